Context: an optimization exercise on an open-source flow, tuned for small area, a short achievable clock period and few clock cycles per item. The choices shown serve that exercise and are no tape-out recipe.
Where RTL was checked, it was by simulation tests only, not by an equivalence proof against the original.
Runs are listed by start time; runs that overlapped did not see each other's results, and the first one shown may already differ from the original design.
Some runs may be left out. An edit can pass the tests and still lose a function that they never use.
No functional check of the RTL was part of run 2.

--- flow/run.sh ---
#!/bin/bash
# synth_recipe.tcl (not shown) runs the flow's synth.tcl, then flattens the netlist and writes it again
# the make line also repeats each setting of config.mk as NAME=value (left out here)
make -C /OpenROAD-flow-scripts/flow DESIGN_CONFIG=/design/flow/config.mk WORK_HOME=/design/flow/orfs CLKGATE_MAP_FILE= SYNTH_SCRIPT=/design/flow/synth_recipe.tcl finish
--- flow/config.mk ---
export PLATFORM = sky130hd
export DESIGN_NAME = cau_chacha_core
export DESIGN_NICKNAME = cau_chacha_core
export VERILOG_FILES = /design/flow/design.v
export SDC_FILE = /design/flow/constraint.sdc
export NUM_CORES = 4
export LEC_CHECK = 0
export CAP_MARGIN = 20
export CORE_MARGIN = 2
export CORE_UTILIZATION = 40
export PLACE_DENSITY = 0.6
export SLEW_MARGIN = 20
--- flow/constraint.sdc ---
create_clock -name core_clock -period 20.0 [get_ports {clk}]
set_input_delay 4.0000 -clock core_clock [delete_from_list [all_inputs] [get_ports {clk}]]
set_output_delay 4.0000 -clock core_clock [all_outputs]
set_load 0.01 [all_outputs]
--- flow/design.v ---
module cau_qr (
    input  wire [31:0] a_i,
    input  wire [31:0] b_i,
    input  wire [31:0] c_i,
    input  wire [31:0] d_i,
    output wire [31:0] a_o,
    output wire [31:0] b_o,
    output wire [31:0] c_o,
    output wire [31:0] d_o
);
    wire [31:0] a1 = a_i + b_i;
    wire [31:0] d1x = d_i ^ a1;
    wire [31:0] d1 = {d1x[15:0], d1x[31:16]};
    wire [31:0] c1 = c_i + d1;
    wire [31:0] b1x = b_i ^ c1;
    wire [31:0] b1 = {b1x[19:0], b1x[31:20]};
    wire [31:0] a2 = a1 + b1;
    wire [31:0] d2x = d1 ^ a2;
    wire [31:0] d2 = {d2x[23:0], d2x[31:24]};
    wire [31:0] c2 = c1 + d2;
    wire [31:0] b2x = b1 ^ c2;
    wire [31:0] b2 = {b2x[24:0], b2x[31:25]};
    assign a_o = a2;
    assign b_o = b2;
    assign c_o = c2;
    assign d_o = d2;
endmodule
module cau_chacha_core (
    input  wire         clk,
    input  wire         rst,
    input  wire         start,
    output wire         ready,
    input  wire [255:0] key,
    input  wire [95:0]  nonce,
    input  wire [31:0]  counter,
    output reg          done,
    output reg  [511:0] block
);
    localparam [31:0] C0 = 32'h61707865;
    localparam [31:0] C1 = 32'h3320646e;
    localparam [31:0] C2 = 32'h79622d32;
    localparam [31:0] C3 = 32'h6b206574;
    reg         busy;
    reg [4:0]   round;
    reg [31:0]  x [0:15];      
    reg [255:0] key_q;         
    reg [95:0]  nonce_q;
    reg [31:0]  counter_q;
    assign ready = !busy;
    wire accept = start && ready;
    function [31:0] be32(input [31:0] v);
        be32 = {v[7:0], v[15:8], v[23:16], v[31:24]};
    endfunction
    wire [31:0] s0 [0:15];
    assign s0[0]  = C0;
    assign s0[1]  = C1;
    assign s0[2]  = C2;
    assign s0[3]  = C3;
    genvar g;
    generate
        for (g = 0; g < 8; g = g + 1) begin : g_key
            assign s0[4+g] = key_q[32*g +: 32];
        end
        for (g = 0; g < 3; g = g + 1) begin : g_nonce
            assign s0[13+g] = be32(nonce_q[32*g +: 32]);
        end
    endgenerate
    assign s0[12] = counter_q;
    wire diag = round[0];
    wire [31:0] qa [0:3];
    wire [31:0] qb [0:3];
    wire [31:0] qc [0:3];
    wire [31:0] qd [0:3];
    wire [31:0] ra [0:3];
    wire [31:0] rb [0:3];
    wire [31:0] rc [0:3];
    wire [31:0] rd [0:3];
    generate
        for (g = 0; g < 4; g = g + 1) begin : g_qr
            assign qa[g] = x[g];
            assign qb[g] = diag ? x[4 + ((g + 1) % 4)]  : x[4 + g];
            assign qc[g] = diag ? x[8 + ((g + 2) % 4)]  : x[8 + g];
            assign qd[g] = diag ? x[12 + ((g + 3) % 4)] : x[12 + g];
            cau_qr u_qr (
                .a_i(qa[g]), .b_i(qb[g]), .c_i(qc[g]), .d_i(qd[g]),
                .a_o(ra[g]), .b_o(rb[g]), .c_o(rc[g]), .d_o(rd[g])
            );
        end
    endgenerate
    wire [31:0] nx [0:15];
    generate
        for (g = 0; g < 4; g = g + 1) begin : g_back
            assign nx[g]      = ra[g];
            assign nx[4 + g]  = diag ? rb[(g + 3) % 4] : rb[g];
            assign nx[8 + g]  = diag ? rc[(g + 2) % 4] : rc[g];
            assign nx[12 + g] = diag ? rd[(g + 1) % 4] : rd[g];
        end
    endgenerate
    integer i;
    always @(posedge clk) begin
        if (rst) begin
            busy  <= 1'b0;
            done  <= 1'b0;
            round <= 5'd0;
        end else begin
            done <= 1'b0;
            if (accept) begin
                busy  <= 1'b1;
                round <= 5'd0;
            end else if (busy) begin
                if (round == 5'd19) begin
                    busy <= 1'b0;
                    done <= 1'b1;
                end
                round <= round + 5'd1;
            end
        end
    end
    always @(posedge clk) begin
        if (accept) begin
            key_q     <= key;
            nonce_q   <= nonce;
            counter_q <= counter;
            x[0]  <= C0;
            x[1]  <= C1;
            x[2]  <= C2;
            x[3]  <= C3;
            for (i = 0; i < 8; i = i + 1)
                x[4+i] <= key[32*i +: 32];
            x[12] <= counter;
            for (i = 0; i < 3; i = i + 1)
                x[13+i] <= be32(nonce[32*i +: 32]);
        end else if (busy) begin
            for (i = 0; i < 16; i = i + 1)
                x[i] <= nx[i];
        end
    end
    always @(posedge clk) begin
        if (busy && round == 5'd19) begin
            for (i = 0; i < 16; i = i + 1)
                block[32*i +: 32] <= nx[i] + s0[i];
        end
    end
endmodule
==> out/qor.txt, run 1 <==
Netlist cell types = 115
Routability congestion estimate = 1.104
Fraction of layout cells with a size suffix above 1 = 0.1528
Routed length on met1 = 223900 µm
Grt total ovfl = 0
Cells after Synth = 10410
Final nets = 13500
Total track usage = 0.4350
Ys Warns = 3
CP arrival = 19.66 ns
Setup violators final = 0
CP Capture Type = flip-flop
Largest net degree at the start of global routing = 150
Die footprint = 264200 µm²
Routed len/inst = 37.74 µm
H-tree Lvls = 4
Mapped Area = 104000 µm²
Status = timing/DRC/antenna clean
Final ANT Viol Nets = 0
Clock root buffer = clkbuf_16
Via density = 6.022
Vias in the first global route = 89760
FMAX = 52.51 MHz
Max_cap viols = 0
Synth top area share = 0.3695
Number of remaining DRC errors = 0
Relative slew slack = 0.09751
First-pass DRT Iterations = 6
TritonCTS Buffers = 169
Sequential fraction of the synthesis area = 0.3955
Met2 wire len = 260200 µm
Clock slew at reported path FFs = 0.06 ns
Fraction of registers with async set/reset = 0
Count leader, synth = edfxtp_1
Max layer used = met5
Clk_skew = 0.07225 ns
HP Class = reg -> reg
Final cell count without fillers = 15800
Final Max Slew Viols = 0
Clock latency on the worst-skew pair = 0.89 ns
1st-iter DRT viols = 12290
CP Class = reg -> reg
Critical Path RT = 20.61 ns
Clk sinks = 1415
Initial antenna violation count = 68
Number of synthesized flops with an enable pin = 1280
Die height = 514.0 µm
Post-synth top area cell = edfxtp_1
First-pass GRT wire length = 773800 µm
Period minus WS final = 19.04 ns
Half-perimeter wire length after placement = 510900 µm
Core Region = 259000 µm²
Worst Hold Depth = 2
Area Overhead vs Synth = 25.49%
R2R cell count = 87
# IOs = 901
CTS tree = done
Crit path launch type = flip-flop
Slew of the pin with the lowest slew margin = 1.349 ns
Top post-synthesis cells by count = 1280 x edfxtp_1, 1182 x nor2_1, 944 x xnor2_1
Post-synth net total = 11690
Initial Util = 0.4016
Yosys reg bits = 1415
Maximum clock path buffer count = 4
Hold Vio Cnt, Final = 0
Ranking of synthesized cells by area = edfxtp_1 37%, ha_1 10%, xnor2_1 7.9%
Final WL = 596500 µm
Crit path largest cell delay = 0.52 ns
Die Width = 514.0 µm
Metal3 WL = 54190 µm
Primary FF master, synth = edfxtp_1
Synthesized area per cell = 9.992 µm²
Final period utilization = 0.9521
Crit-path slowest cell = xnor2_1
Placed cell count = 15440
Number of I/O port buffers = 900
Row Count = 187
CP Max Fanout = 20
Via count = 95160
==> metrics by stage <==
stage	setup slack [ns]	area, µm²	hold WS (ns)	util	setup TNS [ns]
2_1_floorplan	0.9537	104000	0.4315	-	0
3_3_place_gp	0.1543	124100	0.4541	0.4791	0
3_5_place_dp	0.1296	124300	0.4500	0.4801	0
4_1_cts	0.08331	130000	0.4678	0.5018	0
5_1_grt	-0.05317	130500	0.4908	0.5038	-0.07472
6_report	0.9572	130500	0.4690	0.5040	0
==> per-layer routing <==
layer,vias to the layer above,track usage
met5,-,0
met4,30,0.3507
met3,1431,0.09549
met2,5622,0.6710
met1,46710,0.5231
li1,41370,-
==> state kept, by name, indices dropped and copies added (netlist names) <==
register,cells
key_q,256
block,512
done,1
counter_q,32
busy,1
round,5
nonce_q,96
x,512
==> cell usage in the layout (no fill, tap or decap), types with 93 or more instances in the layout <==
cell and instances:
edfxtp_1 1280, o21bai_1 112, nand2b_1 93, clkdlybuf4s50_1 900, ha_1 862, nand2_1 912, xor2_1 457, o21a_1 110
nand3_1 159, a21o_1 253, nor3_1 180, clkbuf_16 171, dfxtp_1 133, nor2_1 1181, nor2b_1 95, inv_1 450
mux2i_1 231, a21oi_1 679, mux2_2 415, o21ai_0 412, xnor2_1 889, buf_4 977
==> path summary, 6_finish.rpt <==
kind	from	endpoint	slack, ns
max	round[0]$_SDFFE_PP0P_	block[189]$_DFFE_PP_	0.96
min	x[2][9]$_SDFFE_PP0P_	x[2][9]$_SDFFE_PP0P_	0.47
max reg2reg	round[0]$_SDFFE_PP0P_	block[189]$_DFFE_PP_	0.96
min reg2reg	x[2][9]$_SDFFE_PP0P_	x[2][9]$_SDFFE_PP0P_	0.47
==> layout make-up <==
type                    instances  area, µm²
flip-flops and latches       1415      41150
clock buffers                 197       4375
inverters                     456       1743
diodes                         43      107.6
well taps                    3402       4257
fillers                     23540     128500
multi-input cells            8289      61080
clock inverters               110       1262
repair buffers               1891      16570
==> cell families (layout without fill, tap and decap cells) <==
logic type,Yosys count,in the layout,share of synthesized area
simple gates,3006,3006,0.1279
mux,669,669,0.06944
compound gates,2258,2258,0.1429
buf+inv,707,2654,0.02573
fa+ha+maj,895,895,0.1096
xor+xnor,1461,1461,0.1290
other cells,0,43,0
flops,1415,1415,0.3955
==> worst max-delay path, delay by kind of cell, from the launching register on <==
family | cells | cell delay, ns
AO/OA/AOI/OAI | 47 | 9.24
XOR/XNOR | 9 | 2.54
adder cells (fa/ha/maj) | 6 | 1.90
buffers and inverters | 13 | 2.33
flip-flops | 1 | 0.47
multiplexers | 1 | 0.51
AND/OR/NAND/NOR | 11 | 1.74
==> timing repair <==
item	CTS	global route
setup buffers	0	15
hold buffers	0	0
endpoints found under the setup margin	1	52
pin swaps	0	8
hold endpoints to repair	0	0
gates resized for setup	1	45
cloned	0	1
Testbench counts, summed over its fixed seeds: cycles 16,136, blocks 768.
Power of run 1 is left out: the tool's default activity adds up to more than one toggle a clock period on the data nets, which glitch-free logic cannot reach.
==> inputs of run 2 (changes only) <==
==> flow/design.v (replaced) <==
module cau_qr (
    input  wire [31:0] a_i,
    input  wire [31:0] b_i,
    input  wire [31:0] c_i,
    input  wire [31:0] d_i,
    output wire [31:0] a_o,
    output wire [31:0] b_o,
    output wire [31:0] c_o,
    output wire [31:0] d_o
);
    wire [31:0] a1 = a_i + b_i;
    wire [31:0] d1x = d_i ^ a1;
    wire [31:0] d1 = {d1x[15:0], d1x[31:16]};
    wire [31:0] c1 = c_i + d1;
    wire [31:0] b1x = b_i ^ c1;
    wire [31:0] b1 = {b1x[19:0], b1x[31:20]};
    wire [31:0] a2 = a1 + b1;
    wire [31:0] d2x = d1 ^ a2;
    wire [31:0] d2 = {d2x[23:0], d2x[31:24]};
    wire [31:0] c2 = c1 + d2;
    wire [31:0] b2x = b1 ^ c2;
    wire [31:0] b2 = {b2x[24:0], b2x[31:25]};
    assign a_o = a2;
    assign b_o = b2;
    assign c_o = c2;
    assign d_o = d2;
endmodule
module cau_chacha_core (
    input  wire         clk,
    input  wire         rst,
    input  wire         start,
    output wire         ready,
    input  wire [255:0] key,
    input  wire [95:0]  nonce,
    input  wire [31:0]  counter,
    output reg          done,
    output wire [511:0] block
);
    localparam [127:0] CONST = {32'h6b206574, 32'h79622d32, 32'h3320646e, 32'h61707865};
    reg         run;           
    reg [4:0]   rnd;           
    reg [511:0] x;             
    reg [255:0] key_q;         
    reg [95:0]  nonce_q;
    reg [31:0]  counter_q;
    assign ready = !run;
    function [31:0] be32(input [31:0] v);
        be32 = {v[7:0], v[15:8], v[23:16], v[31:24]};
    endfunction
    function [95:0] be96(input [95:0] v);
        be96 = {be32(v[95:64]), be32(v[63:32]), be32(v[31:0])};
    endfunction
    wire [511:0] s_in = {be96(nonce), counter, key, CONST};
    wire [511:0] s_q  = {be96(nonce_q), counter_q, key_q, CONST};
    wire [511:0] o;
    genvar g;
    generate
        for (g = 0; g < 4; g = g + 1) begin : g_qr
            cau_qr u_qr (
                .a_i(x[32*g +: 32]),      .b_i(x[32*(4+g) +: 32]),
                .c_i(x[32*(8+g) +: 32]),  .d_i(x[32*(12+g) +: 32]),
                .a_o(o[32*g +: 32]),      .b_o(o[32*(4+g) +: 32]),
                .c_o(o[32*(8+g) +: 32]),  .d_o(o[32*(12+g) +: 32])
            );
        end
    endgenerate
    wire [511:0] nx;
    generate
        for (g = 0; g < 4; g = g + 1) begin : g_wb
            assign nx[32*g +: 32]      = o[32*g +: 32];
            assign nx[32*(8+g) +: 32]  = o[32*(8 + (g+2)%4) +: 32];
            assign nx[32*(4+g) +: 32]  = rnd[0] ? o[32*(4 + (g+3)%4) +: 32]
                                                : o[32*(4 + (g+1)%4) +: 32];
            assign nx[32*(12+g) +: 32] = rnd[0] ? o[32*(12 + (g+1)%4) +: 32]
                                                : o[32*(12 + (g+3)%4) +: 32];
        end
    endgenerate
    always @(posedge clk) begin
        if (rst) begin
            run  <= 1'b0;
            done <= 1'b0;
        end else begin
            done <= 1'b0;
            if (!run) begin
                if (start) begin
                    run <= 1'b1;
                    rnd <= 5'd0;
                end
            end else begin
                rnd <= rnd + 5'd1;
                if (rnd == 5'd19) begin
                    run  <= 1'b0;
                    done <= 1'b1;
                end
            end
        end
    end
    always @(posedge clk) begin
        if (!run) begin
            x         <= s_in;
            key_q     <= key;
            nonce_q   <= nonce;
            counter_q <= counter;
        end else begin
            x <= nx;
        end
    end
    generate
        for (g = 0; g < 16; g = g + 1) begin : g_ff
            assign block[32*g +: 32] = x[32*g +: 32] + s_q[32*g +: 32];
        end
    endgenerate
endmodule
==> run 2 against run 1 <==
Compared with the run above:
- now fails the layout checks on antenna violations
- synthesized cell count is 16% lower
- routed wire length is 16% lower
- cell area is 28% lower
- register-to-register slack better by 1.9 ns
- synthesized area is 25% lower
- highest routed layer unchanged
- fmax is 11% higher
- critical path depth is 41 lower
==> out/qor.txt, run 2 <==
Final nets = 10940
CP arrival = 17.64 ns
Synth top area share = 0.1507
Resized cells post-CTS = 0
Layout Check Failures = antenna violations
Largest Register = x
Crit-path slowest cell = o31ai_1
Area Overhead vs Synth = 21.71%
Status = finished with violations
Grt total ovfl = 0
Clk_skew = 0.05522 ns
Critical Path RT = 20.51 ns
1st-iter DRT viols = 10700
Sequential fraction of the synthesis area = 0.2835
Count leader, synth = ha_1
Primary FF master, synth = dfxtp_1
Yosys reg bits = 903
Clk sinks = 903
RSZ-0062 raised after global routing = no
Cells after Synth = 8713
Total track usage = 0.4871
Setup tns final = 0 ns
Ys Warns = 1
Setup violators final = 0
Via density = 6.482
Initial Util = 0.4025
Ranking of synthesized cells by area = edfxtp_1 15%, ha_1 14%, dfxtp_1 13%
Die footprint = 197300 µm²
Post-synth top area cell = edfxtp_1
Via count = 80030
Final WL = 501500 µm
Die height = 444.2 µm
CP Capture Type = flip-flop
CP Class = reg -> reg
Half-perimeter wire length after placement = 428600 µm
Fraction of registers with async set/reset = 0
Clock latency on the worst-skew pair = 0.85 ns
Slew of the pin with the lowest slew margin = 1.387 ns
Routed len/inst = 40.61 µm
Crit path launch type = flip-flop
Number of synthesized flops with an enable pin = 389
TritonCTS Buffers = 109
Final ANT Viol Nets = 1
Largest net degree at the start of global routing = 142
Number of remaining DRC errors = 0
Netlist cell types = 98
Routability congestion estimate = 1.185
CP Max Fanout = 5
Hold Vio Cnt, Final = 0
Fraction of layout cells with a size suffix above 1 = 0.05911
Commonest non-fill, non-tap cells in the layout = 900 x clkdlybuf4s50_1, 881 x ha_1, 810 x a21oi_1
# IOs = 901
Crit path largest cell delay = 0.95 ns
Total area of sequential cells = 21970 µm²
First-pass DRT Iterations = 6
Row Count = 161
Die Width = 444.2 µm
H-tree Lvls = 3
Largest registers = x: 512 flops, key_q: 256 flops, nonce_q: 96 flops
Clock root buffer = clkbuf_16
Util after Layout = 0.4898
Commonest non-fill, non-tap cell in the layout = clkdlybuf4s50_1
Area of the multi-input gates = 53910 µm²
FMAX = 58.38 MHz
Post-synth net total = 10010
Period minus WS final = 17.13 ns
Final Max Slew Viols = 0
Fillers = 18080
Mapped Area = 77510 µm²
Max reg flops = 512
Top post-synthesis cells by count = 881 x ha_1, 817 x a21oi_1, 745 x xnor2_1
Relative slew slack = 0.06566
Max_cap viols = 0
# Post-CTS Setup Buffers = 0
Clock slew at reported path FFs = 0.07 ns
Initial antenna violation count = 126
CTS Hold Bufs = 0
Number of I/O port buffers = 900
HP Class = reg -> reg
CTS tree = done
Synthesized area per cell = 8.896 µm²
Core Region = 192600 µm²
Maximum clock path buffer count = 3
Vias in the first global route = 73790
Final period utilization = 0.8564
First-pass GRT wire length = 648500 µm
-- run 2: changes by cell type after synthesis, moves of 148 or more --
cell / previous run / this run
dfxtp_1: 135 / 514
edfxtp_1: 1280 / 389
mux2_2: 417 / 116
mux2i_1: 251 / 27
nand2_1: 913 / 527
nor2_1: 1182 / 688
xnor2_1: 944 / 745
xor2_1: 471 / 619
-- run 2: cell type report --
cell class | count | area share
clock inverter | 70 | 0.007972
antenna | 77 | 0.002043
sequential | 903 | 0.2330
multi-input combinational | 7262 | 0.5715
timing repair buffer | 1012 | 0.1050
inverter | 360 | 0.01444
tap | 2526 | 0.03350
clock buffer | 137 | 0.03256
-- run 2: worst max-delay path: cells and delay by family, from the launching register on --
| kind | cells | cell delay (ns) |
|---|---|---|
| AND/OR/NAND/NOR | 7 | 2.36 |
| buffers and inverters | 2 | 0.22 |
| flip-flops | 1 | 0.58 |
| adder cells (fa/ha/maj) | 5 | 1.89 |
| XOR/XNOR | 7 | 4.40 |
| AO/OA/AOI/OAI | 25 | 7.29 |
-- run 2: layer usage --
layer	wire (µm)	GRT usage
met1	180400	0.5626
met2	208200	0.7141
met3	53010	0.1374
met4	59110	0.4810
met5	736	0
-- run 2: kinds of logic after synthesis --
logic type,synth area share
AO/OA/AOI/OAI,0.2171
adder cells (fa/ha/maj),0.1495
multiplexers,0.02034
XOR/XNOR,0.1663
buffers and inverters,0.02677
AND/OR/NAND/NOR,0.1366
flip-flops,0.2835
-- run 2: worst paths after layout --
kind                   start               end  slack, ns  depth (start not counted)
max          x[0]$_SDFF_PN1_    x[166]$_DFF_P_       2.87                         46
min           run$_SDFF_PP0_  x[24]$_SDFF_PN1_       0.62                          1
max reg2reg  x[0]$_SDFF_PN1_    x[166]$_DFF_P_       2.87                         46
min reg2reg   run$_SDFF_PP0_  x[24]$_SDFF_PN1_       0.62                          1
-- run 2: per-stage QoR --
stage	cell area (µm²)	hold slack, ns	setup slack, ns	cells
after floorplan	77510	0.5454	4.592	8713
after global placement	90080	0.5778	3.742	12060
after detailed placement	90230	0.5866	3.892	12060
after CTS	94050	0.6130	3.751	12270
after global routing	94200	0.6172	2.896	12290
final	94330	0.6152	2.871	12350
Power of run 2 is left out for the same reason.
==> inputs of run 3 (changes only) <==
==> flow/design.v (replaced) <==
module cau_qr_h1 (
    input  wire        ff,
    input  wire [31:0] a_i,
    input  wire [31:0] b_i,
    input  wire [31:0] c_i,
    input  wire [31:0] d_i,
    input  wire [31:0] s_c,
    output wire [31:0] a_o,
    output wire [31:0] b_o,
    output wire [31:0] c_o,
    output wire [31:0] d_o
);
    wire [31:0] a1 = a_i + b_i;
    wire [31:0] d1x = d_i ^ a1;
    wire [31:0] d1 = {d1x[15:0], d1x[31:16]};
    wire [31:0] c1 = c_i + (ff ? s_c : d1);
    wire [31:0] b1x = b_i ^ c1;
    wire [31:0] b1 = {b1x[19:0], b1x[31:20]};
    assign a_o = a1;
    assign b_o = b1;
    assign c_o = c1;
    assign d_o = d1;
endmodule
module cau_qr_h2 (
    input  wire [31:0] a_i,
    input  wire [31:0] b_i,
    input  wire [31:0] c_i,
    input  wire [31:0] d_i,
    output wire [31:0] a_o,
    output wire [31:0] b_o,
    output wire [31:0] c_o,
    output wire [31:0] d_o
);
    wire [31:0] a2 = a_i + b_i;
    wire [31:0] d2x = d_i ^ a2;
    wire [31:0] d2 = {d2x[23:0], d2x[31:24]};
    wire [31:0] c2 = c_i + d2;
    wire [31:0] b2x = b_i ^ c2;
    wire [31:0] b2 = {b2x[24:0], b2x[31:25]};
    assign a_o = a2;
    assign b_o = b2;
    assign c_o = c2;
    assign d_o = d2;
endmodule
module cau_chacha_core (
    input  wire         clk,
    input  wire         rst,
    input  wire         start,
    output wire         ready,
    input  wire [255:0] key,
    input  wire [95:0]  nonce,
    input  wire [31:0]  counter,
    output wire         done,
    output wire [511:0] block
);
    localparam [127:0] CONST = {32'h6b206574, 32'h79622d32, 32'h3320646e, 32'h61707865};
    reg [511:0] x;             
    reg [511:0] m;             
    reg [383:0] ka;            
    reg [383:0] kb;            
    reg         vx;            
    reg [4:0]   rx, rm;        
    reg         f1;            
    reg         f2;            
    reg         rdy;           
    assign ready = rdy;
    assign done  = f2;
    assign block = m;
    function [31:0] be32(input [31:0] v);
        be32 = {v[7:0], v[15:8], v[23:16], v[31:24]};
    endfunction
    function [95:0] be96(input [95:0] v);
        be96 = {be32(v[95:64]), be32(v[63:32]), be32(v[31:0])};
    endfunction
    wire [383:0] k_in = {be96(nonce), counter, key};
    wire [511:0] s_in = {k_in, CONST};
    wire [511:0] s_a  = {ka, CONST};
    wire [511:0] h1;
    wire [511:0] h2;
    genvar g;
    generate
        for (g = 0; g < 4; g = g + 1) begin : g_qr
            cau_qr_h1 u_h1 (
                .ff(f1),
                .a_i(x[32*g +: 32]),      .b_i(x[32*(4+g) +: 32]),
                .c_i(x[32*(8+g) +: 32]),  .d_i(x[32*(12+g) +: 32]),
                .s_c(s_a[32*(8+g) +: 32]),
                .a_o(h1[32*g +: 32]),     .b_o(h1[32*(4+g) +: 32]),
                .c_o(h1[32*(8+g) +: 32]), .d_o(h1[32*(12+g) +: 32])
            );
            cau_qr_h2 u_h2 (
                .a_i(m[32*g +: 32]),      .b_i(m[32*(4+g) +: 32]),
                .c_i(m[32*(8+g) +: 32]),  .d_i(m[32*(12+g) +: 32]),
                .a_o(h2[32*g +: 32]),     .b_o(h2[32*(4+g) +: 32]),
                .c_o(h2[32*(8+g) +: 32]), .d_o(h2[32*(12+g) +: 32])
            );
        end
    endgenerate
    wire [511:0] fw;
    generate
        for (g = 0; g < 16; g = g + 1) begin : g_ff
            if (g >= 8 && g < 12) begin : g_c
                assign fw[32*g +: 32] = h1[32*g +: 32];
            end else begin : g_add
                assign fw[32*g +: 32] = x[32*g +: 32] + s_a[32*g +: 32];
            end
        end
    endgenerate
    wire [511:0] nx;
    generate
        for (g = 0; g < 4; g = g + 1) begin : g_wb
            assign nx[32*g +: 32]      = h2[32*g +: 32];
            assign nx[32*(8+g) +: 32]  = h2[32*(8 + (g+2)%4) +: 32];
            assign nx[32*(4+g) +: 32]  = rm[0] ? h2[32*(4 + (g+3)%4) +: 32]
                                               : h2[32*(4 + (g+1)%4) +: 32];
            assign nx[32*(12+g) +: 32] = rm[0] ? h2[32*(12 + (g+1)%4) +: 32]
                                               : h2[32*(12 + (g+3)%4) +: 32];
        end
    endgenerate
    always @(posedge clk) begin
        rx <= rdy ? 5'd0 : rm + 5'd1;
        rm <= rx;
        if (rst) begin
            vx  <= 1'b0;
            f1  <= 1'b0;
            f2  <= 1'b0;
            rdy <= 1'b1;
        end else begin
            vx  <= rdy ? start : 1'b1;
            f1  <= !rdy && rm == 5'd19;
            f2  <= f1;
            rdy <= !vx || f1;
        end
    end
    always @(posedge clk) begin
        m  <= f1 ? fw : h1;
        kb <= ka;
        if (rdy) begin
            x  <= s_in;
            ka <= k_in;
        end else begin
            x  <= nx;
            ka <= kb;
        end
    end
endmodule
==> flow/flow/run.sh (new file) <==
#!/bin/bash
# Standard layout (standard.sh, unchanged synthesis) with a larger
# setup margin for repair_timing, so that the resizer keeps shortening the
# critical paths well below the 20 ns constraint.
set -euo pipefail
MARGIN=$(cat flow/margin.txt)
bash standard.sh SETUP_SLACK_MARGIN=$MARGIN finish > flow_make.log 2>&1
==> flow/flow/margin.txt (new file) <==
14
==> flow/standard.sh (new file) <==
#!/bin/bash
# synth_recipe.tcl (not shown) runs the flow's synth.tcl, then flattens the netlist and writes it again
# the make line also repeats each setting of config.mk as NAME=value (left out here)
make -C /OpenROAD-flow-scripts/flow DESIGN_CONFIG=/design/flow/config.mk WORK_HOME=/design/flow/orfs CLKGATE_MAP_FILE= SYNTH_SCRIPT=/design/flow/synth_recipe.tcl "${@:-finish}"
--- a/flow/config.mk
+++ b/flow/config.mk
@@ -5,8 +5,8 @@
 export SDC_FILE = /design/flow/constraint.sdc
 export NUM_CORES = 4
 export LEC_CHECK = 0
-export CAP_MARGIN = 20
+export CAP_MARGIN = 30
 export CORE_MARGIN = 2
 export CORE_UTILIZATION = 40
 export PLACE_DENSITY = 0.6
-export SLEW_MARGIN = 20
+export SLEW_MARGIN = 30
removed: flow/run.sh
==> run 3 against run 2 <==
Compared with the run above:
- the run now finishes clean
- clock-buffer cell count increased by 127
- sequential share of layout area up 5.3 points
- register-to-register slack better by 10 ns
- cell area up 36%
- routed wire length increased by 22%
- global-route usage is 0.48 points lower
- final cell count increased by 28%
- highest routed layer unchanged
==> out/qor.txt, run 3 <==
Fraction of layout cells with a size suffix above 1 = 0.1886
Routed len/inst = 38.83 µm
Initial Util = 0.4011
Total area of sequential cells = 36680 µm²
CP Max Fanout = 3
CP Capture Type = flip-flop
Number of remaining DRC errors = 0
Maximum clock path buffer count = 3
CP arrival = 7.39 ns
Util after Layout = 0.5401
CTS tree = done
Clk_skew = 0.05171 ns
Synthesized area per cell = 8.667 µm²
Post-synth top area cell = dfxtp_1
Mapped Area = 95230 µm²
CP Class = reg -> reg
Post-synth net total = 12160
Clock slew at reported path FFs = 0.06 ns
Critical Path RT = 20.76 ns
Clk sinks = 1806
First-pass DRT Iterations = 8
Hold Vio Cnt, Final = 0
Largest net degree at the start of global routing = 171
Core Region = 237400 µm²
Area of the multi-input gates = 62970 µm²
Final ANT Viol Nets = 0
# IOs = 901
Synth top area share = 0.3797
Die footprint = 242000 µm²
Placed cell count = 14870
R2R cell count = 27
Clock root buffer = clkbuf_16
Row Count = 179
Clock latency on the worst-skew pair = 0.91 ns
Initial antenna violation count = 137
Final nets = 13520
Die Width = 491.9 µm
Routability congestion estimate = 1.117
R2r setup slk = 13.37 ns
TritonCTS Buffers = 204
Hold endpoint = rm[0]$_DFF_P_
Period minus WS final = 6.630 ns
Worst Hold Depth = 0
Crit-path slowest cell = dfxtp_4
1st-iter DRT viols = 14140
RSZ-0062 raised after global routing = yes
Area Overhead vs Synth = 34.63%
Crit path launch type = flip-flop
Sequential fraction of the synthesis area = 0.3797
Primary FF master, synth = dfxtp_1
H-tree Lvls = 4
Setup violators final = 0
Top post-synthesis cells by count = 1806 x dfxtp_1, 1099 x o21ai_0, 939 x nand2_1
Commonest non-fill, non-tap cell in the layout = dfxtp_1
Fillers = 21500
Die height = 491.9 µm
Half-perimeter wire length after placement = 507600 µm
Grt total ovfl = 0
Fraction of registers with async set/reset = 0
Netlist cell types = 112
Total track usage = 0.4823
HP Class = reg -> reg
Final Max Slew Viols = 0
Setup tns final = 0 ns
First-pass GRT wire length = 790500 µm
Reg2Reg Launch Point = m[228]$_DFF_P_
Vias in the first global route = 88960
Status = timing/DRC/antenna clean
Count leader, synth = dfxtp_1
Hold path startpoint = rx[0]$_SDFF_PP0_
Commonest non-fill, non-tap cells in the layout = 1543 x dfxtp_1, 1003 x o21ai_0, 922 x nand2_1
CTS Hold Bufs = 0
Via count = 98070
Largest registers = m: 512 flops, x: 512 flops
Number of I/O port buffers = 900
Via density = 6.219
Ranking of synthesized cells by area = dfxtp_1 38%, ha_1 10%, xnor2_1 6.2%
Number of synthesized flops with an enable pin = 0
Ys Warns = 1
Relative slew slack = 0.1771
Final period utilization = 0.3315
Crit path largest cell delay = 0.45 ns
Cells after Synth = 10990
Slew of the pin with the lowest slew margin = 1.234 ns
Yosys reg bits = 1806
Final cell count without fillers = 15770
Max_cap viols = 0
Final WL = 612300 µm
FMAX = 150.8 MHz
Worst r2r dst = x[132]$_DFF_P_
Hold WS = 0.3307 ns
-- run 3: cell count changes after synthesis, sizes merged, moves of 68 or more --
cell / change
dfxtp: +1292
o21ai: +805
nand2: +412
inv: +393
edfxtp: -389
clkbuf: +133
ha: -121
a21oi: +88
xnor2: -78
xor2: -68
-- run 3: critical path, delay by kind of cell, from the launching register on --
kind / cells / cell delay (ns)
AO/OA/AOI/OAI: 14 / 3.78
XOR/XNOR: 4 / 0.91
adder cells (fa/ha/maj): 2 / 0.40
buffers and inverters: 4 / 0.57
flip-flops: 1 / 0.45
AND/OR/NAND/NOR: 3 / 0.36
-- run 3: cells by family after synthesis --
group                    synth area share
AND/OR/NAND/NOR                    0.1227
AO/OA/AOI/OAI                      0.2149
buffers and inverters             0.04324
XOR/XNOR                           0.1184
flip-flops                         0.3797
multiplexers                      0.01625
adder cells (fa/ha/maj)            0.1049
-- run 3: final cells by class --
cell class,instances,share of cell area
Inverter,753,0.02220
Timing Repair Buffer,1488,0.1103
Multi-Input combinational cell,8092,0.4911
Tap cell,3167,0.03091
Clock buffer,264,0.04385
Clock inverter,118,0.01383
Sequential cell,1806,0.2861
Antenna cell,82,0.001600
-- run 3: stage by stage --
| stage | setup slack [ns] | instance area (µm²) |
|---|---|---|
| CTS | 13.38 | 123100 |
| finish | 13.37 | 128200 |
| floorplan | 14.32 | 95230 |
| detailed placement | 10.94 | 108900 |
| global route | 13.34 | 128100 |
| global placement | 9.616 | 108300 |
-- run 3: worst max-delay path by stage --
stage / start / cells past startpoint / slack, ns / end
CTS: m[228]$_DFF_P_ / 28 / 13.38 / x[196]$_DFF_P_
global route: m[228]$_DFF_P_ / 28 / 13.34 / x[196]$_DFF_P_
global placement: m[228]$_DFF_P_ / 24 / 9.62 / x[193]$_DFF_P_
finish: m[228]$_DFF_P_ / 27 / 13.37 / x[132]$_DFF_P_
floorplan: m[129]$_DFF_P_ / 24 / 14.32 / x[164]$_DFF_P_
detailed placement: m[228]$_DFF_P_ / 24 / 10.94 / x[193]$_DFF_P_
-- run 3: what timing repair did --
item                       4_1_cts  5_1_grt
setup endpoints to repair      577      301
gates resized for setup       1035      673
pin swaps                      254      420
setup buffers                  241      193
-- run 3: layer usage --
metal  vias up  GRT usage  routed length (µm)
met3      1717     0.1312               73100
met2      7313     0.6569              239000
li1      41000          -                   -
met5         -          0                 336
met1     48010     0.6280              236400
met4        38     0.4046               63460
Testbench counts for the RTL of run 3, summed over its fixed seeds: cycles 16,144, blocks 768.
Power of run 3 is left out for the same reason.
==> inputs of run 4 (changes only) <==
--- a/flow/design.v
+++ b/flow/design.v
@@ -10,10 +10,12 @@
     output wire [31:0] c_o,
     output wire [31:0] d_o
 );
-    wire [31:0] a1 = a_i + b_i;
+    wire [31:0] a1;
+    cau_add u_a1 (.a(a_i), .b(b_i), .s(a1));
     wire [31:0] d1x = d_i ^ a1;
     wire [31:0] d1 = {d1x[15:0], d1x[31:16]};
-    wire [31:0] c1 = c_i + (ff ? s_c : d1);
+    wire [31:0] c1;
+    cau_add u_c1 (.a(c_i), .b(ff ? s_c : d1), .s(c1));
     wire [31:0] b1x = b_i ^ c1;
     wire [31:0] b1 = {b1x[19:0], b1x[31:20]};
     assign a_o = a1;
@@ -31,16 +33,218 @@
     output wire [31:0] c_o,
     output wire [31:0] d_o
 );
-    wire [31:0] a2 = a_i + b_i;
+    wire [31:0] a2;
+    cau_add u_a2 (.a(a_i), .b(b_i), .s(a2));
     wire [31:0] d2x = d_i ^ a2;
     wire [31:0] d2 = {d2x[23:0], d2x[31:24]};
-    wire [31:0] c2 = c_i + d2;
+    wire [31:0] c2;
+    cau_add u_c2 (.a(c_i), .b(d2), .s(c2));
     wire [31:0] b2x = b_i ^ c2;
     wire [31:0] b2 = {b2x[24:0], b2x[31:25]};
     assign a_o = a2;
     assign b_o = b2;
     assign c_o = c2;
     assign d_o = d2;
+endmodule
+module cau_add (
+    input  wire [31:0] a,
+    input  wire [31:0] b,
+    output wire [31:0] s
+);
+    wire [31:0] g0 = a & b;
+    wire [31:0] p0 = a ^ b;
+    wire g1_1 = g0[1] | (p0[1] & g0[0]);
+    wire p1_1 = p0[1] & p0[0];
+    wire g1_3 = g0[3] | (p0[3] & g0[2]);
+    wire p1_3 = p0[3] & p0[2];
+    wire g1_5 = g0[5] | (p0[5] & g0[4]);
+    wire p1_5 = p0[5] & p0[4];
+    wire g1_7 = g0[7] | (p0[7] & g0[6]);
+    wire p1_7 = p0[7] & p0[6];
+    wire g1_9 = g0[9] | (p0[9] & g0[8]);
+    wire p1_9 = p0[9] & p0[8];
+    wire g1_11 = g0[11] | (p0[11] & g0[10]);
+    wire p1_11 = p0[11] & p0[10];
+    wire g1_13 = g0[13] | (p0[13] & g0[12]);
+    wire p1_13 = p0[13] & p0[12];
+    wire g1_15 = g0[15] | (p0[15] & g0[14]);
+    wire p1_15 = p0[15] & p0[14];
+    wire g1_17 = g0[17] | (p0[17] & g0[16]);
+    wire p1_17 = p0[17] & p0[16];
+    wire g1_19 = g0[19] | (p0[19] & g0[18]);
+    wire p1_19 = p0[19] & p0[18];
+    wire g1_21 = g0[21] | (p0[21] & g0[20]);
+    wire p1_21 = p0[21] & p0[20];
+    wire g1_23 = g0[23] | (p0[23] & g0[22]);
+    wire p1_23 = p0[23] & p0[22];
+    wire g1_25 = g0[25] | (p0[25] & g0[24]);
+    wire p1_25 = p0[25] & p0[24];
+    wire g1_27 = g0[27] | (p0[27] & g0[26]);
+    wire p1_27 = p0[27] & p0[26];
+    wire g1_29 = g0[29] | (p0[29] & g0[28]);
+    wire p1_29 = p0[29] & p0[28];
+    wire g1_31 = g0[31] | (p0[31] & g0[30]);
+    wire p1_31 = p0[31] & p0[30];
+    wire g2_2 = g0[2] | (p0[2] & g1_1);
+    wire p2_2 = p0[2] & p1_1;
+    wire g2_3 = g1_3 | (p1_3 & g1_1);
+    wire p2_3 = p1_3 & p1_1;
+    wire g2_6 = g0[6] | (p0[6] & g1_5);
+    wire p2_6 = p0[6] & p1_5;
+    wire g2_7 = g1_7 | (p1_7 & g1_5);
+    wire p2_7 = p1_7 & p1_5;
+    wire g2_10 = g0[10] | (p0[10] & g1_9);
+    wire p2_10 = p0[10] & p1_9;
+    wire g2_11 = g1_11 | (p1_11 & g1_9);
+    wire p2_11 = p1_11 & p1_9;
+    wire g2_14 = g0[14] | (p0[14] & g1_13);
+    wire p2_14 = p0[14] & p1_13;
+    wire g2_15 = g1_15 | (p1_15 & g1_13);
+    wire p2_15 = p1_15 & p1_13;
+    wire g2_18 = g0[18] | (p0[18] & g1_17);
+    wire p2_18 = p0[18] & p1_17;
+    wire g2_19 = g1_19 | (p1_19 & g1_17);
+    wire p2_19 = p1_19 & p1_17;
+    wire g2_22 = g0[22] | (p0[22] & g1_21);
+    wire p2_22 = p0[22] & p1_21;
+    wire g2_23 = g1_23 | (p1_23 & g1_21);
+    wire p2_23 = p1_23 & p1_21;
+    wire g2_26 = g0[26] | (p0[26] & g1_25);
+    wire p2_26 = p0[26] & p1_25;
+    wire g2_27 = g1_27 | (p1_27 & g1_25);
+    wire p2_27 = p1_27 & p1_25;
+    wire g2_30 = g0[30] | (p0[30] & g1_29);
+    wire p2_30 = p0[30] & p1_29;
+    wire g2_31 = g1_31 | (p1_31 & g1_29);
+    wire p2_31 = p1_31 & p1_29;
+    wire g3_4 = g0[4] | (p0[4] & g2_3);
+    wire p3_4 = p0[4] & p2_3;
+    wire g3_5 = g1_5 | (p1_5 & g2_3);
+    wire p3_5 = p1_5 & p2_3;
+    wire g3_6 = g2_6 | (p2_6 & g2_3);
+    wire p3_6 = p2_6 & p2_3;
+    wire g3_7 = g2_7 | (p2_7 & g2_3);
+    wire p3_7 = p2_7 & p2_3;
+    wire g3_12 = g0[12] | (p0[12] & g2_11);
+    wire p3_12 = p0[12] & p2_11;
+    wire g3_13 = g1_13 | (p1_13 & g2_11);
+    wire p3_13 = p1_13 & p2_11;
+    wire g3_14 = g2_14 | (p2_14 & g2_11);
+    wire p3_14 = p2_14 & p2_11;
+    wire g3_15 = g2_15 | (p2_15 & g2_11);
+    wire p3_15 = p2_15 & p2_11;
+    wire g3_20 = g0[20] | (p0[20] & g2_19);
+    wire p3_20 = p0[20] & p2_19;
+    wire g3_21 = g1_21 | (p1_21 & g2_19);
+    wire p3_21 = p1_21 & p2_19;
+    wire g3_22 = g2_22 | (p2_22 & g2_19);
+    wire p3_22 = p2_22 & p2_19;
+    wire g3_23 = g2_23 | (p2_23 & g2_19);
+    wire p3_23 = p2_23 & p2_19;
+    wire g3_28 = g0[28] | (p0[28] & g2_27);
+    wire p3_28 = p0[28] & p2_27;
+    wire g3_29 = g1_29 | (p1_29 & g2_27);
+    wire p3_29 = p1_29 & p2_27;
+    wire g3_30 = g2_30 | (p2_30 & g2_27);
+    wire p3_30 = p2_30 & p2_27;
+    wire g3_31 = g2_31 | (p2_31 & g2_27);
+    wire p3_31 = p2_31 & p2_27;
+    wire g4_8 = g0[8] | (p0[8] & g3_7);
+    wire p4_8 = p0[8] & p3_7;
+    wire g4_9 = g1_9 | (p1_9 & g3_7);
+    wire p4_9 = p1_9 & p3_7;
+    wire g4_10 = g2_10 | (p2_10 & g3_7);
+    wire p4_10 = p2_10 & p3_7;
+    wire g4_11 = g2_11 | (p2_11 & g3_7);
+    wire p4_11 = p2_11 & p3_7;
+    wire g4_12 = g3_12 | (p3_12 & g3_7);
+    wire p4_12 = p3_12 & p3_7;
+    wire g4_13 = g3_13 | (p3_13 & g3_7);
+    wire p4_13 = p3_13 & p3_7;
+    wire g4_14 = g3_14 | (p3_14 & g3_7);
+    wire p4_14 = p3_14 & p3_7;
+    wire g4_15 = g3_15 | (p3_15 & g3_7);
+    wire p4_15 = p3_15 & p3_7;
+    wire g4_24 = g0[24] | (p0[24] & g3_23);
+    wire p4_24 = p0[24] & p3_23;
+    wire g4_25 = g1_25 | (p1_25 & g3_23);
+    wire p4_25 = p1_25 & p3_23;
+    wire g4_26 = g2_26 | (p2_26 & g3_23);
+    wire p4_26 = p2_26 & p3_23;
+    wire g4_27 = g2_27 | (p2_27 & g3_23);
+    wire p4_27 = p2_27 & p3_23;
+    wire g4_28 = g3_28 | (p3_28 & g3_23);
+    wire p4_28 = p3_28 & p3_23;
+    wire g4_29 = g3_29 | (p3_29 & g3_23);
+    wire p4_29 = p3_29 & p3_23;
+    wire g4_30 = g3_30 | (p3_30 & g3_23);
+    wire p4_30 = p3_30 & p3_23;
+    wire g4_31 = g3_31 | (p3_31 & g3_23);
+    wire p4_31 = p3_31 & p3_23;
+    wire g5_16 = g0[16] | (p0[16] & g4_15);
+    wire p5_16 = p0[16] & p4_15;
+    wire g5_17 = g1_17 | (p1_17 & g4_15);
+    wire p5_17 = p1_17 & p4_15;
+    wire g5_18 = g2_18 | (p2_18 & g4_15);
+    wire p5_18 = p2_18 & p4_15;
+    wire g5_19 = g2_19 | (p2_19 & g4_15);
+    wire p5_19 = p2_19 & p4_15;
+    wire g5_20 = g3_20 | (p3_20 & g4_15);
+    wire p5_20 = p3_20 & p4_15;
+    wire g5_21 = g3_21 | (p3_21 & g4_15);
+    wire p5_21 = p3_21 & p4_15;
+    wire g5_22 = g3_22 | (p3_22 & g4_15);
+    wire p5_22 = p3_22 & p4_15;
+    wire g5_23 = g3_23 | (p3_23 & g4_15);
+    wire p5_23 = p3_23 & p4_15;
+    wire g5_24 = g4_24 | (p4_24 & g4_15);
+    wire p5_24 = p4_24 & p4_15;
+    wire g5_25 = g4_25 | (p4_25 & g4_15);
+    wire p5_25 = p4_25 & p4_15;
+    wire g5_26 = g4_26 | (p4_26 & g4_15);
+    wire p5_26 = p4_26 & p4_15;
+    wire g5_27 = g4_27 | (p4_27 & g4_15);
+    wire p5_27 = p4_27 & p4_15;
+    wire g5_28 = g4_28 | (p4_28 & g4_15);
+    wire p5_28 = p4_28 & p4_15;
+    wire g5_29 = g4_29 | (p4_29 & g4_15);
+    wire p5_29 = p4_29 & p4_15;
+    wire g5_30 = g4_30 | (p4_30 & g4_15);
+    wire p5_30 = p4_30 & p4_15;
+    wire g5_31 = g4_31 | (p4_31 & g4_15);
+    wire p5_31 = p4_31 & p4_15;
+    assign s[0] = p0[0];
+    assign s[1] = p0[1] ^ g0[0];
+    assign s[2] = p0[2] ^ g1_1;
+    assign s[3] = p0[3] ^ g2_2;
+    assign s[4] = p0[4] ^ g2_3;
+    assign s[5] = p0[5] ^ g3_4;
+    assign s[6] = p0[6] ^ g3_5;
+    assign s[7] = p0[7] ^ g3_6;
+    assign s[8] = p0[8] ^ g3_7;
+    assign s[9] = p0[9] ^ g4_8;
+    assign s[10] = p0[10] ^ g4_9;
+    assign s[11] = p0[11] ^ g4_10;
+    assign s[12] = p0[12] ^ g4_11;
+    assign s[13] = p0[13] ^ g4_12;
+    assign s[14] = p0[14] ^ g4_13;
+    assign s[15] = p0[15] ^ g4_14;
+    assign s[16] = p0[16] ^ g4_15;
+    assign s[17] = p0[17] ^ g5_16;
+    assign s[18] = p0[18] ^ g5_17;
+    assign s[19] = p0[19] ^ g5_18;
+    assign s[20] = p0[20] ^ g5_19;
+    assign s[21] = p0[21] ^ g5_20;
+    assign s[22] = p0[22] ^ g5_21;
+    assign s[23] = p0[23] ^ g5_22;
+    assign s[24] = p0[24] ^ g5_23;
+    assign s[25] = p0[25] ^ g5_24;
+    assign s[26] = p0[26] ^ g5_25;
+    assign s[27] = p0[27] ^ g5_26;
+    assign s[28] = p0[28] ^ g5_27;
+    assign s[29] = p0[29] ^ g5_28;
+    assign s[30] = p0[30] ^ g5_29;
+    assign s[31] = p0[31] ^ g5_30;
 endmodule
 module cau_chacha_core (
     input  wire         clk,
@@ -109,12 +313,12 @@
     wire [511:0] nx;
     generate
         for (g = 0; g < 4; g = g + 1) begin : g_wb
-            assign nx[32*g +: 32]      = h2[32*g +: 32];
-            assign nx[32*(8+g) +: 32]  = h2[32*(8 + (g+2)%4) +: 32];
-            assign nx[32*(4+g) +: 32]  = rm[0] ? h2[32*(4 + (g+3)%4) +: 32]
-                                               : h2[32*(4 + (g+1)%4) +: 32];
-            assign nx[32*(12+g) +: 32] = rm[0] ? h2[32*(12 + (g+1)%4) +: 32]
-                                               : h2[32*(12 + (g+3)%4) +: 32];
+            assign nx[32*(4+g) +: 32]  = h2[32*(4+g) +: 32];
+            assign nx[32*(12+g) +: 32] = h2[32*(12 + (g+2)%4) +: 32];
+            assign nx[32*g +: 32]      = rm[0] ? h2[32*((g+1)%4) +: 32]
+                                               : h2[32*((g+3)%4) +: 32];
+            assign nx[32*(8+g) +: 32]  = rm[0] ? h2[32*(8 + (g+3)%4) +: 32]
+                                               : h2[32*(8 + (g+1)%4) +: 32];
         end
     endgenerate
     always @(posedge clk) begin
==> flow/flow/run.sh (replaced) <==
#!/bin/bash
# The standard layout (standard.sh: its synthesis and ORFS flow,
# unchanged), with two settings passed to ORFS's make:
#  - SETUP_SLACK_MARGIN=14: repair_timing keeps shortening the critical
#    paths until they have 14 ns of slack at the 20 ns constraint, instead
#    of stopping at 0 ns;
#  - port buffers (every input and output still gets one) of the smallest
#    buffer cell, sky130_fd_sc_hd__buf_1.
# make's full output goes to flow_make.log; ORFS's per-step logs are under
# orfs/logs/.
set -euo pipefail
bash standard.sh SETUP_SLACK_MARGIN=14 "BUFFER_PORTS_ARGS=-buffer_cell sky130_fd_sc_hd__buf_1" finish > flow_make.log 2>&1
--- a/flow/config.mk
+++ b/flow/config.mk
@@ -7,6 +7,6 @@
 export LEC_CHECK = 0
 export CAP_MARGIN = 30
 export CORE_MARGIN = 2
-export CORE_UTILIZATION = 40
-export PLACE_DENSITY = 0.6
+export CORE_UTILIZATION = 50
+export PLACE_DENSITY = 0.7
 export SLEW_MARGIN = 30
removed: flow/flow/margin.txt
==> run 4 against run 3 <==
Compared with the run above:
- still clean on timing, DRC and antenna
- clock-buffer cell count grew 1
- hold slack lost 0.0054 ns
- synthesized cell count shrank 12%
- utilization grew 8.1 points
- cell area shrank 14%
- critical path depth shrank 3
- critical path type unchanged
- critical endpoint is now x[198]$_DFF_P_
- highest routed layer unchanged
==> out/qor.txt, run 4 <==
Sequential fraction of the synthesis area = 0.4026
Period minus WS final = 6.260 ns
Clock root buffer = clkbuf_16
Die height = 427.8 µm
Count leader, synth = dfxtp_1
Vias in the first global route = 78110
Primary FF master, synth = dfxtp_1
CP Class = reg -> reg
Largest net degree at the start of global routing = 214
Slew of the pin with the lowest slew margin = 1.199 ns
Netlist cell types = 88
Clk sinks = 1806
RSZ-0062 raised after global routing = yes
Commonest non-fill, non-tap cells in the layout = 1730 x dfxtp_1, 900 x buf_1, 868 x o21ai_0
Half-perimeter wire length after placement = 405800 µm
Gr busiest metal = met2
Setup violators final = 0
Grt total ovfl = 0
Final WL = 490700 µm
Commonest non-fill, non-tap cell in the layout = dfxtp_1
Post-synth top area cell = dfxtp_1
Fraction of layout cells with a size suffix above 1 = 0.1567
Area Overhead vs Synth = 23.42%
Via count = 84470
# IOs = 901
Maximum clock path buffer count = 3
Ranking of synthesized cells by area = dfxtp_1 40%, ha_1 10%, xnor2_1 6.4%
Mapped Area = 89810 µm²
Post-synth net total = 10830
Hold Vio Cnt, Final = 0
Status = timing/DRC/antenna clean
Setup tns final = 0 ns
Crit path largest cell delay = 0.86 ns
CP Capture Type = flip-flop
Final cell count without fillers = 13360
Synthesized area per cell = 9.336 µm²
Top post-synthesis cells by count = 1806 x dfxtp_1, 937 x o21ai_0, 779 x nand2_1
R2R cell count = 24
Number of synthesized flops with an enable pin = 0
Total track usage = 0.5120
Worst Hold Depth = 0
Critical Path RT = 20.75 ns
Core Region = 178400 µm²
Clock latency on the worst-skew pair = 0.89 ns
Post-DP Area = 96220 µm²
Row Count = 155
HP Class = reg -> reg
Routed len/inst = 36.74 µm
Final ANT Viol Nets = 0
First-pass GRT wire length = 643400 µm
Crit-path slowest cell = nor2_1
Clock slew at reported path FFs = 0.06 ns
Initial Util = 0.5034
Die Width = 427.8 µm
Crit path launch type = flip-flop
Number of I/O port buffers = 900
1st-iter DRT viols = 12390
Yosys reg bits = 1806
FMAX = 159.8 MHz
Number of remaining DRC errors = 0
CP arrival = 7.01 ns
Fraction of registers with async set/reset = 0
Placed cell count = 12680
Grt met2 use = 0.7031
Clk_skew = 0.03788 ns
TritonCTS Buffers = 194
Die footprint = 183000 µm²
First-pass DRT Iterations = 9
Final Max Slew Viols = 0
Met1 global-route usage = 0.6502
Met3 usage = 0.1499
Routability congestion estimate = 1.150
Final period utilization = 0.3130
Final nets = 12010
CP Cell Sequence = ha_4, inv_2, fa_2, nor2b_4, o31ai_4, a211oi_4, buf_6, buf_4, nor2_1, nor2b_1, nor3_1, nor2_1, xor2_1, ha_1, a21o_1, a21o_1, a21oi_1, o21ai_0, o21ba_4, o21ai_4, o41a_1, xnor2_4, xnor2_4, o21ai_1
H-tree Lvls = 4
Initial antenna violation count = 83
Cells after Synth = 9620
Largest registers = m: 512 flops, x: 512 flops
Util after Layout = 0.6212
Synth top area share = 0.4026
Ys Warns = 1
Via density = 6.325
CP Max Fanout = 5
Fin area = 110800 µm²
CTS tree = done
Max_cap viols = 0
CTS Hold Bufs = 0
Relative slew slack = 0.1977
-- run 4: stage by stage --
stage / hold WS, ns / setup slack, ns
floorplan: 0.3096 / 14.08
global placement: 0.3122 / 11.30
detailed placement: 0.3148 / 11.62
CTS: 0.3260 / 13.83
global route: 0.3275 / 13.58
finish: 0.3252 / 13.74
-- run 4: critical path: cells and delay by family (launching register included) --
family                   cells  cell delay (ns)
AO/OA/AOI/OAI               10             1.96
AND/OR/NAND/NOR              5             1.38
buffers and inverters        3             0.30
adder cells (fa/ha/maj)      3             1.05
XOR/XNOR                     3             1.02
flip-flops                   1             0.36
-- run 4: timing repair --
action,4_1_cts,5_1_grt
pin swaps,155,213
resized for setup,565,405
endpoints found under the setup margin,416,246
setup buffers,166,109
-- run 4: layout make-up --
type | instances | area, µm²
fillers | 15140 | 67580
multi-input cells | 6926 | 55890
flip-flops and latches | 1806 | 36310
repair buffers | 1263 | 6482
clock buffers | 265 | 5523
well taps | 2355 | 2947
inverters | 608 | 2295
clock inverters | 98 | 1306
diodes | 35 | 87.58
-- run 4: logic make-up (layout without fill, tap and decap cells) --
| logic type | after synthesis | in the layout | share of synthesized area |
|---|---|---|---|
| AOI/OAI and AO/OA | 2527 | 2527 | 0.1700 |
| xor gates and xnor gates | 1208 | 1208 | 0.1203 |
| adders and majority gates | 821 | 821 | 0.1217 |
| buffers and inverters | 888 | 2234 | 0.03713 |
| DFF | 1806 | 1806 | 0.4026 |
| muxes | 409 | 409 | 0.04870 |
| other | 0 | 35 | 0 |
| and+or+nand+nor | 1961 | 1961 | 0.09961 |
-- run 4: final timing paths --
check	start	to	slack [ns]
max	m[192]$_DFF_P_	x[198]$_DFF_P_	13.74
min	rx[0]$_SDFF_PP0_	rm[0]$_DFF_P_	0.33
min reg2reg	rx[0]$_SDFF_PP0_	rm[0]$_DFF_P_	0.33
max reg2reg	m[192]$_DFF_P_	x[198]$_DFF_P_	13.74
-- run 4: layer usage --
metal  share of wire  vias to the layer above
met5         0.00081                        -
met1            0.37                    40840
li1                -                    35560
met2            0.39                     6329
met4            0.11                       36
met3            0.13                     1708
Testbench counts for the RTL of run 4, summed over its fixed seeds: cycles 16,144, blocks 768.
Power of run 4 is left out for the same reason.
==> inputs of run 5 (changes only) <==
--- a/flow/design.v
+++ b/flow/design.v
@@ -246,6 +246,160 @@
     assign s[30] = p0[30] ^ g5_29;
     assign s[31] = p0[31] ^ g5_30;
 endmodule
+module cau_add_bk (
+    input  wire [31:0] a,
+    input  wire [31:0] b,
+    output wire [31:0] s
+);
+    wire [31:0] g0 = a & b;
+    wire [31:0] p0 = a ^ b;
+    wire gu1_1 = g0[1] | (p0[1] & g0[0]);
+    wire pu1_1 = p0[1] & p0[0];
+    wire gu1_3 = g0[3] | (p0[3] & g0[2]);
+    wire pu1_3 = p0[3] & p0[2];
+    wire gu1_5 = g0[5] | (p0[5] & g0[4]);
+    wire pu1_5 = p0[5] & p0[4];
+    wire gu1_7 = g0[7] | (p0[7] & g0[6]);
+    wire pu1_7 = p0[7] & p0[6];
+    wire gu1_9 = g0[9] | (p0[9] & g0[8]);
+    wire pu1_9 = p0[9] & p0[8];
+    wire gu1_11 = g0[11] | (p0[11] & g0[10]);
+    wire pu1_11 = p0[11] & p0[10];
+    wire gu1_13 = g0[13] | (p0[13] & g0[12]);
+    wire pu1_13 = p0[13] & p0[12];
+    wire gu1_15 = g0[15] | (p0[15] & g0[14]);
+    wire pu1_15 = p0[15] & p0[14];
+    wire gu1_17 = g0[17] | (p0[17] & g0[16]);
+    wire pu1_17 = p0[17] & p0[16];
+    wire gu1_19 = g0[19] | (p0[19] & g0[18]);
+    wire pu1_19 = p0[19] & p0[18];
+    wire gu1_21 = g0[21] | (p0[21] & g0[20]);
+    wire pu1_21 = p0[21] & p0[20];
+    wire gu1_23 = g0[23] | (p0[23] & g0[22]);
+    wire pu1_23 = p0[23] & p0[22];
+    wire gu1_25 = g0[25] | (p0[25] & g0[24]);
+    wire pu1_25 = p0[25] & p0[24];
+    wire gu1_27 = g0[27] | (p0[27] & g0[26]);
+    wire pu1_27 = p0[27] & p0[26];
+    wire gu1_29 = g0[29] | (p0[29] & g0[28]);
+    wire pu1_29 = p0[29] & p0[28];
+    wire gu1_31 = g0[31] | (p0[31] & g0[30]);
+    wire pu1_31 = p0[31] & p0[30];
+    wire gu2_3 = gu1_3 | (pu1_3 & gu1_1);
+    wire pu2_3 = pu1_3 & pu1_1;
+    wire gu2_7 = gu1_7 | (pu1_7 & gu1_5);
+    wire pu2_7 = pu1_7 & pu1_5;
+    wire gu2_11 = gu1_11 | (pu1_11 & gu1_9);
+    wire pu2_11 = pu1_11 & pu1_9;
+    wire gu2_15 = gu1_15 | (pu1_15 & gu1_13);
+    wire pu2_15 = pu1_15 & pu1_13;
+    wire gu2_19 = gu1_19 | (pu1_19 & gu1_17);
+    wire pu2_19 = pu1_19 & pu1_17;
+    wire gu2_23 = gu1_23 | (pu1_23 & gu1_21);
+    wire pu2_23 = pu1_23 & pu1_21;
+    wire gu2_27 = gu1_27 | (pu1_27 & gu1_25);
+    wire pu2_27 = pu1_27 & pu1_25;
+    wire gu2_31 = gu1_31 | (pu1_31 & gu1_29);
+    wire pu2_31 = pu1_31 & pu1_29;
+    wire gu3_7 = gu2_7 | (pu2_7 & gu2_3);
+    wire pu3_7 = pu2_7 & pu2_3;
+    wire gu3_15 = gu2_15 | (pu2_15 & gu2_11);
+    wire pu3_15 = pu2_15 & pu2_11;
+    wire gu3_23 = gu2_23 | (pu2_23 & gu2_19);
+    wire pu3_23 = pu2_23 & pu2_19;
+    wire gu3_31 = gu2_31 | (pu2_31 & gu2_27);
+    wire pu3_31 = pu2_31 & pu2_27;
+    wire gu4_15 = gu3_15 | (pu3_15 & gu3_7);
+    wire pu4_15 = pu3_15 & pu3_7;
+    wire gu4_31 = gu3_31 | (pu3_31 & gu3_23);
+    wire pu4_31 = pu3_31 & pu3_23;
+    wire gu5_31 = gu4_31 | (pu4_31 & gu4_15);
+    wire pu5_31 = pu4_31 & pu4_15;
+    wire gd1_23 = gu3_23 | (pu3_23 & gu4_15);
+    wire pd1_23 = pu3_23 & pu4_15;
+    wire gd2_11 = gu2_11 | (pu2_11 & gu3_7);
+    wire pd2_11 = pu2_11 & pu3_7;
+    wire gd2_19 = gu2_19 | (pu2_19 & gu4_15);
+    wire pd2_19 = pu2_19 & pu4_15;
+    wire gd2_27 = gu2_27 | (pu2_27 & gd1_23);
+    wire pd2_27 = pu2_27 & pd1_23;
+    wire gd3_5 = gu1_5 | (pu1_5 & gu2_3);
+    wire pd3_5 = pu1_5 & pu2_3;
+    wire gd3_9 = gu1_9 | (pu1_9 & gu3_7);
+    wire pd3_9 = pu1_9 & pu3_7;
+    wire gd3_13 = gu1_13 | (pu1_13 & gd2_11);
+    wire pd3_13 = pu1_13 & pd2_11;
+    wire gd3_17 = gu1_17 | (pu1_17 & gu4_15);
+    wire pd3_17 = pu1_17 & pu4_15;
+    wire gd3_21 = gu1_21 | (pu1_21 & gd2_19);
+    wire pd3_21 = pu1_21 & pd2_19;
+    wire gd3_25 = gu1_25 | (pu1_25 & gd1_23);
+    wire pd3_25 = pu1_25 & pd1_23;
+    wire gd3_29 = gu1_29 | (pu1_29 & gd2_27);
+    wire pd3_29 = pu1_29 & pd2_27;
+    wire gd4_2 = g0[2] | (p0[2] & gu1_1);
+    wire pd4_2 = p0[2] & pu1_1;
+    wire gd4_4 = g0[4] | (p0[4] & gu2_3);
+    wire pd4_4 = p0[4] & pu2_3;
+    wire gd4_6 = g0[6] | (p0[6] & gd3_5);
+    wire pd4_6 = p0[6] & pd3_5;
+    wire gd4_8 = g0[8] | (p0[8] & gu3_7);
+    wire pd4_8 = p0[8] & pu3_7;
+    wire gd4_10 = g0[10] | (p0[10] & gd3_9);
+    wire pd4_10 = p0[10] & pd3_9;
+    wire gd4_12 = g0[12] | (p0[12] & gd2_11);
+    wire pd4_12 = p0[12] & pd2_11;
+    wire gd4_14 = g0[14] | (p0[14] & gd3_13);
+    wire pd4_14 = p0[14] & pd3_13;
+    wire gd4_16 = g0[16] | (p0[16] & gu4_15);
+    wire pd4_16 = p0[16] & pu4_15;
+    wire gd4_18 = g0[18] | (p0[18] & gd3_17);
+    wire pd4_18 = p0[18] & pd3_17;
+    wire gd4_20 = g0[20] | (p0[20] & gd2_19);
+    wire pd4_20 = p0[20] & pd2_19;
+    wire gd4_22 = g0[22] | (p0[22] & gd3_21);
+    wire pd4_22 = p0[22] & pd3_21;
+    wire gd4_24 = g0[24] | (p0[24] & gd1_23);
+    wire pd4_24 = p0[24] & pd1_23;
+    wire gd4_26 = g0[26] | (p0[26] & gd3_25);
+    wire pd4_26 = p0[26] & pd3_25;
+    wire gd4_28 = g0[28] | (p0[28] & gd2_27);
+    wire pd4_28 = p0[28] & pd2_27;
+    wire gd4_30 = g0[30] | (p0[30] & gd3_29);
+    wire pd4_30 = p0[30] & pd3_29;
+    assign s[0] = p0[0];
+    assign s[1] = p0[1] ^ g0[0];
+    assign s[2] = p0[2] ^ gu1_1;
+    assign s[3] = p0[3] ^ gd4_2;
+    assign s[4] = p0[4] ^ gu2_3;
+    assign s[5] = p0[5] ^ gd4_4;
+    assign s[6] = p0[6] ^ gd3_5;
+    assign s[7] = p0[7] ^ gd4_6;
+    assign s[8] = p0[8] ^ gu3_7;
+    assign s[9] = p0[9] ^ gd4_8;
+    assign s[10] = p0[10] ^ gd3_9;
+    assign s[11] = p0[11] ^ gd4_10;
+    assign s[12] = p0[12] ^ gd2_11;
+    assign s[13] = p0[13] ^ gd4_12;
+    assign s[14] = p0[14] ^ gd3_13;
+    assign s[15] = p0[15] ^ gd4_14;
+    assign s[16] = p0[16] ^ gu4_15;
+    assign s[17] = p0[17] ^ gd4_16;
+    assign s[18] = p0[18] ^ gd3_17;
+    assign s[19] = p0[19] ^ gd4_18;
+    assign s[20] = p0[20] ^ gd2_19;
+    assign s[21] = p0[21] ^ gd4_20;
+    assign s[22] = p0[22] ^ gd3_21;
+    assign s[23] = p0[23] ^ gd4_22;
+    assign s[24] = p0[24] ^ gd1_23;
+    assign s[25] = p0[25] ^ gd4_24;
+    assign s[26] = p0[26] ^ gd3_25;
+    assign s[27] = p0[27] ^ gd4_26;
+    assign s[28] = p0[28] ^ gd2_27;
+    assign s[29] = p0[29] ^ gd4_28;
+    assign s[30] = p0[30] ^ gd3_29;
+    assign s[31] = p0[31] ^ gd4_30;
+endmodule
 module cau_chacha_core (
     input  wire         clk,
     input  wire         rst,
@@ -260,14 +414,17 @@
     localparam [127:0] CONST = {32'h6b206574, 32'h79622d32, 32'h3320646e, 32'h61707865};
     reg [511:0] x;             
     reg [511:0] m;             
-    reg [383:0] ka;            
-    reg [383:0] kb;            
-    reg         vx;            
+    reg [383:0] k;             
+    reg         vx, vm;        
+    reg         ax, am;        
     reg [4:0]   rx, rm;        
     reg         f1;            
     reg         f2;            
-    reg         rdy;           
-    assign ready = rdy;
+    reg         free;          
+    wire kfree = !(vx && ax && !f1) && !(vm && am && !f2);
+    wire pend  = (vx && !ax) || (vm && !am);
+    assign ready = kfree && (pend || free);
+    wire accept  = start && ready;
     assign done  = f2;
     assign block = m;
     function [31:0] be32(input [31:0] v);
@@ -278,7 +435,7 @@
     endfunction
     wire [383:0] k_in = {be96(nonce), counter, key};
     wire [511:0] s_in = {k_in, CONST};
-    wire [511:0] s_a  = {ka, CONST};
+    wire [511:0] s_a  = {k, CONST};
     wire [511:0] h1;
     wire [511:0] h2;
     genvar g;
@@ -306,7 +463,7 @@
             if (g >= 8 && g < 12) begin : g_c
                 assign fw[32*g +: 32] = h1[32*g +: 32];
             end else begin : g_add
-                assign fw[32*g +: 32] = x[32*g +: 32] + s_a[32*g +: 32];
+                cau_add_bk u_ff (.a(x[32*g +: 32]), .b(s_a[32*g +: 32]), .s(fw[32*g +: 32]));
             end
         end
     endgenerate
@@ -322,29 +479,33 @@
         end
     endgenerate
     always @(posedge clk) begin
-        rx <= rdy ? 5'd0 : rm + 5'd1;
+        rx <= free ? 5'd0 : rm + 5'd1;
         rm <= rx;
         if (rst) begin
-            vx  <= 1'b0;
-            f1  <= 1'b0;
-            f2  <= 1'b0;
-            rdy <= 1'b1;
+            vx   <= 1'b0;
+            vm   <= 1'b0;
+            f1   <= 1'b0;
+            f2   <= 1'b0;
+            free <= 1'b1;
         end else begin
-            vx  <= rdy ? start : 1'b1;
-            f1  <= !rdy && rm == 5'd19;
-            f2  <= f1;
-            rdy <= !vx || f1;
+            vm   <= vx;
+            am   <= ax || (accept && pend && !ax);
+            if (free) begin
+                vx <= start && !pend;
+                ax <= accept && !pend;
+            end else begin
+                vx <= 1'b1;
+                ax <= am || (accept && pend && !am);
+            end
+            f1   <= !free && rm == 5'd19;
+            f2   <= f1;
+            free <= !vx || f1;
         end
     end
     always @(posedge clk) begin
-        m  <= f1 ? fw : h1;
-        kb <= ka;
-        if (rdy) begin
-            x  <= s_in;
-            ka <= k_in;
-        end else begin
-            x  <= nx;
-            ka <= kb;
-        end
+        m <= f1 ? fw : h1;
+        x <= free ? s_in : nx;
+        if (kfree)
+            k <= k_in;
     end
 endmodule
==> flow/flow/run.sh (replaced) <==
#!/bin/bash
# The standard layout (standard.sh: its synthesis and ORFS flow,
# unchanged), with three settings passed to ORFS's make:
#  - SETUP_SLACK_MARGIN=14: repair_timing keeps shortening the critical
#    paths until they have 14 ns of slack at the 20 ns constraint, instead
#    of stopping at 0 ns;
#  - TNS_END_PERCENT=30: repair_timing spends its effort on the worst 30%
#    of the violating endpoints;
#  - port buffers (every input and output still gets one) of the smallest
#    buffer cell, sky130_fd_sc_hd__buf_1.
# make's full output goes to flow_make.log; ORFS's per-step logs are under
# orfs/logs/.
set -euo pipefail
bash standard.sh SETUP_SLACK_MARGIN=14 "BUFFER_PORTS_ARGS=-buffer_cell sky130_fd_sc_hd__buf_1" "TNS_END_PERCENT=30" finish > flow_make.log 2>&1
--- a/flow/config.mk
+++ b/flow/config.mk
@@ -7,6 +7,6 @@
 export LEC_CHECK = 0
 export CAP_MARGIN = 30
 export CORE_MARGIN = 2
-export CORE_UTILIZATION = 50
-export PLACE_DENSITY = 0.7
+export CORE_UTILIZATION = 55
+export PLACE_DENSITY = 0.75
 export SLEW_MARGIN = 30
==> run 5 against run 4 <==
Compared with the run above:
- cell area down 10%
- first-iteration DRC count down 0.90%
- global-route usage up 6.5 points
- largest cell class unchanged
- synthesized cell count down 17%
- critical path type unchanged
- critical path depth down 4
- sequential share of layout area down 0.060 points
- synthesized area down 9.8%
- fmax down 1.1%
==> out/qor.txt, run 5 <==
First-pass DRT Iterations = 10
Commonest non-fill, non-tap cell in the layout = dfxtp_1
Total track usage = 0.5768
Clock slew at reported path FFs = 0.06 ns
Final nets = 10490
Hold Vio Cnt, Final = 0
Clock root buffer = clkbuf_16
Number of remaining DRC errors = 0
CP Capture Type = flip-flop
Initial antenna violation count = 71
Via density = 6.738
Max_cap viols = 0
Setup violators final = 0
Status = timing/DRC/antenna clean
Crit path launch type = flip-flop
Mapped Area = 80980 µm²
Routed len/inst = 40.00 µm
CP Max Fanout = 5
Die footprint = 150300 µm²
# IOs = 901
Cells after Synth = 7960
1st-iter DRT viols = 12280
Sequential fraction of the synthesis area = 0.4000
Clk_skew = 0.03119 ns
Relative slew slack = 0.1828
Critical Path RT = 20.70 ns
Commonest non-fill, non-tap cells in the layout = 988 x dfxtp_1, 899 x buf_1, 767 x nand2_1
HP Class = reg -> reg
Die height = 387.7 µm
Area Overhead vs Synth = 22.71%
Die Width = 387.7 µm
Top post-synthesis cells by count = 1039 x dfxtp_1, 776 x nand2_1, 774 x ha_1
Synthesized area per cell = 10.17 µm²
Final Max Slew Viols = 0
Largest registers = m: 512 flops, x: 512 flops, k: 384 flops
Routability congestion estimate = 1.201
Via count = 75650
First-pass GRT wire length = 586300 µm
Final period utilization = 0.3163
Row Count = 140
Core Region = 145900 µm²
Clock latency on the worst-skew pair = 0.84 ns
Number of I/O port buffers = 900
Count leader, synth = dfxtp_1
Final WL = 449100 µm
CP Class = reg -> reg
Post-synth top area cell = dfxtp_1
Post-synth net total = 9329
CTS tree = done
H-tree Lvls = 4
Synth top area share = 0.2569
Grt total ovfl = 0
Ranking of synthesized cells by area = dfxtp_1 26%, edfxtp_1 14%, ha_1 12%
TritonCTS Buffers = 160
CTS Hold Bufs = 0
Ys Warns = 1
Primary FF master, synth = dfxtp_1
Fraction of layout cells with a size suffix above 1 = 0.1526
RSZ-0062 raised after global routing = yes
Clk sinks = 1425
Slew of the pin with the lowest slew margin = 1.217 ns
Setup tns final = 0 ns
Period minus WS final = 6.327 ns
CP arrival = 7.02 ns
Fraction of registers with async set/reset = 0
Final ANT Viol Nets = 0
Netlist cell types = 89
FMAX = 158.1 MHz
Maximum clock path buffer count = 3
Yosys reg bits = 1425
Number of synthesized flops with an enable pin = 386
Vias in the first global route = 70120
Fillers = 11300
Half-perimeter wire length after placement = 368200 µm
Initial Util = 0.5549
Largest net degree at the start of global routing = 116
run 5: timing repair:
action,4_1_cts,5_1_grt
pin swaps,166,214
gates cloned,2,0
setup buffers,153,86
endpoints found under the setup margin,401,275
gates resized for setup,493,308
run 5: per-layer routing:
layer,track usage,vias up,share of wire
met2,0.7799,7033,0.38
met4,0.5820,14,0.13
met3,0.2131,2043,0.15
met5,0,-,0.00021
met1,0.6880,36350,0.33
li1,-,30210,-
run 5: stage by stage:
step | cell area, µm² | instances | hold WS, ns | setup slack (ns) | utilization
5_1_grt | 99270 | 11190 | 0.3437 | 13.68 | 0.6803
3_5_place_dp | 87030 | 10640 | 0.3171 | 11.92 | 0.5965
4_1_cts | 96770 | 11090 | 0.3308 | 13.80 | 0.6632
2_1_floorplan | 81010 | 7960 | 0.3096 | 12.36 | -
3_3_place_gp | 86670 | 10640 | 0.3109 | 11.58 | 0.5940
6_report | 99360 | 11230 | 0.3291 | 13.67 | 0.6810
run 5: final cells by class:
type                            instances  area (µm²)  area share
Clock buffer                          220        4568     0.04597
Clock inverter                         81        1020     0.01026
Antenna cell                           47       117.6    0.001184
Inverter                              419        1588     0.01598
Timing Repair Buffer                 1229        6157     0.06197
Tap cell                             1917        2399     0.02414
Multi-Input combinational cell       5890       51030      0.5135
Sequential cell                      1425       32490      0.3270
run 5: worst paths after layout:
path               startpoint        endpoint  slack [ns]  cells after the start
min reg2reg  rx[1]$_SDFF_PP0_   rm[1]$_DFF_P_        0.33                      0
min          rx[1]$_SDFF_PP0_   rm[1]$_DFF_P_        0.33                      0
max reg2reg    x[192]$_DFF_P_  m[197]$_DFF_P_       13.67                     20
max            x[192]$_DFF_P_  m[197]$_DFF_P_       13.67                     20
run 5: critical path: stages, from the launching register on:
cell and delay (ns):
dfxtp_2 0.36, ha_4 0.13, inv_2 0.04, fa_2 0.41
nor2b_2 0.15, o21ai_2 0.09, and2_1 0.19, fa_1 0.39
xor2_1 0.94, xnor2_1 0.12, nor2_1 0.42, a21oi_1 0.16
ha_1 0.44, a21o_1 0.20, a21o_1 0.21, a211oi_1 0.69
nand2_1 0.26, a21oi_2 0.29, xnor2_2 0.20, xnor2_4 0.33
o21ai_0 0.13
run 5: cell families (layout without fill, tap and decap cells):
family,after synthesis,in the layout,share of synthesized area
AOI/OAI and AO/OA,1866,1868,0.1424
xor gates and xnor gates,1079,1079,0.1232
adders and majority gates,982,982,0.1710
buffers and inverters,647,1949,0.02999
DFF,1425,1425,0.4000
muxes,336,336,0.04370
other,0,47,0
and+or+nand+nor,1625,1625,0.08967
Testbench counts for the RTL of run 5, summed over its fixed seeds: cycles 16,144, blocks 768.
Power of run 5 is left out for the same reason.
==> inputs of run 6 (changes only) <==
--- a/flow/flow/run.sh
+++ b/flow/flow/run.sh
@@ -1,6 +1,6 @@
 #!/bin/bash
 # The standard layout (standard.sh: its synthesis and ORFS flow,
-# unchanged), with three settings passed to ORFS's make:
+# unchanged), with two settings passed to ORFS's make:
 #  - SETUP_SLACK_MARGIN=14: repair_timing keeps shortening the critical
 #    paths until they have 14 ns of slack at the 20 ns constraint, instead
 #    of stopping at 0 ns;
--- a/flow/config.mk
+++ b/flow/config.mk
@@ -7,6 +7,6 @@
 export LEC_CHECK = 0
 export CAP_MARGIN = 30
 export CORE_MARGIN = 2
-export CORE_UTILIZATION = 55
-export PLACE_DENSITY = 0.75
+export CORE_UTILIZATION = 50
+export PLACE_DENSITY = 0.7
 export SLEW_MARGIN = 30
==> run 6 against run 5 <==
Compared with the run above:
- worst setup slack worse by 0.13 ns
- via count is 2.7% lower
- synthesized area stayed put
- cell area is 0.29% higher
- fmax is 2.1% lower
- final cell count is 2.0% higher
- first-iteration DRC count is 8.8% lower
==> out/qor.txt, run 6 <==
Status = timing/DRC/antenna clean
CP Max Fanout = 4
Adder-cell share of the synthesized area = 0.1710
FMAX = 154.8 MHz
Die height = 406.4 µm
Worst r2r dst = x[311]$_DFF_P_
Initial antenna violation count = 57
Final Max Slew Viols = 0
Slew of the pin with the lowest slew margin = 1.201 ns
1st-iter DRT viols = 11190
Routed len/inst = 38.91 µm
Clock latency on the worst-skew pair = 0.86 ns
Post-synth net total = 9329
Maximum clock path buffer count = 3
Primary FF master, synth = dfxtp_1
Half-perimeter wire length after placement = 369900 µm
Synth top area share = 0.2569
Critical path origin = m[192]$_DFF_P_
Largest net degree at the start of global routing = 138
First-pass DRT Iterations = 8
Sequential fraction of the synthesis area = 0.4000
Fraction of registers with async set/reset = 0
Relative slew slack = 0.1968
TritonCTS Buffers = 163
Top post-synthesis cells by count = 1039 x dfxtp_1, 776 x nand2_1, 774 x ha_1
Setup tns final = 0 ns
Final WL = 445400 µm
Via density = 6.432
Netlist cell types = 89
Cells after Synth = 7960
# IOs = 901
CTS Hold Bufs = 0
Vias in the first global route = 68140
First-pass GRT wire length = 575400 µm
Yosys reg bits = 1425
CP Class = reg -> reg
Ranking of synthesized cells by area = dfxtp_1 26%, edfxtp_1 14%, ha_1 12%
Number of I/O port buffers = 900
Clk_skew = 0.02968 ns
Commonest non-fill, non-tap cell in the layout = dfxtp_1
Number of remaining DRC errors = 0
Crit path launch type = flip-flop
Final nets = 10490
Mapped Area = 80980 µm²
Core Region = 160800 µm²
Routability congestion estimate = 1.155
Period minus WS final = 6.460 ns
Count leader, synth = dfxtp_1
RSZ-0062 raised after global routing = yes
CP endpoint = x[311]$_DFF_P_
Grt total ovfl = 0
Critical Path RT = 20.69 ns
Via count = 73620
Initial Util = 0.5037
Clock root buffer = clkbuf_16
Synthesized area per cell = 10.17 µm²
CTS tree = done
Final ANT Viol Nets = 0
Die footprint = 165200 µm²
Worst Hold Depth = 0
Max_cap viols = 0
Area Overhead vs Synth = 23.06%
Main combinational cell family by area after synthesis = adder cells
Compound-Gate Fraction of Synth Area = 0.1424
H-tree Lvls = 4
Hold Vio Cnt, Final = 0
Post-synthesis mux area share = 0.04370
Total track usage = 0.5235
CP arrival = 7.15 ns
HP Class = reg -> reg
Row Count = 147
R2r setup slk = 13.54 ns
Post-synth top area cell = dfxtp_1
Commonest non-fill, non-tap cells in the layout = 986 x dfxtp_1, 899 x buf_1, 767 x nand2_1
Clk sinks = 1425
Setup violators final = 0
Fraction of the mapped netlist area in simple logic gates = 0.08967
Die Width = 406.4 µm
CP Capture Type = flip-flop
Final period utilization = 0.3230
Reg2Reg Launch Point = m[192]$_DFF_P_
Number of synthesized flops with an enable pin = 386
Fraction of layout cells with a size suffix above 1 = 0.1498
Fillers = 13600
Largest registers = m: 512 flops, x: 512 flops, k: 384 flops
Post-synthesis xor/xnor area fraction = 0.1232
Ys Warns = 1
Clock slew at reported path FFs = 0.06 ns
R2R cell count = 23
-- run 6: cell counts after synthesis --
No cell type changed its count.
-- run 6: logic make-up (layout without fill, tap and decap cells) --
group,count (synthesis),after routing
compound gates,1866,1866
xor+xnor,1079,1079
other cells,0,28
buf+inv,647,1946
flops,1425,1425
simple gates,1625,1625
fa+ha+maj,982,982
mux,336,336
-- run 6: layout make-up --
| type | instances | area (µm²) | share of cell area |
|---|---|---|---|
| multi-input cells | 5888 | 51000 | 0.5118 |
| flip-flops and latches | 1425 | 32490 | 0.3260 |
| repair buffers | 1221 | 6156 | 0.06178 |
| clock buffers | 236 | 4836 | 0.04853 |
| well taps | 2160 | 2703 | 0.02712 |
| inverters | 419 | 1593 | 0.01598 |
| clock inverters | 70 | 799.5 | 0.008023 |
| diodes | 28 | 70.07 | 0.0007031 |
-- run 6: metal layers --
layer | track usage | up-vias | part of all wire
li1 | - | 30140 | -
met1 | 0.6521 | 36110 | 0.36
met2 | 0.7203 | 5841 | 0.39
met3 | 0.1518 | 1511 | 0.13
met4 | 0.4942 | 20 | 0.12
met5 | 0 | - | 0.00025
-- run 6: worst min-delay path by stage --
| stage | startpoint | end | slack, ns |
|---|---|---|---|
| final | rx[2]$_SDFF_PP0_ | rm[2]$_DFF_P_ | 0.33 |
| after global routing | rx[2]$_SDFF_PP0_ | rm[2]$_DFF_P_ | 0.33 |
| after CTS | rx[2]$_SDFF_PP0_ | rm[2]$_DFF_P_ | 0.33 |
| after detailed placement | rx[1]$_SDFF_PP0_ | rm[1]$_DFF_P_ | 0.31 |
| after global placement | rx[0]$_SDFF_PP0_ | rm[0]$_DFF_P_ | 0.31 |
| after floorplan | rx[0]$_SDFF_PP0_ | rm[0]$_DFF_P_ | 0.31 |
-- run 6: critical path, cell delays in order, from the launching register on --
cell,delay [ns]
dfxtp_4,0.37
ha_4,0.13
inv_2,0.03
fa_2,0.39
nor2b_2,0.17
buf_4,0.12
o21a_1,0.10
nor2_1,0.05
fa_1,0.42
xor2_2,0.73
xnor2_1,0.54
ha_1,0.51
a21o_1,0.19
a21o_1,0.17
a211oi_1,0.41
o31ai_4,0.19
buf_4,0.18
buf_4,0.12
nand2_1,0.05
nand2_1,0.10
a21oi_1,0.20
xor2_1,0.65
mux2_2,0.39
o21ai_0,0.09
-- run 6: through the flow --
step           cells  instance area [µm²]    util  hold slack (ns)  worst slack, ns
2_1_floorplan   7960                81010       -           0.3096            12.36
3_3_place_gp   10880                87040  0.5414           0.3094            11.54
3_5_place_dp   10880                87360  0.5434           0.3132            11.68
4_1_cts        11320                96750  0.6019           0.3263            13.83
5_1_grt        11430                99600  0.6196           0.3284            13.54
6_report       11450                99650  0.6199           0.3271            13.54
-- run 6: what timing repair did --
item | CTS | global route
setup buffers | 131 | 97
resized for setup | 424 | 370
setup endpoints to repair | 396 | 278
endpoints found under the hold margin | 0 | 0
pin swaps | 119 | 222
Power of run 6 is left out for the same reason.

[afterwards: timing with drivers on the ports]
How much do the figures lean on ideal ports? The routed layouts below were timed once more, with nothing changed but the port constraints.
Step 1 assumes that a clkbuf_16 drives the clock port and a buf_2 every other input.
Step 2, shift: input delay + t, output delay - t, t = (earliest + latest rising clock arrival at the registers) / 2. This alone moves slack from input paths to output paths.
Three values: ideal, step 1, step 2; two values: the first two.
| run | t (ns) | slack for setup (ns) | worst hold slack (ns) |
|---|---|---|---|
| run 1 | 0.957 | 0.957 / 0.957 / 0.957 | 0.469 / 0.469 / 0.469 |
| run 2 | 0.927 | 2.871 / 2.871 / 2.871 | 0.615 / 0.615 / 0.615 |
| run 3 | 0.991 | 13.370 / 13.370 / 13.370 | 0.331 / 0.331 / 0.331 |
| run 4 | 0.997 | 13.740 / 13.740 / 13.740 | 0.325 / 0.325 / 0.325 |
| run 5 | 0.925 | 13.673 / 13.673 / 13.673 | 0.329 / 0.329 / 0.329 |
| run 6 | 0.943 | 13.540 / 13.540 / 13.540 | 0.327 / 0.327 / 0.327 |
